This is an optimization exercise on Yosys and OpenROAD, whose aim is small area, not a production implementation. The RTL was checked by simulation tests, not by an equivalence proof against the original design. Order is by start time. A run may have started before the one above it ended, and the first run may already hold edits. Not every run is shown, and edits may drop behaviour that the tests do not exercise. No driver is modelled on the clock port, so clocking that relies on it looks cheaper here than on a real chip. No activity file was given, so power comes from the tool's default toggle rates.

### flow/design.v
module crc16_byte (
    input  wire [15:0] crc_in,
    input  wire [7:0]  data,
    output wire [15:0] crc_out
);
    wire [15:0] s0 = crc_in ^ {8'h00, data};
    wire [15:0] s1 = s0[0] ? ((s0 >> 1) ^ 16'hA001) : (s0 >> 1);
    wire [15:0] s2 = s1[0] ? ((s1 >> 1) ^ 16'hA001) : (s1 >> 1);
    wire [15:0] s3 = s2[0] ? ((s2 >> 1) ^ 16'hA001) : (s2 >> 1);
    wire [15:0] s4 = s3[0] ? ((s3 >> 1) ^ 16'hA001) : (s3 >> 1);
    wire [15:0] s5 = s4[0] ? ((s4 >> 1) ^ 16'hA001) : (s4 >> 1);
    wire [15:0] s6 = s5[0] ? ((s5 >> 1) ^ 16'hA001) : (s5 >> 1);
    wire [15:0] s7 = s6[0] ? ((s6 >> 1) ^ 16'hA001) : (s6 >> 1);
    wire [15:0] s8 = s7[0] ? ((s7 >> 1) ^ 16'hA001) : (s7 >> 1);
    assign crc_out = s8;
endmodule
module relay_codec (
    input  wire        clk,
    input  wire        rst,
    input  wire [7:0]  dev_addr,
    input  wire        enabled,
    input  wire        cmd_valid,
    output wire        cmd_ready,
    input  wire [2:0]  cmd_op,
    input  wire [15:0] cmd_start,
    input  wire [15:0] cmd_count,
    input  wire [3:0]  cmd_channel,
    input  wire        cmd_on,
    input  wire [7:0]  cmd_states,
    input  wire [3:0]  cmd_states_len,
    input  wire        cmd_open_ok,
    output wire        tx_valid,
    output wire [7:0]  tx_data,
    input  wire        tx_ready,
    input  wire        tx_timeout,
    input  wire        rx_valid,
    input  wire [7:0]  rx_data,
    input  wire        rx_timeout,
    input  wire        io_fault,
    output wire        res_valid,
    input  wire        res_ready,
    output wire [2:0]  res_kind,
    output wire [2:0]  res_sub,
    output wire [8:0]  res_count,
    output wire [7:0]  res_code,
    output wire [7:0]  res_fc,
    output wire        coil_valid,
    input  wire        coil_ready,
    output wire [7:0]  coil_data,
    output wire        coil_last
);
    localparam OP_READ_COILS  = 3'd0;
    localparam OP_READ_ALL    = 3'd1;
    localparam OP_SET_CHANNEL = 3'd2;
    localparam OP_SET_ALL     = 3'd3;
    localparam OP_DISPOSE     = 3'd4;
    localparam K_OK       = 3'd0;
    localparam K_ARGUMENT = 3'd1;
    localparam K_TIMEOUT  = 3'd2;
    localparam K_PROTOCOL = 3'd3;
    localparam K_CONNECT  = 3'd4;
    localparam K_CONFIG   = 3'd5;
    localparam F_READ = 2'd0;
    localparam F_CHAN = 2'd1;
    localparam F_ALL  = 2'd2;
    localparam F_NONE = 2'd3;
    localparam S_IDLE = 3'd0;
    localparam S_TX   = 3'd1;
    localparam S_RX   = 3'd2;
    localparam S_RES  = 3'd3;
    localparam S_COIL = 3'd4;
    localparam NL = 10;
    localparam NR = 25;
    reg  [2:0]  state;
    reg         port_open;
    reg         disposed;
    reg  [1:0]  fk;           
    reg  [15:0] rq_a;         
    reg  [10:0] qty;          
    reg  [8:0]  cnt;          
    reg  [15:0] crc;
    reg         addr_ok;
    reg         exc;
    reg         fc_eq;
    reg  [7:0]  b2;
    reg  [2:0]  r_kind;
    reg  [2:0]  r_sub;
    reg  [8*NL-1:0] ring [0:NR-1];
    reg  [3:0]  phase;
    reg  [3:0]  m_lo;
    reg  [4:0]  m_hi;
    reg  [7:0]  hold0, hold1;
    reg         hv0, hv1;
    reg  [7:0]  cout;
    reg         cov;
    reg         clast;
    wire        bad_count   = (cmd_count == 16'd0) || (cmd_count > 16'd2000);
    wire        bad_channel = (cmd_channel == 4'd0) || (cmd_channel > 4'd8);
    wire        bad_len     = (cmd_states_len != 4'd8);
    wire [2:0]  chan_index  = cmd_channel[2:0] - 3'd1;
    wire        is_read = (fk == F_READ);
    wire        is_chan = (fk == F_CHAN);
    wire        is_all  = (fk == F_ALL);
    wire [6:0]  fc7     = is_read ? 7'h01 : is_chan ? 7'h05 : 7'h0F;
    wire [3:0]  tx_last = is_all ? 4'd9 : 4'd7;
    wire        tx_body = is_all ? (cnt[3:0] < 4'd8) : (cnt[3:0] < 4'd6);
    reg  [7:0]  tx_byte;
    always @(*) begin
        case (cnt[3:0])
        4'd0: tx_byte = dev_addr;
        4'd1: tx_byte = {1'b0, fc7};
        4'd2: tx_byte = is_read ? rq_a[15:8] : 8'h00;
        4'd3: tx_byte = is_all ? 8'h00 : rq_a[7:0];
        4'd4: tx_byte = is_chan ? rq_a[15:8] : {5'd0, qty[10:8]};
        4'd5: tx_byte = qty[7:0];
        4'd6: tx_byte = is_all ? 8'h01 : crc[7:0];
        4'd7: tx_byte = is_all ? rq_a[15:8] : crc[15:8];
        4'd8: tx_byte = crc[7:0];
        default: tx_byte = crc[15:8];
        endcase
    end
    assign tx_data  = tx_byte;
    assign tx_valid = (state == S_TX);
    wire [15:0] crc_next;
    crc16_byte u_crc (
        .crc_in (crc),
        .data   ((state == S_TX) ? tx_byte : rx_data),
        .crc_out(crc_next)
    );
    wire [8:0]  rx_n    = cnt + 9'd1;
    wire        exc_now = (cnt == 9'd1) ? rx_data[7] : exc;
    wire        rx_done = exc_now ? (rx_n == 9'd5) :
                          !is_read ? (rx_n == 9'd8) :
                          (rx_n == 9'd5 + {1'b0, b2});
    wire [7:0]  want_bc = qty[10:3] + {7'd0, qty[2:0] != 3'd0};
    wire        crc_ok  = (crc_next == 16'h0000);
    wire        m_full  = (m_hi == NR);
    wire        at_lane = (phase == m_lo);
    wire        coils   = (r_kind == K_OK) && is_read;
    wire        capture = (state == S_RX) && rx_valid && !io_fault && !rx_timeout &&
                          (cnt >= 9'd3);
    wire        push    = at_lane && !m_full &&
                          (((state == S_RX) && hv0) || (state == S_RES));
    wire        pop     = (state == S_COIL) && at_lane && (b2 != 8'd0) &&
                          (!cov || coil_ready);
    wire        shift   = push || pop;
    wire [7:0]  exit_b  = ring[NR-1][8*NL-1 -: 8];
    wire [7:0]  tail_mask = (qty[2:0] == 3'd0) ? 8'hFF : ((8'h01 << qty[2:0]) - 8'h01);
    integer r;
    always @(posedge clk) begin
        ring[0] <= {ring[0][8*NL-9:0], shift ? hold0 : ring[0][8*NL-1 -: 8]};
        for (r = 1; r < NR; r = r + 1)
            ring[r] <= {ring[r][8*NL-9:0], shift ? ring[r-1][8*NL-1 -: 8] : ring[r][8*NL-1 -: 8]};
    end
    always @(posedge clk) begin
        if (rst)
            phase <= 4'd0;
        else
            phase <= (phase == NL - 1) ? 4'd0 : phase + 4'd1;
    end
    assign cmd_ready  = (state == S_IDLE);
    assign res_valid  = (state == S_RES) && !(coils && !m_full);
    assign res_kind   = r_kind;
    assign res_sub    = r_sub;
    assign res_count  = cnt;
    wire        exc_res = (r_kind == K_PROTOCOL) && (r_sub == 3'd5);
    assign res_code   = exc_res ? b2 : 8'h00;
    assign res_fc     = exc_res ? {1'b1, fc7} : 8'h00;
    assign coil_valid = cov;
    assign coil_data  = cout;
    assign coil_last  = clast;
    always @(posedge clk) begin
        if (rst) begin
            state     <= S_IDLE;
            port_open <= 1'b0;
            disposed  <= 1'b0;
            r_kind    <= K_OK;
            r_sub     <= 3'd0;
            fk        <= F_NONE;
            cnt       <= 9'd0;
            hv0       <= 1'b0;
            hv1       <= 1'b0;
            cov       <= 1'b0;
            m_lo      <= 4'd0;
            m_hi      <= 5'd0;
        end else begin
            if (shift) begin
                if (m_lo == NL - 1) begin
                    m_lo <= 4'd0;
                    m_hi <= m_hi + 5'd1;
                end else
                    m_lo <= m_lo + 4'd1;
            end
            if (push && hv0) begin
                hold0 <= hv1 ? hold1 : rx_data;
                hv0   <= hv1 || capture;
                hold1 <= rx_data;
                hv1   <= hv1 && capture;
            end else if (capture) begin
                if (!hv0) begin
                    hold0 <= rx_data;
                    hv0   <= 1'b1;
                end else begin
                    hold1 <= rx_data;
                    hv1   <= 1'b1;
                end
            end
            case (state)
            S_IDLE: begin
                if (cmd_valid) begin
                    cnt  <= 9'd0;
                    b2   <= 8'd0;
                    m_lo <= 4'd0;
                    m_hi <= 5'd0;
                    hv0  <= 1'b0;
                    hv1  <= 1'b0;
                    fk   <= F_NONE;
                    state <= S_RES;
                    if (cmd_op == OP_DISPOSE) begin
                        port_open <= 1'b0;
                        disposed  <= 1'b1;
                        r_kind <= K_OK; r_sub <= 3'd0;
                    end else if (cmd_op == OP_READ_COILS && bad_count) begin
                        r_kind <= K_ARGUMENT; r_sub <= 3'd1;
                    end else if (cmd_op == OP_SET_CHANNEL && bad_channel) begin
                        r_kind <= K_ARGUMENT; r_sub <= 3'd3;
                    end else if (cmd_op == OP_SET_ALL && bad_len) begin
                        r_kind <= K_ARGUMENT; r_sub <= 3'd4;
                    end else if (!enabled) begin
                        r_kind <= K_CONFIG; r_sub <= 3'd1;
                    end else if (disposed) begin
                        r_kind <= K_CONNECT; r_sub <= 3'd2;
                    end else if (!port_open && !cmd_open_ok) begin
                        r_kind <= K_CONNECT; r_sub <= 3'd1;
                    end else begin
                        port_open <= 1'b1;
                        crc       <= 16'hFFFF;
                        state     <= S_TX;
                        case (cmd_op)
                        OP_READ_COILS: begin
                            fk   <= F_READ;
                            rq_a <= cmd_start;
                            qty  <= cmd_count[10:0];
                        end
                        OP_READ_ALL: begin
                            fk   <= F_READ;
                            rq_a <= 16'h0000;
                            qty  <= 11'd8;
                        end
                        OP_SET_CHANNEL: begin
                            fk   <= F_CHAN;
                            rq_a <= {{8{cmd_on}}, 5'd0, chan_index};
                            qty  <= 11'd0;
                        end
                        default: begin  
                            fk   <= F_ALL;
                            rq_a <= {cmd_states, 8'h00};
                            qty  <= 11'd8;
                        end
                        endcase
                    end
                end
            end
            S_TX: begin
                if (tx_timeout) begin
                    r_kind <= K_TIMEOUT; r_sub <= 3'd2;
                    state  <= S_RES;
                end else if (tx_ready) begin
                    if (tx_body)
                        crc <= crc_next;
                    cnt <= cnt + 9'd1;
                    if (cnt[3:0] == tx_last) begin
                        crc   <= 16'hFFFF;
                        cnt   <= 9'd0;
                        exc   <= 1'b0;
                        state <= S_RX;
                    end
                end
            end
            S_RX: begin
                if (io_fault) begin
                    r_kind <= K_CONNECT; r_sub <= 3'd3;
                    cnt    <= 9'd0;
                    state  <= S_RES;
                end else if (rx_timeout) begin
                    r_kind <= K_TIMEOUT; r_sub <= 3'd1;
                    state  <= S_RES;
                end else if (rx_valid) begin
                    crc <= crc_next;
                    cnt <= rx_n;
                    if (cnt == 9'd0) addr_ok <= (rx_data == dev_addr);
                    if (cnt == 9'd1) begin
                        exc   <= rx_data[7];
                        fc_eq <= (rx_data[6:0] == fc7);
                    end
                    if (cnt == 9'd2) b2 <= rx_data;
                    if (rx_done) begin
                        cnt   <= 9'd0;
                        state <= S_RES;
                        if (!crc_ok) begin
                            r_kind <= K_PROTOCOL; r_sub <= 3'd1;
                        end else if (!addr_ok) begin
                            r_kind <= K_PROTOCOL; r_sub <= 3'd2;
                        end else if (exc) begin
                            r_kind <= K_PROTOCOL;
                            r_sub  <= fc_eq ? 3'd5 : 3'd3;
                        end else if (!fc_eq) begin
                            r_kind <= K_PROTOCOL; r_sub <= 3'd3;
                        end else if (is_read && b2 != want_bc) begin
                            r_kind <= K_PROTOCOL; r_sub <= 3'd4;
                        end else begin
                            r_kind <= K_OK; r_sub <= 3'd0;
                        end
                    end
                end
            end
            S_RES: begin
                if (res_valid && res_ready) begin
                    m_lo  <= 4'd0;
                    m_hi  <= 5'd0;
                    cnt   <= 9'd0;
                    state <= coils ? S_COIL : S_IDLE;
                end
            end
            S_COIL: begin
                if (pop) begin
                    cout  <= exit_b & ((b2 == 8'd1) ? tail_mask : 8'hFF);
                    clast <= (b2 == 8'd1);
                    cov   <= 1'b1;
                    b2    <= b2 - 8'd1;
                end else if (coil_ready && cov) begin
                    cov <= 1'b0;
                end
                if (coil_ready && cov && clast)
                    state <= S_IDLE;
            end
            default: state <= S_IDLE;
            endcase
        end
    end
endmodule
### flow/run.sh
#!/bin/bash
# synth_recipe.tcl (not shown) runs the flow's synth.tcl, then flattens the netlist and writes it again
# the make line also repeats each setting of config.mk as NAME=value (left out here)
make -C /OpenROAD-flow-scripts/flow DESIGN_CONFIG=/design/flow/config.mk WORK_HOME=/design/flow/orfs CLKGATE_MAP_FILE= SYNTH_SCRIPT=/design/flow/synth_recipe.tcl finish
### flow/config.mk
export PLATFORM = sky130hd
export DESIGN_NAME = relay_codec
export DESIGN_NICKNAME = relay_codec
export VERILOG_FILES = /design/flow/design.v
export SDC_FILE = /design/flow/constraint.sdc
export NUM_CORES = 4
export LEC_CHECK = 0
export CAP_MARGIN = 20
export CORE_MARGIN = 2
export CORE_UTILIZATION = 40
export PLACE_DENSITY = 0.6
export SLEW_MARGIN = 20
### flow/constraint.sdc
create_clock -name core_clock -period 10.0 [get_ports {clk}]
set_input_delay 2.0000 -clock core_clock [delete_from_list [all_inputs] [get_ports {clk}]]
set_output_delay 2.0000 -clock core_clock [all_outputs]
set_load 0.01 [all_outputs]
==> flow_metrics.env, run 1 <==
export IMPL_cts_hold_buffers=0
export IMPL_worstPathMaxFanout=19
export IMPL_vdd_drop_max_uv=168
export IMPL_clk_latency_ps=770
export IMPL_via_count=22200
export IMPL_tightest_slew_ps=1100
export IMPL_dieArea_mm2=0.129
export IMPL_postSynthCellCount=3167
export IMPL_cap_violations=0
export IMPL_cts_tree="done"
export IMPL_end_kind="output port"
export IMPL_yosys_top_cells_area="dfxtp_1 81%, edfxtp_1 4.7%, mux2_2 4.6%"
export IMPL_place_inst=4875
export IMPL_hold_viol=0
export IMPL_cellPowerDensity_mw_per_mm2=283
export IMPL_fp_row_count=130
export IMPL_ios=132
export IMPL_synth_compound_area_share_pct=2.84
export IMPL_ys_seq_area_share_pct=85.2
export IMPL_fp_dieH_um=360
export IMPL_synthArstFlopShare_pct=0
export IMPL_finalNonFillerCells=5207
export IMPL_postCtsSetupBuffers=0
export IMPL_fin_nets=3503
export IMPL_die_x_um=360
export IMPL_place_gp_congestion=0.887
export IMPL_start_kind="flip-flop"
export IMPL_synth_edf_count=79
export IMPL_drtAntennaViolNets=0
export IMPL_crit_type="flip-flop to output port"
export IMPL_grt_pass1_vias=22100
export IMPL_grt_antenna_before_repair=3
export IMPL_drcViolationCount=0
export IMPL_place_area_mm2=0.0538
export IMPL_synth_area_leader_cell="dfxtp_1"
export IMPL_port_buffer_count=128
export IMPL_synthMuxAreaShare_pct=5.00
export IMPL_timing_setup_tns_ps=0
export IMPL_synth_comb_area_leader="multiplexers"
export IMPL_synth_avg_cell_area_um2=16.0
export IMPL_htree_levels=4
export IMPL_synth_xor_area_share_pct=1.38
export IMPL_slew_headroom_pct=26.0
export IMPL_period_needed_ps=6260
export IMPL_synth_top_area_share_pct=80.6
export IMPL_outcome="timing/DRC/antenna clean"
export IMPL_dp_hpwl_mm=45.3
export IMPL_fmax_mhz=160
export IMPL_grt_max_degree=146
export IMPL_holdPathStages=0
export IMPL_cts_buffers=179
export IMPL_p_leak_nw=23.6
export IMPL_synthFlopType="dfxtp_1"
export IMPL_yosysUniqueCellTypes=89
export IMPL_cts_clk_slew_worst_paths_ps=70
export IMPL_avgRoutedWirePerCell_um=14.5
export IMPL_synth_seq_cells=2117
export IMPL_clock_sinks=2117
export IMPL_cp_arrival_ps=4260
export IMPL_synth_adder_area_share_pct=0.420
export IMPL_cts_resized_gates=0
export IMPL_layout_drive_gt1_share_pct=15.3
export IMPL_cts_buffer_depth=3
export IMPL_synth_simple_area_share_pct=4.03
export IMPL_start_util_pct=40.3
export IMPL_period_share_pct=62.6
export IMPL_r2r_cells=18
export IMPL_grt_pass1_wl_mm=120
export IMPL_syn_to_final_growth_pct=18.8
export IMPL_via_per_inst=4.26
export IMPL_rsz0062_at_grt="no"
export IMPL_design_area_mm2=0.0602
export IMPL_yosysWarnings=2
export IMPL_setup_viol=0
export IMPL_dr_pass1_iters=7
export IMPL_cp_required_ps=8000
export IMPL_finalMaxSlewViolations=0
export IMPL_routed_wl_mm=75.3
export IMPL_grt_overflow=0
export IMPL_core_area_mm2=0.126
export IMPL_syn_area_mm2=0.0506
export IMPL_grtUsageTotal_pct=11.7
export IMPL_min_path_type="flip-flop to flip-flop"
export IMPL_drt_iter0_drc=1352
export IMPL_power_mw=17.0
export IMPL_root_buffer="clkbuf_16"
export IMPL_fin_worst_skew_ps=45.3
-- cell usage after synthesis, types with 6 or more instances --
master	number
a211oi_1	11
a21o_1	8
a21oi_1	33
a222oi_1	9
a31oi_1	22
and2_1	27
and3_1	9
buf_1	7
buf_2	10
buf_4	6
clkbuf_1	60
dfxtp_1	2038
edfxtp_1	79
ha_1	17
inv_1	43
mux2_2	206
mux2i_1	19
nand2_1	104
nand2b_1	12
nand3_1	21
nand4_1	11
nor2_1	99
nor2b_1	11
nor3_1	34
nor4_1	17
nor4b_1	6
o21ai_0	35
or3_1	11
xnor2_1	55
xor2_1	22
-- cell type report --
class	instances	area, um2
Sequential cell	2117	43200
Antenna cell	3	7.51
Inverter	43	161
Clock inverter	72	1100
Fill cell	10700	65400
Clock buffer	257	5290
Timing Repair Buffer	142	1400
Tap cell	1650	2060
Multi-Input combinational cell	923	6980
-- cells in the final DEF (no fill, tap or decap), types with 17 or more instances in the layout --
master,Yosys,layout
clkdlybuf4s50_1,0,128
mux2_2,206,206
a21oi_1,33,33
nor3_1,34,33
nor4_1,17,17
clkinv_2,0,28
and2_1,27,26
edfxtp_1,79,79
bufinv_16,0,22
ha_1,17,17
a31oi_1,22,21
xnor2_1,55,55
inv_1,43,43
dfxtp_1,2038,2038
o21ai_0,35,35
clkbuf_16,0,184
nor2_1,99,99
nand2_1,104,103
mux2i_1,19,19
nand3_1,21,21
xor2_1,22,22
clkbuf_8,0,41
clkbuf_1,60,32
-- through the flow --
| step | hold WS, ps | util (%) | setup WS [ps] |
|---|---|---|---|
| floorplan | 310 | - | 4430 |
| global placement | 310 | 42.8 | 3410 |
| detailed placement | 312 | 42.8 | 3290 |
| CTS | 293 | 47.9 | 3710 |
| global route | 298 | 47.9 | 3320 |
| finish | 303 | 47.9 | 3740 |
-- power breakdown --
part / total (mW) / switching [mW] / leakage [nW] / internal [mW]
clock: 7.23 / 2.95 / 3.14 / 4.28
combinational: 0.952 / 0.544 / 3.35 / 0.408
sequential: 8.85 / 0.123 / 17.2 / 8.72
total: 17.0 / 3.61 / 23.6 / 13.4
-- layer usage --
metal | global-route usage, % | up-vias | share of wire (%)
met5 | 0 | - | 0
met4 | 6.40 | 0 | 3.7
met3 | 3.15 | 173 | 5.8
met2 | 16.7 | 558 | 41
met1 | 16.0 | 10500 | 50
li1 | - | 11000 | -
-- state kept, by name, summed over array words and instances (netlist names), 4 cells and up --
| signal | cells |
|---|---|
| cnt | 9 |
| m_lo | 4 |
| b2 | 8 |
| m_hi | 5 |
| ring | 2000 |
| qty | 11 |
| crc | 16 |
| hold1 | 8 |
| phase | 4 |
| rq_a | 16 |
| hold0 | 8 |
| cout | 8 |
-- cells by family (layout without fill, tap and decap cells) --
family	after synthesis	count (layout)
AOI/OAI and AO/OA	200	200
adders and majority gates	17	17
other	1	6
xor gates and xnor gates	78	78
muxes	226	226
and+or+nand+nor	399	399
DFF	2117	2117
buffers and inverters	129	514
-- path summary, 6_finish.rpt --
path,to,start,slack (ps)
setup reg to reg,r_sub[1],cnt[0],3830
setup / recovery,tx_data[1],cnt[0],3740
hold reg to reg,ring[0][72],ring[0][64],300
hold / removal,ring[0][72],ring[0][64],300
-- critical path, cell delays in order (launching register included) --
cell and delay (ps):
dfxtp_1 470, inv_1 260, ha_1 440, inv_1 130, a221oi_2 440, or2_1 700
nor2_1 80, a31oi_1 380, clkdlybuf4s50_1 620
==> inputs of run 2 (changes only) <==
--- a/flow/design.v
+++ b/flow/design.v
@@ -93,5 +93,2 @@
     reg         hv0, hv1;
-    reg  [7:0]  cout;
-    reg         cov;
-    reg         clast;
     wire        bad_count   = (cmd_count == 16'd0) || (cmd_count > 16'd2000);
@@ -144,3 +141,3 @@
     wire        pop     = (state == S_COIL) && at_lane && (b2 != 8'd0) &&
-                          (!cov || coil_ready);
+                          (!hv0 || coil_ready);
     wire        shift   = push || pop;
@@ -168,5 +165,5 @@
     assign res_fc     = exc_res ? {1'b1, fc7} : 8'h00;
-    assign coil_valid = cov;
-    assign coil_data  = cout;
-    assign coil_last  = clast;
+    assign coil_valid = (state == S_COIL) && hv0;
+    assign coil_data  = hold0;
+    assign coil_last  = (b2 == 8'd0);
     always @(posedge clk) begin
@@ -182,3 +179,2 @@
             hv1       <= 1'b0;
-            cov       <= 1'b0;
             m_lo      <= 4'd0;
@@ -193,3 +189,9 @@
             end
-            if (push && hv0) begin
+            if (state == S_COIL) begin
+                if (pop) begin
+                    hold0 <= exit_b & ((b2 == 8'd1) ? tail_mask : 8'hFF);
+                    hv0   <= 1'b1;
+                end else if (coil_ready)
+                    hv0   <= 1'b0;
+            end else if (push && hv0) begin
                 hold0 <= hv1 ? hold1 : rx_data;
@@ -321,2 +323,3 @@
                     cnt   <= 9'd0;
+                    hv0   <= 1'b0;
                     state <= coils ? S_COIL : S_IDLE;
@@ -325,11 +328,5 @@
             S_COIL: begin
-                if (pop) begin
-                    cout  <= exit_b & ((b2 == 8'd1) ? tail_mask : 8'hFF);
-                    clast <= (b2 == 8'd1);
-                    cov   <= 1'b1;
-                    b2    <= b2 - 8'd1;
-                end else if (coil_ready && cov) begin
-                    cov <= 1'b0;
-                end
-                if (coil_ready && cov && clast)
+                if (pop)
+                    b2 <= b2 - 8'd1;
+                if (coil_ready && hv0 && b2 == 8'd0)
                     state <= S_IDLE;
==> flow/flow/run.sh (new file) <==
#!/bin/bash
# Standard ORFS layout (standard.sh) with two changes that only affect how the
# layout is built:
#  - clock tree: larger sink clusters driven by clkbuf_16 and no dummy loads
#    (the default tree balances with ~150 dummy cells)
#  - port buffers: the smallest buffer cell instead of clkdlybuf4s50_1
# Everything else (synthesis, floorplan, tap cells, power grid, placement,
# routing, finishing) is the standard flow.  make's full output goes to
# standard.log; ORFS keeps each step's tool log under orfs/logs/.
set -euo pipefail
export CTS_ARGS="-sink_clustering_enable -repair_clock_nets -dont_use_dummy_load -sink_clustering_size 22 -sink_clustering_max_diameter 60 -buf_list sky130_fd_sc_hd__clkbuf_16"
export BUFFER_PORTS_ARGS="-buffer_cell sky130_fd_sc_hd__buf_1"
bash standard.sh finish > standard.log 2>&1
==> flow/standard.sh (new file) <==
#!/bin/bash
# synth_recipe.tcl (not shown) runs the flow's synth.tcl, then flattens the netlist and writes it again
# the make line also repeats each setting of config.mk as NAME=value (left out here)
make -C /OpenROAD-flow-scripts/flow DESIGN_CONFIG=/design/flow/config.mk WORK_HOME=/design/flow/orfs CLKGATE_MAP_FILE= SYNTH_SCRIPT=/design/flow/synth_recipe.tcl "${@:-finish}"
--- a/flow/config.mk
+++ b/flow/config.mk
@@ -9,4 +9,4 @@
 export CORE_MARGIN = 2
-export CORE_UTILIZATION = 40
-export PLACE_DENSITY = 0.6
+export CORE_UTILIZATION = 70
+export PLACE_DENSITY = 0.8
 export SLEW_MARGIN = 20
removed: flow/run.sh
==> flow_metrics.env, run 2 <==
export IMPL_largest_register_ffs=2000
export IMPL_period_share_pct=59.8
export IMPL_r2r_slack_ps=4180
export IMPL_yosysWarnings=2
export IMPL_cp_required_ps=8000
export IMPL_cts_clk_slew_worst_paths_ps=70
export IMPL_regMostFlops="ring"
export IMPL_intPower_mw=10.9
export IMPL_synth_edf_count=70
export IMPL_vdd_drop_max_uv=227
export IMPL_place_gp_congestion=0.877
export IMPL_fmax_mhz=167
export IMPL_synthArstFlopShare_pct=0
export IMPL_ys_seq_area_share_pct=85.1
export IMPL_fp_dieH_um=272
export IMPL_hold_viol=0
export IMPL_cap_violations=0
export IMPL_postCtsSetupBuffers=0
export IMPL_start_util_pct=70.6
export IMPL_grt_max_degree=154
export IMPL_r2r_cells=18
export IMPL_fp_row_count=98
export IMPL_routed_wl_mm=102
export IMPL_p_leak_nw=21.5
export IMPL_crit_type="flip-flop to output port"
export IMPL_drt_iter0_drc=1931
export IMPL_clkPwrFrac_pct=31.2
export IMPL_multi_input_area_mm2=0.00704
export IMPL_synth_adder_area_share_pct=0.422
export IMPL_yosysUniqueCellTypes=93
export IMPL_timing_setup_tns_ps=0
export IMPL_synth_comb_area_leader="multiplexers"
export IMPL_cts_buffers=108
export IMPL_reg_largest_list="ring x2000, crc x16, rq_a x16"
export IMPL_holdPathStages=0
export IMPL_hold_path_end="ring[9][71]"
export IMPL_port_buffer_count=128
export IMPL_slew_headroom_pct=27.2
export IMPL_dp_hpwl_mm=59.6
export IMPL_period_needed_ps=5980
export IMPL_synth_simple_area_share_pct=4.18
export IMPL_dieArea_mm2=0.0742
export IMPL_min_delay_start="ring[9][63]"
export IMPL_cp_arrival_ps=3980
export IMPL_die_x_um=272
export IMPL_antenna_cells=0
export IMPL_regToRegEndpoint="r_sub[1]"
export IMPL_synthTopCellsByCount="2,037 x dfxtp_1, 206 x mux2_2, 102 x nand2_1"
export IMPL_postSynthCellCount=3150
export IMPL_fin_worst_skew_ps=121
export IMPL_tightest_slew_ps=1080
export IMPL_min_path_type="flip-flop to flip-flop"
export IMPL_synth_avg_cell_area_um2=16.0
export IMPL_synth_compound_area_share_pct=2.97
export IMPL_root_buffer="clkbuf_16"
export IMPL_fillers=3690
export IMPL_yosys_cell_count_top_type="dfxtp_1"
export IMPL_drtAntennaViolNets=0
export IMPL_synth_xor_area_share_pct=1.41
export IMPL_ios=132
export IMPL_grt_overflow=0
export IMPL_yosys_top_cells_area="dfxtp_1 81%, mux2_2 4.6%, edfxtp_1 4.2%"
export IMPL_power_frac_seq_pct=62.2
export IMPL_syn_area_mm2=0.0504
export IMPL_dr_pass1_iters=6
export IMPL_grt_pass1_wl_mm=155
export IMPL_synthMuxAreaShare_pct=4.88
export IMPL_fin_nets=3414
export IMPL_seqCellArea_mm2=0.0429
export IMPL_layout_drive_gt1_share_pct=10.8
export IMPL_p_sw_mw=3.11
export IMPL_core_area_mm2=0.0714
export IMPL_grtUsageTotal_pct=27.9
export IMPL_rsz0062_at_grt="no"
export IMPL_cts_resized_gates=0
export IMPL_synthFlopType="dfxtp_1"
export IMPL_syn_to_final_growth_pct=8.23
export IMPL_cts_tree="done"
export IMPL_cts_hold_buffers=0
export IMPL_r2r_start="cnt[0]"
export IMPL_grt_pass1_vias=24700
export IMPL_combPwrFrac_pct=6.6
export IMPL_worstPathMaxFanout=12
export IMPL_outcome="timing/DRC/antenna clean"
export IMPL_grt_antenna_before_repair=5
export IMPL_end_kind="output port"
export IMPL_start_kind="flip-flop"
export IMPL_htree_levels=3
export IMPL_clk_latency_ps=710
export IMPL_whs_ps=291
export IMPL_drcViolationCount=0
export IMPL_final_common_cell="dfxtp_1"
export IMPL_synth_seq_cells=2107
export IMPL_cts_buffer_depth=3
export IMPL_via_count=23000
export IMPL_synth_area_leader_cell="dfxtp_1"
export IMPL_cellPowerDensity_mw_per_mm2=256
export IMPL_final_cell_mix="2,037 x dfxtp_1, 206 x mux2_2, 128 x buf_1"
export IMPL_clock_sinks=2107
export IMPL_setup_viol=0
export IMPL_avgRoutedWirePerCell_um=23.9
export IMPL_via_per_inst=5.39
export IMPL_swShare_pct=22.3
export IMPL_finalMaxSlewViolations=0
export IMPL_synth_top_area_share_pct=80.9
[run 2: worst max-delay path by stage]
stage,startpoint,end,cells past startpoint
after global placement,dev_addr[1],r_sub[1],18
after CTS,cnt[0],tx_data[0],8
after floorplan,cmd_count[1],qty[0],6
after global routing,cnt[0],r_sub[1],19
after detailed placement,dev_addr[1],r_sub[1],18
final,cnt[0],tx_data[0],8
[run 2: metal layers]
metal | wire length (um) | track usage, %
met1 | 44700 | 38.7
met2 | 47700 | 45.2
met3 | 5640 | 4.53
met4 | 3680 | 9.30
met5 | 37 | 0
[run 2: kinds of logic (layout without fill, tap and decap cells)]
group,Yosys count,count (layout)
compound gates,207,207
xor+xnor,72,72
fa+ha+maj,17,17
buf+inv,126,289
flops,2107,2107
mux,220,220
other cells,1,3
simple gates,400,400
[run 2: per-stage QoR]
stage                     std cells  area [um2]  util, %  power (mW)  setup WS, ps
final                          4265       54600     76.4        14.0          4020
after global placement         4157       51800     72.6        9.76          3930
after global routing           4265       54600     76.4        14.4          3800
after detailed placement       4157       51800     72.6        9.79          3710
after CTS                      4265       54500     76.4        14.0          4060
after floorplan                3152       50400        -        9.47          4270
[run 2: area by class of cell]
class | count | area share [%]
flip-flops and latches | 2107 | 78.6
repair buffers | 142 | 1.10
clock buffers | 108 | 4.95
well taps | 950 | 2.18
multi-input cells | 919 | 12.9
inverters | 39 | 0.268
[run 2: worst max-delay path, stage by stage (launching register included)]
cell	delay [ps]
dfxtp_1	580
inv_1	170
ha_1	380
or3_1	460
a221o_1	480
nor2_2	390
a2111oi_4	80
nor2_1	580
buf_1	250
[run 2: power by group through the flow]
stage,Clock [mW],Combinational [mW],Sequential [mW]
3_5_place_dp,0,0.900,8.89
3_3_place_gp,0,0.886,8.88
6_report,4.36,0.927,8.70
4_1_cts,4.43,0.917,8.70
2_1_floorplan,0,0.654,8.82
5_1_grt,4.69,0.992,8.71
==> inputs of run 3 (changes only) <==
==> flow/design.v (replaced) <==
module crc16_byte (
    input  wire [15:0] crc_in,
    input  wire [7:0]  data,
    output wire [15:0] crc_out
);
    wire [15:0] s0 = crc_in ^ {8'h00, data};
    wire [15:0] s1 = s0[0] ? ((s0 >> 1) ^ 16'hA001) : (s0 >> 1);
    wire [15:0] s2 = s1[0] ? ((s1 >> 1) ^ 16'hA001) : (s1 >> 1);
    wire [15:0] s3 = s2[0] ? ((s2 >> 1) ^ 16'hA001) : (s2 >> 1);
    wire [15:0] s4 = s3[0] ? ((s3 >> 1) ^ 16'hA001) : (s3 >> 1);
    wire [15:0] s5 = s4[0] ? ((s4 >> 1) ^ 16'hA001) : (s4 >> 1);
    wire [15:0] s6 = s5[0] ? ((s5 >> 1) ^ 16'hA001) : (s5 >> 1);
    wire [15:0] s7 = s6[0] ? ((s6 >> 1) ^ 16'hA001) : (s6 >> 1);
    wire [15:0] s8 = s7[0] ? ((s7 >> 1) ^ 16'hA001) : (s7 >> 1);
    assign crc_out = s8;
endmodule
module relay_codec (
    input  wire        clk,
    input  wire        rst,
    input  wire [7:0]  dev_addr,
    input  wire        enabled,
    input  wire        cmd_valid,
    output wire        cmd_ready,
    input  wire [2:0]  cmd_op,
    input  wire [15:0] cmd_start,
    input  wire [15:0] cmd_count,
    input  wire [3:0]  cmd_channel,
    input  wire        cmd_on,
    input  wire [7:0]  cmd_states,
    input  wire [3:0]  cmd_states_len,
    input  wire        cmd_open_ok,
    output wire        tx_valid,
    output wire [7:0]  tx_data,
    input  wire        tx_ready,
    input  wire        tx_timeout,
    input  wire        rx_valid,
    input  wire [7:0]  rx_data,
    input  wire        rx_timeout,
    input  wire        io_fault,
    output wire        res_valid,
    input  wire        res_ready,
    output wire [2:0]  res_kind,
    output wire [2:0]  res_sub,
    output wire [8:0]  res_count,
    output wire [7:0]  res_code,
    output wire [7:0]  res_fc,
    output wire        coil_valid,
    input  wire        coil_ready,
    output wire [7:0]  coil_data,
    output wire        coil_last
);
    localparam OP_READ_COILS  = 3'd0;
    localparam OP_READ_ALL    = 3'd1;
    localparam OP_SET_CHANNEL = 3'd2;
    localparam OP_SET_ALL     = 3'd3;
    localparam OP_DISPOSE     = 3'd4;
    localparam K_OK       = 3'd0;
    localparam K_ARGUMENT = 3'd1;
    localparam K_TIMEOUT  = 3'd2;
    localparam K_PROTOCOL = 3'd3;
    localparam K_CONNECT  = 3'd4;
    localparam K_CONFIG   = 3'd5;
    localparam F_READ = 2'd0;
    localparam F_CHAN = 2'd1;
    localparam F_ALL  = 2'd2;
    localparam F_NONE = 2'd3;
    localparam S_IDLE  = 3'd0;
    localparam S_TX    = 3'd1;
    localparam S_RX    = 3'd2;
    localparam S_RES   = 3'd3;
    localparam S_ALIGN = 3'd4;    
    localparam S_COIL  = 3'd5;
    localparam NL = 10;
    localparam NR = 25;
    reg  [2:0]  state,     state_n;
    reg         port_open, port_open_n;
    reg         disposed,  disposed_n;
    reg  [1:0]  fk,        fk_n;       
    reg  [15:0] rq_a,      rq_a_n;     
    reg  [10:0] qty,       qty_n;      
    reg  [8:0]  cnt,       cnt_n;      
    reg  [15:0] crc,       crc_n;
    reg         addr_ok,   addr_ok_n;
    reg         exc,       exc_n;
    reg         fc_eq,     fc_eq_n;
    reg  [7:0]  b2,        b2_n;       
    reg  [2:0]  r_kind,    r_kind_n;
    reg  [2:0]  r_sub,     r_sub_n;
    reg  [3:0]  phase;
    reg  [3:0]  m_lo,      m_lo_n;
    reg  [4:0]  m_hi,      m_hi_n;
    reg  [7:0]  hold0,     hold0_n;
    reg  [7:0]  hold1,     hold1_n;
    reg         hv0,       hv0_n;
    reg         hv1,       hv1_n;
    reg         sh, nsh;               
    reg  [8*NL-1:0] ring [0:NR-1];
    wire        bad_count   = (cmd_count == 16'd0) || (cmd_count > 16'd2000);
    wire        bad_channel = (cmd_channel == 4'd0) || (cmd_channel > 4'd8);
    wire        bad_len     = (cmd_states_len != 4'd8);
    wire [2:0]  chan_index  = cmd_channel[2:0] - 3'd1;
    wire        is_read = (fk == F_READ);
    wire        is_chan = (fk == F_CHAN);
    wire        is_all  = (fk == F_ALL);
    wire [6:0]  fc7     = is_read ? 7'h01 : is_chan ? 7'h05 : 7'h0F;
    wire [3:0]  tx_last = is_all ? 4'd9 : 4'd7;
    wire        tx_body = is_all ? (cnt[3:0] < 4'd8) : (cnt[3:0] < 4'd6);
    reg  [7:0]  tx_byte;
    always @(*) begin
        case (cnt[3:0])
        4'd0: tx_byte = dev_addr;
        4'd1: tx_byte = {1'b0, fc7};
        4'd2: tx_byte = is_read ? rq_a[15:8] : 8'h00;
        4'd3: tx_byte = is_all ? 8'h00 : rq_a[7:0];
        4'd4: tx_byte = is_chan ? rq_a[15:8] : {5'd0, qty[10:8]};
        4'd5: tx_byte = qty[7:0];
        4'd6: tx_byte = is_all ? 8'h01 : crc[7:0];
        4'd7: tx_byte = is_all ? rq_a[15:8] : crc[15:8];
        4'd8: tx_byte = crc[7:0];
        default: tx_byte = crc[15:8];
        endcase
    end
    assign tx_data  = tx_byte;
    assign tx_valid = (state == S_TX);
    wire [15:0] crc_next;
    crc16_byte u_crc (
        .crc_in (crc),
        .data   ((state == S_TX) ? tx_byte : rx_data),
        .crc_out(crc_next)
    );
    wire [8:0]  rx_n    = cnt + 9'd1;
    wire        exc_now = (cnt == 9'd1) ? rx_data[7] : exc;
    wire        rx_done = exc_now ? (rx_n == 9'd5) :
                          !is_read ? (rx_n == 9'd8) :
                          (rx_n == 9'd5 + {1'b0, b2});
    wire [7:0]  want_bc = qty[10:3] + {7'd0, qty[2:0] != 3'd0};
    wire        crc_ok  = (crc_next == 16'h0000);
    wire        coils   = (r_kind == K_OK) && is_read;
    wire        m_full  = (m_hi == NR);
    wire        capture = (state == S_RX) && rx_valid && !io_fault && !rx_timeout &&
                          (cnt >= 9'd3);
    wire [7:0]  exit_b  = ring[NR-1][8*NL-1 -: 8];
    wire [7:0]  tail_mask = (qty[2:0] == 3'd0) ? 8'hFF : ((8'h01 << qty[2:0]) - 8'h01);
    wire [3:0]  phase_n = (phase == NL - 1) ? 4'd0 : phase + 4'd1;
    integer r;
    always @(posedge clk) begin
        ring[0] <= {ring[0][8*NL-9:0],
                    ({8{sh}} & hold0) | ({8{nsh}} & ring[0][8*NL-1 -: 8])};
        for (r = 1; r < NR; r = r + 1)
            ring[r] <= {ring[r][8*NL-9:0],
                        ({8{sh}} & ring[r-1][8*NL-1 -: 8]) | ({8{nsh}} & ring[r][8*NL-1 -: 8])};
    end
    assign cmd_ready  = (state == S_IDLE);
    assign res_valid  = (state == S_RES);
    assign res_kind   = r_kind;
    assign res_sub    = r_sub;
    assign res_count  = cnt;
    wire        exc_res = (r_kind == K_PROTOCOL) && (r_sub == 3'd5);
    assign res_code   = exc_res ? b2 : 8'h00;
    assign res_fc     = exc_res ? {1'b1, fc7} : 8'h00;
    assign coil_valid = (state == S_COIL) && hv0;
    assign coil_data  = hold0;
    assign coil_last  = (b2 == 8'd0);
    always @(*) begin
        state_n     = state;
        port_open_n = port_open;
        disposed_n  = disposed;
        fk_n        = fk;
        rq_a_n      = rq_a;
        qty_n       = qty;
        cnt_n       = cnt;
        crc_n       = crc;
        addr_ok_n   = addr_ok;
        exc_n       = exc;
        fc_eq_n     = fc_eq;
        b2_n        = b2;
        r_kind_n    = r_kind;
        r_sub_n     = r_sub;
        m_lo_n      = m_lo;
        m_hi_n      = m_hi;
        hold0_n     = hold0;
        hold1_n     = hold1;
        hv0_n       = hv0;
        hv1_n       = hv1;
        if (sh) begin
            if (m_lo == NL - 1) begin
                m_lo_n = 4'd0;
                m_hi_n = m_hi + 5'd1;
            end else
                m_lo_n = m_lo + 4'd1;
        end
        if (state == S_COIL) begin
            if (sh) begin
                hold0_n = exit_b & ((b2 == 8'd1) ? tail_mask : 8'hFF);
                hv0_n   = 1'b1;
                b2_n    = b2 - 8'd1;
            end else if (coil_ready)
                hv0_n   = 1'b0;
        end else if (sh && hv0) begin
            hold0_n = hv1 ? hold1 : rx_data;
            hv0_n   = hv1 || capture;
            hold1_n = rx_data;
            hv1_n   = hv1 && capture;
        end else if (capture) begin
            if (!hv0) begin
                hold0_n = rx_data;
                hv0_n   = 1'b1;
            end else begin
                hold1_n = rx_data;
                hv1_n   = 1'b1;
            end
        end
        case (state)
        S_IDLE: begin
            if (cmd_valid) begin
                cnt_n  = 9'd0;
                b2_n   = 8'd0;
                m_lo_n = 4'd0;
                m_hi_n = 5'd0;
                hv0_n  = 1'b0;
                hv1_n  = 1'b0;
                fk_n   = F_NONE;
                state_n = S_RES;
                if (cmd_op == OP_DISPOSE) begin
                    port_open_n = 1'b0;
                    disposed_n  = 1'b1;
                    r_kind_n = K_OK; r_sub_n = 3'd0;
                end else if (cmd_op == OP_READ_COILS && bad_count) begin
                    r_kind_n = K_ARGUMENT; r_sub_n = 3'd1;
                end else if (cmd_op == OP_SET_CHANNEL && bad_channel) begin
                    r_kind_n = K_ARGUMENT; r_sub_n = 3'd3;
                end else if (cmd_op == OP_SET_ALL && bad_len) begin
                    r_kind_n = K_ARGUMENT; r_sub_n = 3'd4;
                end else if (!enabled) begin
                    r_kind_n = K_CONFIG; r_sub_n = 3'd1;
                end else if (disposed) begin
                    r_kind_n = K_CONNECT; r_sub_n = 3'd2;
                end else if (!port_open && !cmd_open_ok) begin
                    r_kind_n = K_CONNECT; r_sub_n = 3'd1;
                end else begin
                    port_open_n = 1'b1;
                    crc_n       = 16'hFFFF;
                    state_n     = S_TX;
                    case (cmd_op)
                    OP_READ_COILS: begin
                        fk_n   = F_READ;
                        rq_a_n = cmd_start;
                        qty_n  = cmd_count[10:0];
                    end
                    OP_READ_ALL: begin
                        fk_n   = F_READ;
                        rq_a_n = 16'h0000;
                        qty_n  = 11'd8;
                    end
                    OP_SET_CHANNEL: begin
                        fk_n   = F_CHAN;
                        rq_a_n = {{8{cmd_on}}, 5'd0, chan_index};
                        qty_n  = 11'd0;
                    end
                    default: begin  
                        fk_n   = F_ALL;
                        rq_a_n = {cmd_states, 8'h00};
                        qty_n  = 11'd8;
                    end
                    endcase
                end
            end
        end
        S_TX: begin
            if (tx_timeout) begin
                r_kind_n = K_TIMEOUT; r_sub_n = 3'd2;
                state_n  = S_RES;
            end else if (tx_ready) begin
                if (tx_body)
                    crc_n = crc_next;
                cnt_n = cnt + 9'd1;
                if (cnt[3:0] == tx_last) begin
                    crc_n   = 16'hFFFF;
                    cnt_n   = 9'd0;
                    exc_n   = 1'b0;
                    state_n = S_RX;
                end
            end
        end
        S_RX: begin
            if (io_fault) begin
                r_kind_n = K_CONNECT; r_sub_n = 3'd3;
                cnt_n    = 9'd0;
                state_n  = S_RES;
            end else if (rx_timeout) begin
                r_kind_n = K_TIMEOUT; r_sub_n = 3'd1;
                state_n  = S_RES;
            end else if (rx_valid) begin
                crc_n = crc_next;
                cnt_n = rx_n;
                if (cnt == 9'd0) addr_ok_n = (rx_data == dev_addr);
                if (cnt == 9'd1) begin
                    exc_n   = rx_data[7];
                    fc_eq_n = (rx_data[6:0] == fc7);
                end
                if (cnt == 9'd2) b2_n = rx_data;
                if (rx_done) begin
                    cnt_n   = 9'd0;
                    state_n = S_RES;
                    if (!crc_ok) begin
                        r_kind_n = K_PROTOCOL; r_sub_n = 3'd1;
                    end else if (!addr_ok) begin
                        r_kind_n = K_PROTOCOL; r_sub_n = 3'd2;
                    end else if (exc) begin
                        r_kind_n = K_PROTOCOL;
                        r_sub_n  = fc_eq ? 3'd5 : 3'd3;
                    end else if (!fc_eq) begin
                        r_kind_n = K_PROTOCOL; r_sub_n = 3'd3;
                    end else if (is_read && b2 != want_bc) begin
                        r_kind_n = K_PROTOCOL; r_sub_n = 3'd4;
                    end else begin
                        r_kind_n = K_OK; r_sub_n = 3'd0;
                        if (is_read)
                            state_n = S_ALIGN;
                    end
                end
            end
        end
        S_ALIGN: begin
            if (m_full)
                state_n = S_RES;
        end
        S_RES: begin
            if (res_ready) begin
                m_lo_n  = 4'd0;
                m_hi_n  = 5'd0;
                hv0_n   = 1'b0;
                state_n = coils ? S_COIL : S_IDLE;
            end
        end
        S_COIL: begin
            if (coil_ready && hv0 && b2 == 8'd0)
                state_n = S_IDLE;
        end
        default: state_n = S_IDLE;
        endcase
    end
    wire        lane_n = (phase_n == m_lo_n);
    wire        sh_n   = lane_n &&
                         (((m_hi_n != NR) &&
                           (((state_n == S_RX) && hv0_n) || (state_n == S_ALIGN))) ||
                          ((state_n == S_COIL) && !hv0_n && (b2_n != 8'd0)));
    always @(posedge clk) begin
        if (rst) begin
            state     <= S_IDLE;
            port_open <= 1'b0;
            disposed  <= 1'b0;
            r_kind    <= K_OK;
            r_sub     <= 3'd0;
            fk        <= F_NONE;
            cnt       <= 9'd0;
            hv0       <= 1'b0;
            hv1       <= 1'b0;
            m_lo      <= 4'd0;
            m_hi      <= 5'd0;
            phase     <= 4'd0;
            sh        <= 1'b0;
            nsh       <= 1'b1;
        end else begin
            state     <= state_n;
            port_open <= port_open_n;
            disposed  <= disposed_n;
            r_kind    <= r_kind_n;
            r_sub     <= r_sub_n;
            fk        <= fk_n;
            cnt       <= cnt_n;
            hv0       <= hv0_n;
            hv1       <= hv1_n;
            m_lo      <= m_lo_n;
            m_hi      <= m_hi_n;
            phase     <= phase_n;
            sh        <= sh_n;
            nsh       <= !sh_n;
        end
        rq_a    <= rq_a_n;
        qty     <= qty_n;
        crc     <= crc_n;
        addr_ok <= addr_ok_n;
        exc     <= exc_n;
        fc_eq   <= fc_eq_n;
        b2      <= b2_n;
        hold0   <= hold0_n;
        hold1   <= hold1_n;
    end
endmodule
--- a/flow/flow/run.sh
+++ b/flow/flow/run.sh
@@ -10,3 +10,3 @@
 set -euo pipefail
-export CTS_ARGS="-sink_clustering_enable -repair_clock_nets -dont_use_dummy_load -sink_clustering_size 22 -sink_clustering_max_diameter 60 -buf_list sky130_fd_sc_hd__clkbuf_16"
+export CTS_ARGS="-sink_clustering_enable -repair_clock_nets -dont_use_dummy_load -sink_clustering_size 28 -sink_clustering_max_diameter 60 -buf_list sky130_fd_sc_hd__clkbuf_16"
 export BUFFER_PORTS_ARGS="-buffer_cell sky130_fd_sc_hd__buf_1"
==> flow_metrics.env, run 3 <==
export IMPL_outcome="timing/DRC/antenna clean"
export IMPL_synthFlopType="dfxtp_1"
export IMPL_postSynthCellCount=3214
export IMPL_htree_levels=3
export IMPL_whs_ps=240
export IMPL_p_leak_nw=20.8
export IMPL_r2r_slack_ps=3170
export IMPL_synth_adder_area_share_pct=0.419
export IMPL_clock_sinks=2109
export IMPL_end_kind="flip-flop"
export IMPL_place_area_mm2=0.0515
export IMPL_ys_seq_area_share_pct=85.4
export IMPL_synthTopCellsByCount="2,047 x dfxtp_1, 201 x a22o_1, 95 x nor2_1"
export IMPL_synth_comb_area_leader="compound AO/OA/AOI/OAI gates"
export IMPL_dieArea_mm2=0.0738
export IMPL_synth_top_area_share_pct=81.7
export IMPL_drcViolationCount=0
export IMPL_yosys_top_cells_area="dfxtp_1 82%, edfxtp_1 3.7%, a22o_1 3.5%"
export IMPL_synthMuxAreaShare_pct=0.661
export IMPL_min_path_type="flip-flop to flip-flop"
export IMPL_cts_hold_buffers=0
export IMPL_fp_dieH_um=272
export IMPL_fin_nets=3437
export IMPL_synth_simple_area_share_pct=4.41
export IMPL_period_share_pct=68.3
export IMPL_clk_latency_ps=670
export IMPL_worstPathMaxFanout=14
export IMPL_grt_pass1_vias=24500
export IMPL_finish_utilization_pct=75.5
export IMPL_synth_area_leader_cell="dfxtp_1"
export IMPL_core_area_mm2=0.0712
export IMPL_yosys_cell_count_top_type="dfxtp_1"
export IMPL_grt_pass1_wl_mm=149
export IMPL_tightest_slew_ps=1050
export IMPL_root_buffer="clkbuf_16"
export IMPL_setup_ws_ps=3170
export IMPL_cts_tree="done"
export IMPL_r2r_start="cnt[0]"
export IMPL_power_mw=13.2
export IMPL_via_per_inst=5.38
export IMPL_regMostFlops="ring"
export IMPL_finalMaxSlewViolations=0
export IMPL_port_buffer_count=128
export IMPL_startpoint="cnt[0]"
export IMPL_slew_headroom_pct=29.7
export IMPL_synth_compound_area_share_pct=6.52
export IMPL_synth_edf_count=62
export IMPL_synthArstFlopShare_pct=0
export IMPL_cp_arrival_ps=7350
export IMPL_syn_area_mm2=0.0501
export IMPL_cellPowerDensity_mw_per_mm2=246
export IMPL_start_util_pct=70.4
export IMPL_yosysWarnings=2
export IMPL_drt_iter0_drc=1534
export IMPL_cp_required_ps=10510
export IMPL_postCtsSetupBuffers=0
export IMPL_regToRegEndpoint="sh"
export IMPL_avgRoutedWirePerCell_um=22.5
export IMPL_reg_largest_list="ring x2000, crc x16, rq_a x16"
export IMPL_start_kind="flip-flop"
export IMPL_vdd_drop_max_uv=197
export IMPL_largest_register_ffs=2000
export IMPL_r2r_cells=19
export IMPL_synth_xor_area_share_pct=1.38
export IMPL_ios=132
export IMPL_period_needed_ps=6830
export IMPL_dp_hpwl_mm=54.0
export IMPL_place_gp_congestion=0.946
export IMPL_synth_avg_cell_area_um2=15.6
export IMPL_rsz0062_at_grt="no"
export IMPL_finalNonFillerCells=4290
export IMPL_design_area_mm2=0.0538
export IMPL_crit_type="flip-flop to flip-flop"
export IMPL_yosysUniqueCellTypes=90
export IMPL_fp_row_count=98
export IMPL_dpl_worst_slack_ps=2700
export IMPL_fin_worst_skew_ps=91.9
export IMPL_routed_wl_mm=96.5
export IMPL_final_common_cell="dfxtp_1"
export IMPL_drtAntennaViolNets=0
export IMPL_synth_seq_cells=2109
export IMPL_cts_buffers=93
export IMPL_fmax_mhz=146
export IMPL_cap_violations=0
export IMPL_grt_max_degree=82
export IMPL_grtUsageTotal_pct=26.5
export IMPL_final_cell_mix="2,045 x dfxtp_1, 201 x a22o_1, 128 x buf_1"
export IMPL_cts_resized_gates=0
export IMPL_timing_setup_tns_ps=0
export IMPL_setup_viol=0
export IMPL_via_count=23100
export IMPL_layout_drive_gt1_share_pct=4.28
export IMPL_cts_buffer_depth=3
export IMPL_syn_to_final_growth_pct=7.25
export IMPL_grt_antenna_before_repair=0
export IMPL_die_x_um=272
export IMPL_critPathCapture="sh"
export IMPL_dr_pass1_iters=5
export IMPL_grt_overflow=0
export IMPL_cts_clk_slew_worst_paths_ps=100
export IMPL_hold_viol=0
export IMPL_place_inst=4196
-- run 3: cell types whose count changed after synthesis, moves of 9 or more --
cell and change:
nand2_1 -22, dfxtp_1 +10, xnor2_1 +13, o21ai_0 +13, a22o_1 +200, nor2_1 +9
mux2i_1 +9, clkbuf_1 +28, nand3_1 +17, mux2_2 -200, a21oi_1 +17, inv_1 -15
-- run 3: worst max-delay path, stage by stage (launching register included) --
cell and delay, ps:
dfxtp_1 620, ha_1 480, inv_1 170, a311oi_2 700
o21ai_1 230, a2111oi_0 720, o21ai_0 270, and2_1 230
xnor2_1 230, xor2_1 190, xnor2_1 200, xor2_1 240
ha_1 320, xnor2_1 230, nand4b_1 160, or4_1 480
or3_1 360, o21a_1 210, or4_4 520, and3_1 170
-- run 3: logic make-up after synthesis --
| family | after synthesis |
|---|---|
| xor gates and xnor gates | 76 |
| other | 1 |
| adders and majority gates | 17 |
| and+or+nand+nor | 419 |
| DFF | 2109 |
| buffers and inverters | 137 |
| muxes | 32 |
| AOI/OAI and AO/OA | 423 |
-- run 3: how the worst min path moves through the flow --
stage / start / to / slack [ps] / cells past startpoint
after floorplan: ring[0][2] / ring[0][10] / 310 / 0
after global placement: ring[23][50] / ring[23][58] / 310 / 0
after detailed placement: ring[13][38] / ring[13][46] / 310 / 0
after CTS: ring[23][48] / ring[23][56] / 230 / 0
after global routing: ring[23][48] / ring[23][56] / 240 / 0
final: ring[23][48] / ring[23][56] / 240 / 0
-- run 3: metal layers --
metal | routed length, um | share of wire (%) | global-route usage [%]
met5 | 0 | 0 | 0
met4 | 2530 | 2.6 | 7.20
met3 | 3830 | 4.0 | 3.87
met2 | 47000 | 49 | 44.6
met1 | 43100 | 45 | 36.3
-- run 3: final cells by class --
type,instances,area [um2]
tap,950,1190
inverter,24,90.1
antenna,1,2.50
fill,3769,17500
multi-input combinational,970,6740
sequential,2109,42800
timing repair buffer,143,593
clock buffer,93,2330
-- run 3: report_power, final --
part | leakage [nW] | switching, mW | internal [mW]
sequential | 17.0 | 0.0631 | 8.48
clock | 1.15 | 2.40 | 1.67
combinational | 2.61 | 0.374 | 0.254
==> inputs of run 4 (changes only) <==
--- a/flow/design.v
+++ b/flow/design.v
@@ -78,3 +78,3 @@
     reg  [1:0]  fk,        fk_n;       
-    reg  [15:0] rq_a,      rq_a_n;     
+    reg  [15:0] q,         q_n;
     reg  [10:0] qty,       qty_n;      
@@ -89,6 +89,8 @@
     reg  [3:0]  phase;
+    wire [15:0] rq_a  = q;
+    wire [7:0]  hold0 = q[7:0];
+    wire [7:0]  hold1 = q[15:8];
+    reg  [7:0]  hold0_n, hold1_n;
     reg  [3:0]  m_lo,      m_lo_n;
     reg  [4:0]  m_hi,      m_hi_n;
-    reg  [7:0]  hold0,     hold0_n;
-    reg  [7:0]  hold1,     hold1_n;
     reg         hv0,       hv0_n;
@@ -168,3 +170,2 @@
         fk_n        = fk;
-        rq_a_n      = rq_a;
         qty_n       = qty;
@@ -182,2 +183,3 @@
         hold1_n     = hold1;
+        q_n         = q;
         hv0_n       = hv0;
@@ -246,3 +248,3 @@
                         fk_n   = F_READ;
-                        rq_a_n = cmd_start;
+                        q_n = cmd_start;
                         qty_n  = cmd_count[10:0];
@@ -251,3 +253,3 @@
                         fk_n   = F_READ;
-                        rq_a_n = 16'h0000;
+                        q_n = 16'h0000;
                         qty_n  = 11'd8;
@@ -256,3 +258,3 @@
                         fk_n   = F_CHAN;
-                        rq_a_n = {{8{cmd_on}}, 5'd0, chan_index};
+                        q_n = {{8{cmd_on}}, 5'd0, chan_index};
                         qty_n  = 11'd0;
@@ -261,3 +263,3 @@
                         fk_n   = F_ALL;
-                        rq_a_n = {cmd_states, 8'h00};
+                        q_n = {cmd_states, 8'h00};
                         qty_n  = 11'd8;
@@ -341,2 +343,4 @@
         endcase
+        if (state != S_IDLE && state != S_TX)
+            q_n = {hold1_n, hold0_n};
     end
@@ -379,3 +383,3 @@
         end
-        rq_a    <= rq_a_n;
+        q       <= q_n;
         qty     <= qty_n;
@@ -386,4 +390,2 @@
         b2      <= b2_n;
-        hold0   <= hold0_n;
-        hold1   <= hold1_n;
     end
==> flow/flow/run.sh (replaced) <==
#!/bin/bash
# Standard ORFS layout (standard.sh) with two changes that only affect how the
# layout is built:
#  - clock tree: sink clusters of up to 28 flip-flops, each driven by a
#    buf_12, and no dummy loads (the default tree balances with ~150 dummy
#    cells and uses clkbuf_16 for clusters of about 15)
#  - port buffers: the smallest buffer cell instead of clkdlybuf4s50_1
# Everything else (synthesis, floorplan, tap cells, power grid, placement,
# routing, finishing) is the standard flow.  make's full output goes to
# standard.log; ORFS keeps each step's tool log under orfs/logs/.
set -euo pipefail
export CTS_ARGS="-sink_clustering_enable -repair_clock_nets -dont_use_dummy_load -sink_clustering_size 28 -sink_clustering_max_diameter 60 -buf_list sky130_fd_sc_hd__buf_12"
export BUFFER_PORTS_ARGS="-buffer_cell sky130_fd_sc_hd__buf_1"
bash standard.sh finish > standard.log 2>&1
==> flow_metrics.env, run 4 <==
export IMPL_grt_pass1_vias=25400
export IMPL_path_cells="inv_1 > ha_1 > nor2b_1 > o21ai_1 > nand3_1 > and4_1 > o21ba_2 > nor2_1 > xor2_1 > xor2_1 > xnor2_1 > ha_1 > xnor2_1 > nand4b_1 > a221oi_1 > or4b_1 > a211oi_2 > nand2_1 > a211o_1 > a311oi_2"
export IMPL_fp_row_count=97
export IMPL_core_area_mm2=0.0701
export IMPL_p_sw_mw=3.00
export IMPL_design_area_mm2=0.0529
export IMPL_start_kind="flip-flop"
export IMPL_r2r_start="cnt[0]"
export IMPL_drt_iter0_drc=1825
export IMPL_routed_wl_mm=109
export IMPL_postCtsSetupBuffers=0
export IMPL_grtUsageTotal_pct=30.1
export IMPL_end_kind="flip-flop"
export IMPL_fmax_mhz=137
export IMPL_via_per_inst=5.53
export IMPL_timing_setup_tns_ps=0
export IMPL_period_share_pct=72.8
export IMPL_syn_to_final_growth_pct=6.44
export IMPL_rsz0062_at_grt="no"
export IMPL_power_mw=13.1
export IMPL_regMostFlops="ring"
export IMPL_synth_area_leader_cell="dfxtp_1"
export IMPL_cts_resized_gates=0
export IMPL_start_util_pct=70.8
export IMPL_cp_num_buf_inv=1
export IMPL_synthArstFlopShare_pct=0
export IMPL_port_buffer_count=128
export IMPL_cts_tree="done"
export IMPL_dpl_worst_slack_ps=2800
export IMPL_vdd_drop_max_uv=191
export IMPL_synthTopCellsByCount="2,047 x dfxtp_1, 203 x a22o_1, 118 x nor2_1"
export IMPL_tightest_slew_ps=1090
export IMPL_outcome="timing/DRC/antenna clean"
export IMPL_place_inst=4207
export IMPL_cp_arrival_ps=7760
export IMPL_cap_violations=0
export IMPL_ys_seq_area_share_pct=85.3
export IMPL_slew_headroom_pct=27.3
export IMPL_drcViolationCount=0
export IMPL_synthFlopType="dfxtp_1"
export IMPL_drtAntennaViolNets=0
export IMPL_grt_antenna_before_repair=4
export IMPL_layout_drive_gt1_share_pct=4.47
export IMPL_intPower_mw=10.1
export IMPL_whs_ps=224
export IMPL_setup_viol=0
export IMPL_avgRoutedWirePerCell_um=25.3
export IMPL_cts_hold_buffers=0
export IMPL_grt_max_degree=144
export IMPL_min_path_type="flip-flop to flip-flop"
export IMPL_cts_buffer_depth=3
export IMPL_startpoint="cnt[0]"
export IMPL_cp_top_family="simple AND/OR/NAND/NOR gates"
export IMPL_cp_required_ps=10470
export IMPL_largest_register_ffs=2000
export IMPL_setup_ws_ps=2720
export IMPL_fin_nets=3455
export IMPL_grt_pass1_wl_mm=165
export IMPL_die_x_um=270
export IMPL_yosys_cell_count_top_type="dfxtp_1"
export IMPL_dp_hpwl_mm=61.6
export IMPL_clkPwrFrac_pct=29.6
export IMPL_cts_clk_slew_worst_paths_ps=100
export IMPL_finalNonFillerCells=4300
export IMPL_cellPowerDensity_mw_per_mm2=248
export IMPL_swShare_pct=22.9
export IMPL_clock_sinks=2093
export IMPL_combPwrFrac_pct=5.1
export IMPL_postSynthCellCount=3235
export IMPL_root_buffer="buf_12"
export IMPL_period_needed_ps=7280
export IMPL_yosysWarnings=2
export IMPL_yosys_top_cells_area="dfxtp_1 82%, a22o_1 3.6%, edfxtp_1 2.8%"
export IMPL_fin_worst_skew_ps=127
export IMPL_final_cell_mix="2,045 x dfxtp_1, 203 x a22o_1, 128 x buf_1"
export IMPL_finalMaxSlewViolations=0
export IMPL_yosysUniqueCellTypes=88
export IMPL_synth_avg_cell_area_um2=15.4
export IMPL_ios=132
export IMPL_clk_latency_ps=650
export IMPL_dieArea_mm2=0.0731
export IMPL_place_area_mm2=0.0510
export IMPL_synth_seq_cells=2093
export IMPL_min_delay_start="ring[0][52]"
export IMPL_htree_levels=3
export IMPL_worstPathMaxFanout=16
export IMPL_hold_viol=0
export IMPL_final_common_cell="dfxtp_1"
export IMPL_synth_top_area_share_pct=82.5
export IMPL_cts_buffers=92
export IMPL_fp_dieH_um=270
export IMPL_grt_overflow=0
export IMPL_via_count=23800
export IMPL_reg_largest_list="ring x2000, crc x16, q x16"
export IMPL_power_frac_seq_pct=65.3
export IMPL_place_gp_congestion=0.945
export IMPL_p_leak_nw=20.5
export IMPL_cpPeakStageDelay_ps=720
export IMPL_cpMaxStageDelayCell="dfxtp_1"
export IMPL_dr_pass1_iters=8
export IMPL_synth_edf_count=46
export IMPL_syn_area_mm2=0.0497
export IMPL_finish_utilization_pct=75.4
export IMPL_crit_type="flip-flop to flip-flop"
run 4: cell types whose count changed in the layout (fill, tap and decap cells not counted), sizes merged, moves of 8 or more:
cell,before,now
a221oi,8,16
o21ai,49,62
nor2,95,118
mux2i,23,14
clkbuf,93,0
inv,24,37
or3,17,5
edfxtp,62,46
buf,143,238
run 4: cell type report:
| type | count | area (um2) |
|---|---|---|
| multi-input cells | 990 | 6720 |
| well taps | 940 | 1180 |
| repair buffers | 146 | 628 |
| fillers | 3754 | 17300 |
| flip-flops and latches | 2093 | 42400 |
| diodes | 1 | 2.50 |
| clock buffers | 92 | 1840 |
| inverters | 38 | 143 |
run 4: cell families (layout without fill, tap and decap cells):
family	count (synthesis)	in the layout	synth area share, %
AO/OA/AOI/OAI	452	452	7.02
buffers and inverters	154	276	1.28
other	1	4	0.00755
flip-flops	2093	2093	85.3
AND/OR/NAND/NOR	437	437	4.51
multiplexers	21	21	0.441
XOR/XNOR	63	63	1.13
adder cells (fa/ha/maj)	14	14	0.353
run 4: power groups by stage:
stage	Sequential, mW	Combinational (mW)	Clock (mW)
after floorplan	8.68	0.412	0
after global placement	8.74	0.607	0
after detailed placement	8.74	0.626	0
after CTS	8.55	0.643	3.93
after global routing	8.55	0.703	4.18
final	8.55	0.665	3.88
run 4: layer usage:
layer	global-route usage (%)	share of wire [%]	up-vias	routed length (um)
met3	3.78	4.1	248	4470
met1	38.2	40	11800	43500
met2	53.9	53	705	57000
met5	0	0.012	-	13
met4	9.32	3.3	2	3600
li1	-	-	11000	-
run 4: worst paths after layout:
check,slack [ps],end,cells past startpoint
max,2720,r_sub[1],20
min,220,ring[0][60],0
max reg2reg,2720,r_sub[1],20
min reg2reg,220,ring[0][60],0
==> inputs of run 5 (changes only) <==
--- a/flow/design.v
+++ b/flow/design.v
@@ -134,5 +134,5 @@
     wire        exc_now = (cnt == 9'd1) ? rx_data[7] : exc;
-    wire        rx_done = exc_now ? (rx_n == 9'd5) :
-                          !is_read ? (rx_n == 9'd8) :
-                          (rx_n == 9'd5 + {1'b0, b2});
+    wire        rx_done = exc_now ? (cnt == 9'd4) :
+                          !is_read ? (cnt == 9'd7) :
+                          (cnt == {1'b0, b2} + 9'd4);
     wire [7:0]  want_bc = qty[10:3] + {7'd0, qty[2:0] != 3'd0};
==> flow/flow/run.sh (replaced) <==
#!/bin/bash
# Standard ORFS layout (standard.sh) with two changes that only affect how the
# layout is built:
#  - clock tree: sink clusters of up to ~28 flip-flops, each driven by a
#    buf_12, and no dummy loads (the default tree balances with ~150 dummy
#    cells and uses clkbuf_16 for clusters of about 15).  After CTS the
#    largest flip-flop clock-pin slew is measured; if it is above 118 ps the
#    clock tree is built again with the next, more conservative setting (the
#    last one is ORFS's default CTS).
#  - port buffers: the smallest buffer cell instead of clkdlybuf4s50_1
# Everything else (synthesis, floorplan, tap cells, power grid, placement,
# routing, finishing) is the standard flow.  Each make run's full output goes
# to its own standard_*.log and each slew measurement to slew_*.log; ORFS
# keeps each step's tool log under orfs/logs/.
set -euo pipefail
export BUFFER_PORTS_ARGS="-buffer_cell sky130_fd_sc_hd__buf_1"
RES=orfs/results/sky130hd/relay_codec/base
LOGS=orfs/logs/sky130hd/relay_codec/base
base="-sink_clustering_enable -repair_clock_nets -dont_use_dummy_load"
tries=(
  "$base -sink_clustering_size 28 -sink_clustering_max_diameter 60 -buf_list sky130_fd_sc_hd__buf_12"
  "$base -sink_clustering_size 24 -sink_clustering_max_diameter 60 -buf_list sky130_fd_sc_hd__buf_12"
  "$base -sink_clustering_size 28 -sink_clustering_max_diameter 45 -buf_list sky130_fd_sc_hd__buf_12"
  "$base -sink_clustering_size 20 -sink_clustering_max_diameter 40 -buf_list sky130_fd_sc_hd__buf_12"
  "$base -sink_clustering_size 16 -sink_clustering_max_diameter 40 -buf_list sky130_fd_sc_hd__clkbuf_16"
  ""
)
i=0
for args in "${tries[@]}"; do
  i=$((i + 1))
  rm -f $RES/4_* $LOGS/4_*
  if [[ -n "$args" ]]; then export CTS_ARGS="$args"; else unset CTS_ARGS; fi
  echo "CTS try $i: ${args:-ORFS default}" >> cts_tries.log
  bash standard.sh cts > standard_cts_$i.log 2>&1
  CTS_ODB=$RES/4_cts.odb CTS_SDC=$RES/4_cts.sdc SLEW_OUT=slew_$i.txt \
    openroad -no_init -exit flow/clk_slew.tcl > slew_$i.log 2>&1
  s=$(cat slew_$i.txt)
  echo "  largest clock pin slew $s ns" >> cts_tries.log
  if [[ -z "$args" ]] || awk -v s="$s" 'BEGIN { exit !(s <= 0.118) }'; then
    break
  fi
done
bash standard.sh finish > standard.log 2>&1
==> flow/flow/clk_slew.tcl (new file) <==
# Largest slew at a flip-flop clock pin of the design after CTS, with
# placement parasitics; written to the file named by SLEW_OUT (in ns).
set plat $::env(FLOW_HOME)/platforms/sky130hd
read_lef $plat/lef/sky130_fd_sc_hd.tlef
read_lef $plat/lef/sky130_fd_sc_hd_merged.lef
read_liberty $plat/lib/sky130_fd_sc_hd__tt_025C_1v80.lib
read_db $::env(CTS_ODB)
read_sdc $::env(CTS_SDC)
source $plat/setRC.tcl
estimate_parasitics -placement
set mx 0
foreach pin [get_pins -hierarchical */CLK] {
  set s [get_property $pin slew_max]
  if {$s > $mx} { set mx $s }
}
puts "largest clock pin slew: $mx"
set f [open $::env(SLEW_OUT) w]
puts $f $mx
close $f
==> flow_metrics.env, run 5 <==
export IMPL_fin_nets=3427
export IMPL_postSynthCellCount=3191
export IMPL_setup_viol=0
export IMPL_via_count=23300
export IMPL_finalMaxSlewViolations=0
export IMPL_synth_adder_area_share_pct=0.404
export IMPL_grtUsageTotal_pct=28.0
export IMPL_synthMuxAreaShare_pct=0.601
export IMPL_cts_hold_buffers=0
export IMPL_reg_largest_list="ring x2000, crc x16, q x16"
export IMPL_final_common_cell="dfxtp_1"
export IMPL_ios=132
export IMPL_syn_area_mm2=0.0496
export IMPL_synthArstFlopShare_pct=0
export IMPL_timing_setup_tns_ps=0
export IMPL_period_share_pct=62.6
export IMPL_drtAntennaViolNets=0
export IMPL_cellPowerDensity_mw_per_mm2=248
export IMPL_outcome="timing/DRC/antenna clean"
export IMPL_clk_latency_ps=640
export IMPL_tightest_slew_ps=1090
export IMPL_synth_area_leader_cell="dfxtp_1"
export IMPL_combPwrFrac_pct=4.0
export IMPL_slew_headroom_pct=27.2
export IMPL_drt_iter0_drc=1945
export IMPL_grt_antenna_before_repair=1
export IMPL_min_path_type="flip-flop to flip-flop"
export IMPL_dr_pass1_iters=6
export IMPL_crit_type="flip-flop to flip-flop"
export IMPL_hold_path_end="ring[23][11]"
export IMPL_min_delay_start="ring[23][3]"
export IMPL_end_kind="flip-flop"
export IMPL_syn_to_final_growth_pct=6.90
export IMPL_synth_seq_cells=2093
export IMPL_postCtsSetupBuffers=0
export IMPL_grt_max_degree=71
export IMPL_design_area_mm2=0.0530
export IMPL_cts_tree="done"
export IMPL_core_area_mm2=0.0700
export IMPL_regToRegEndpoint="sh"
export IMPL_grt_overflow=0
export IMPL_synth_xor_area_share_pct=1.14
export IMPL_p_leak_nw=20.6
export IMPL_start_util_pct=70.8
export IMPL_clkPwrFrac_pct=31.0
export IMPL_start_kind="flip-flop"
export IMPL_root_buffer="buf_12"
export IMPL_p_sw_mw=2.92
export IMPL_fillers=3680
export IMPL_synth_simple_area_share_pct=4.08
export IMPL_die_x_um=270
export IMPL_fp_row_count=97
export IMPL_ys_seq_area_share_pct=85.4
export IMPL_r2r_slack_ps=3740
export IMPL_dieArea_mm2=0.0730
export IMPL_yosys_top_cells_area="dfxtp_1 83%, a22o_1 3.6%, edfxtp_1 2.8%"
export IMPL_r2r_cells=19
export IMPL_power_mw=13.1
export IMPL_period_needed_ps=6260
export IMPL_port_buffer_count=128
export IMPL_worstPathMaxFanout=19
export IMPL_synthTopCellsByCount="2,047 x dfxtp_1, 203 x a22o_1, 110 x nor2_1"
export IMPL_fmax_mhz=160
export IMPL_clock_sinks=2093
export IMPL_hold_viol=0
export IMPL_cts_buffers=103
export IMPL_largest_register_ffs=2000
export IMPL_cts_clk_slew_worst_paths_ps=90
export IMPL_synth_top_area_share_pct=82.7
export IMPL_yosys_cell_count_top_type="dfxtp_1"
export IMPL_cp_required_ps=10560
export IMPL_dpl_worst_slack_ps=3510
export IMPL_fin_worst_skew_ps=111
export IMPL_holdPathStages=0
export IMPL_yosysWarnings=2
export IMPL_swShare_pct=22.2
export IMPL_synthFlopType="dfxtp_1"
export IMPL_regMostFlops="ring"
export IMPL_antenna_cells=0
export IMPL_dp_hpwl_mm=55.6
export IMPL_grt_pass1_vias=25100
export IMPL_grt_pass1_wl_mm=155
export IMPL_via_per_inst=5.46
export IMPL_synth_compound_area_share_pct=7.05
export IMPL_power_frac_seq_pct=64.9
export IMPL_fp_dieH_um=270
export IMPL_layout_drive_gt1_share_pct=4.72
export IMPL_routed_wl_mm=101
export IMPL_cp_arrival_ps=6830
export IMPL_synth_edf_count=46
export IMPL_rsz0062_at_grt="no"
export IMPL_whs_ps=272
export IMPL_cts_buffer_depth=3
export IMPL_synth_comb_area_leader="compound AO/OA/AOI/OAI gates"
export IMPL_setup_ws_ps=3740
export IMPL_cts_resized_gates=0
export IMPL_r2r_start="cnt[0]"
export IMPL_synth_avg_cell_area_um2=15.5
export IMPL_drcViolationCount=0
export IMPL_vdd_drop_max_uv=201
export IMPL_final_cell_mix="2,045 x dfxtp_1, 203 x a22o_1, 128 x buf_1"
export IMPL_yosysUniqueCellTypes=87
export IMPL_cap_violations=0
export IMPL_place_gp_congestion=0.926
export IMPL_place_area_mm2=0.0509
export IMPL_avgRoutedWirePerCell_um=23.6
export IMPL_intPower_mw=10.2
export IMPL_htree_levels=3
-- run 5: cell count changes in the layout (fill, tap and decap cells not counted), moves of 6 or more --
| cell | before | now |
|---|---|---|
| a31oi_1 | 20 | 10 |
| o211ai_1 | 7 | 1 |
| mux2i_1 | 14 | 23 |
| nand2_1 | 88 | 71 |
| nand3b_1 | 11 | 2 |
| buf_12 | 93 | 103 |
| nor2_1 | 118 | 109 |
| o21ai_0 | 60 | 45 |
| a311oi_1 | 2 | 10 |
| nand3_1 | 37 | 25 |
| o31ai_1 | 3 | 15 |
| nand2b_1 | 16 | 23 |
-- run 5: kinds of logic after synthesis --
| logic type | after synthesis |
|---|---|
| other | 1 |
| XOR/XNOR | 63 |
| adder cells (fa/ha/maj) | 16 |
| AND/OR/NAND/NOR | 390 |
| multiplexers | 29 |
| flip-flops | 2093 |
| AO/OA/AOI/OAI | 449 |
| buffers and inverters | 150 |
-- run 5: layout make-up --
type                    count  area (um2)  share of cell area, %
inverters                  37         144                  0.272
clock buffers             103        2060                   3.89
well taps                 940        1180                   2.22
flip-flops and latches   2093       42400                   79.9
multi-input cells         950        6630                   12.5
repair buffers            146         616                   1.16
-- run 5: power groups by stage --
stage / Clock, mW / Combinational [mW] / Sequential (mW)
after CTS: 4.15 / 0.515 / 8.52
after floorplan: 0 / 0.352 / 8.66
after global placement: 0 / 0.499 / 8.71
final: 4.08 / 0.530 / 8.53
after detailed placement: 0 / 0.502 / 8.71
after global routing: 4.38 / 0.570 / 8.52
-- run 5: worst max-delay path by stage --
| stage | from | to | slack (ps) | cells past startpoint |
|---|---|---|---|---|
| after global placement | dev_addr[1] | sh | 3630 | 17 |
| final | cnt[0] | sh | 3740 | 19 |
| after CTS | cnt[1] | sh | 3740 | 18 |
| after global routing | cnt[0] | nsh | 3320 | 19 |
| after floorplan | cmd_count[0] | q[0] | 4570 | 11 |
| after detailed placement | dev_addr[1] | nsh | 3510 | 17 |
-- run 5: worst max-delay path: stages (launching register included) --
cell and delay (ps):
dfxtp_1 700, inv_1 190, ha_1 310, nor4_1 360
a311oi_1 150, nor2_1 490, a2111oi_1 220, a2111oi_0 830
nor2_1 240, xnor2_1 320, xnor2_1 170, xnor2_1 180
ha_1 300, xnor2_1 200, and4b_1 260, and3_1 170
o2111ai_1 360, a31oi_2 360, mux2i_1 250, and3_1 180
-- run 5: metal layers --
metal	vias to the layer above	wire length (um)	global-route usage (%)
li1	10900	-	-
met1	11600	42200	36.5
met2	609	51500	49.4
met3	177	3890	3.42
met4	2	2930	7.97
met5	-	13	0
-- run 5: stage by stage --
stage / std cells / util [%]
2_1_floorplan: 3193 / -
3_3_place_gp: 4165 / 72.7
3_5_place_dp: 4166 / 72.7
4_1_cts: 4269 / 75.6
5_1_grt: 4269 / 75.7
6_report: 4269 / 75.7
==> inputs of run 6 (changes only) <==
==> flow/flow/run.sh (replaced) <==
#!/bin/bash
set -euo pipefail
export BUFFER_PORTS_ARGS="-buffer_cell sky130_fd_sc_hd__buf_1"
RES=orfs/results/sky130hd/relay_codec/base
LOGS=orfs/logs/sky130hd/relay_codec/base
base="-sink_clustering_enable -repair_clock_nets -dont_use_dummy_load -buf_list sky130_fd_sc_hd__buf_12"
tries=(
  "-sink_clustering_size 28 -sink_clustering_max_diameter 60"
  "-sink_clustering_size 32 -sink_clustering_max_diameter 60"
  "-sink_clustering_size 30 -sink_clustering_max_diameter 50"
  "-sink_clustering_size 26 -sink_clustering_max_diameter 70"
  "-sink_clustering_size 28 -sink_clustering_max_diameter 50"
  "-sink_clustering_size 24 -sink_clustering_max_diameter 60"
  "-sink_clustering_size 26 -sink_clustering_max_diameter 50"
  "-sink_clustering_size 28 -sink_clustering_max_diameter 45"
  "-sink_clustering_size 22 -sink_clustering_max_diameter 60"
  "-sink_clustering_size 20 -sink_clustering_max_diameter 40"
)
best=""
best_area=""
i=0
for t in "${tries[@]}"; do
  i=$((i + 1))
  rm -f $RES/4_* $LOGS/4_*
  export CTS_ARGS="$base $t"
  echo "CTS try $i: $CTS_ARGS" >> cts_tries.log
  if ! bash standard.sh cts > standard_cts_$i.log 2>&1; then
    echo "  failed" >> cts_tries.log
    continue
  fi
  CTS_ODB=$RES/4_cts.odb CTS_SDC=$RES/4_cts.sdc SLEW_OUT=slew_$i.txt \
    openroad -no_init -exit flow/clk_slew.tcl > slew_$i.log 2>&1 || continue
  read -r s a < slew_$i.txt
  echo "  largest clock pin slew $s ns, cell area $a um2" >> cts_tries.log
  if awk -v s="$s" -v a="$a" -v b="${best_area:-1e99}" 'BEGIN { exit !(s <= 0.120 && a < b) }'; then
    best=$i
    best_area=$a
    rm -rf keep
    mkdir -p keep/res keep/logs
    cp $RES/4_* keep/res/
    cp $LOGS/4_* keep/logs/
  fi
done
rm -f $RES/4_* $LOGS/4_*
if [[ -n "$best" ]]; then
  echo "kept try $best" >> cts_tries.log
  cp keep/res/* $RES/
  cp keep/logs/* $LOGS/
else
  echo "none qualified: ORFS default CTS" >> cts_tries.log
  unset CTS_ARGS
  bash standard.sh cts > standard_cts_default.log 2>&1
fi
bash standard.sh finish > standard.log 2>&1
--- a/flow/flow/clk_slew.tcl
+++ b/flow/flow/clk_slew.tcl
@@ -1,3 +1,4 @@
-# Largest slew at a flip-flop clock pin of the design after CTS, with
-# placement parasitics; written to the file named by SLEW_OUT (in ns).
+# After CTS: the largest slew at a flip-flop clock pin (ns, with placement
+# parasitics) and the total cell area (um2), written to the file named by
+# SLEW_OUT as "slew area".
 set plat $::env(FLOW_HOME)/platforms/sky130hd
@@ -15,5 +16,10 @@
 }
-puts "largest clock pin slew: $mx"
+set area 0
+foreach inst [[ord::get_db_block] getInsts] {
+  set m [$inst getMaster]
+  set area [expr {$area + [$m getWidth] * [$m getHeight] / 1e6}]
+}
+puts "largest clock pin slew: $mx ns, cell area: $area um2"
 set f [open $::env(SLEW_OUT) w]
-puts $f $mx
+puts $f "$mx $area"
 close $f
==> flow_metrics.env, run 6 <==
export IMPL_reg_largest_list="ring x2000, crc x16, q x16"
export IMPL_ys_seq_area_share_pct=85.4
export IMPL_start_util_pct=70.8
export IMPL_cp_arrival_ps=6830
export IMPL_drt_iter0_drc=1945
export IMPL_grtUsageTotal_pct=28.0
export IMPL_dp_hpwl_mm=55.6
export IMPL_vdd_drop_max_uv=201
export IMPL_whs_ps=272
export IMPL_yosys_cell_count_top_type="dfxtp_1"
export IMPL_cpMaxStageDelayCell="a2111oi_0"
export IMPL_grtUsageMet3_pct=3.42
export IMPL_timing_setup_tns_ps=0
export IMPL_synth_seq_cells=2093
export IMPL_r2r_slack_ps=3740
export IMPL_syn_area_mm2=0.0496
export IMPL_power_mw=13.1
export IMPL_min_path_type="flip-flop to flip-flop"
export IMPL_path_cells="inv_1 > ha_1 > nor4_1 > a311oi_1 > nor2_1 > a2111oi_1 > a2111oi_0 > nor2_1 > xnor2_1 > xnor2_1 > xnor2_1 > ha_1 > xnor2_1 > and4b_1 > and3_1 > o2111ai_1 > a31oi_2 > mux2i_1 > and3_1"
export IMPL_port_buffer_count=128
export IMPL_end_kind="flip-flop"
export IMPL_fmax_mhz=160
export IMPL_grt_max_degree=71
export IMPL_tightest_slew_ps=1090
export IMPL_cts_buffer_depth=3
export IMPL_grt_antenna_before_repair=1
export IMPL_fp_row_count=97
export IMPL_dr_pass1_iters=6
export IMPL_layout_drive_gt1_share_pct=4.72
export IMPL_cts_resized_gates=0
export IMPL_root_buffer="buf_12"
export IMPL_ios=132
export IMPL_rsz0062_at_grt="no"
export IMPL_htree_levels=3
export IMPL_design_area_mm2=0.0530
export IMPL_drtAntennaViolNets=0
export IMPL_yosysWarnings=2
export IMPL_place_area_mm2=0.0509
export IMPL_fin_worst_skew_ps=111
export IMPL_synthTopCellsByCount="2,047 x dfxtp_1, 203 x a22o_1, 110 x nor2_1"
export IMPL_top_usage_layer="met2"
export IMPL_regToRegEndpoint="sh"
export IMPL_synthArstFlopShare_pct=0
export IMPL_grt_pass1_vias=25100
export IMPL_via_count=23300
export IMPL_final_common_cell="dfxtp_1"
export IMPL_clock_sinks=2093
export IMPL_outcome="timing/DRC/antenna clean"
export IMPL_yosysUniqueCellTypes=87
export IMPL_hold_viol=0
export IMPL_final_cell_mix="2,045 x dfxtp_1, 203 x a22o_1, 128 x buf_1"
export IMPL_regMostFlops="ring"
export IMPL_routed_wl_mm=101
export IMPL_cpPeakStageDelay_ps=830
export IMPL_cp_required_ps=10560
export IMPL_startpoint="cnt[0]"
export IMPL_place_gp_congestion=0.926
export IMPL_grt_pass1_wl_mm=155
export IMPL_crit_top_cell="xnor2_1"
export IMPL_cellPowerDensity_mw_per_mm2=248
export IMPL_slew_headroom_pct=27.2
export IMPL_cp_depth=19
export IMPL_postSynthCellCount=3191
export IMPL_dieArea_mm2=0.0730
export IMPL_p_leak_nw=20.6
export IMPL_via_per_inst=5.46
export IMPL_grt_overflow=0
export IMPL_r2r_start="cnt[0]"
export IMPL_fin_nets=3427
export IMPL_cap_violations=0
export IMPL_use_met1_pct=36.5
export IMPL_drcViolationCount=0
export IMPL_syn_to_final_growth_pct=6.90
export IMPL_cp_num_buf_inv=1
export IMPL_period_share_pct=62.6
export IMPL_r2r_cells=19
export IMPL_synth_area_leader_cell="dfxtp_1"
export IMPL_fillers=3680
export IMPL_cts_tree="done"
export IMPL_core_area_mm2=0.0700
export IMPL_clk_latency_ps=640
export IMPL_period_needed_ps=6260
export IMPL_synth_edf_count=46
export IMPL_fp_dieH_um=270
export IMPL_worstPathMaxFanout=19
export IMPL_antenna_cells=0
export IMPL_cts_hold_buffers=0
export IMPL_seqCellArea_mm2=0.0424
export IMPL_start_kind="flip-flop"
export IMPL_die_x_um=270
export IMPL_cp_top_family="compound AO/OA/AOI/OAI gates"
export IMPL_cts_buffers=103
export IMPL_synthFlopType="dfxtp_1"
export IMPL_synth_top_area_share_pct=82.7
export IMPL_multi_input_area_mm2=0.00663
export IMPL_critPathCapture="sh"
export IMPL_postCtsSetupBuffers=0
export IMPL_crit_type="flip-flop to flip-flop"
export IMPL_largest_register_ffs=2000
export IMPL_synth_avg_cell_area_um2=15.5
export IMPL_avgRoutedWirePerCell_um=23.6
export IMPL_setup_viol=0
export IMPL_yosys_top_cells_area="dfxtp_1 83%, a22o_1 3.6%, edfxtp_1 2.8%"
export IMPL_met2_usage_pct=49.4
export IMPL_finalMaxSlewViolations=0
export IMPL_cts_clk_slew_worst_paths_ps=90
run 6: cell counts after synthesis:
No cell type changed its count.
run 6: kinds of logic after synthesis:
logic type	Yosys count	share of synthesized area, %
AOI/OAI and AO/OA	449	7.05
xor gates and xnor gates	63	1.14
adders and majority gates	16	0.404
buffers and inverters	150	1.27
DFF	2093	85.4
muxes	29	0.601
other	1	0.00756
and+or+nand+nor	390	4.08
run 6: worst min path at each step:
| stage | slack [ps] | to | start | cells past startpoint |
|---|---|---|---|---|
| after floorplan | 310 | ring[0][10] | ring[0][2] | 0 |
| after detailed placement | 310 | ring[0][19] | ring[0][11] | 0 |
| after CTS | 220 | ring[0][37] | ring[0][29] | 0 |
| after global placement | 310 | ring[9][36] | ring[9][28] | 0 |
| final | 270 | ring[23][11] | ring[23][3] | 0 |
| after global routing | 260 | ring[23][11] | ring[23][3] | 0 |
run 6: stage by stage:
stage,util [%],cells,setup slack (ps)
2_1_floorplan,-,3193,4570
3_3_place_gp,72.7,4165,3630
3_5_place_dp,72.7,4166,3510
4_1_cts,75.6,4269,3740
5_1_grt,75.7,4269,3320
6_report,75.7,4269,3740
run 6: routing by layer:
layer  wire (um)  vias up
li1            -    10900
met1       42200    11600
met2       51500      609
met3        3890      177
met4        2930        2
met5          13        -
run 6: cell type report:
class / count / share of cell area [%]
tap: 940 / 2.22
multi-input combinational: 950 / 12.5
clock buffer: 103 / 3.89
timing repair buffer: 146 / 1.16
inverter: 37 / 0.272
sequential: 2093 / 79.9
run 6: report_power, final:
| part | switching [mW] | internal, mW | leakage [nW] |
|---|---|---|---|
| sequential | 0.0966 | 8.43 | 16.9 |
| clock | 2.48 | 1.60 | 0.968 |
| combinational | 0.340 | 0.191 | 2.75 |
==> inputs of run 7 (changes only) <==
--- a/flow/config.mk
+++ b/flow/config.mk
@@ -9,4 +9,4 @@
 export CORE_MARGIN = 2
-export CORE_UTILIZATION = 70
-export PLACE_DENSITY = 0.8
+export CORE_UTILIZATION = 74
+export PLACE_DENSITY = 0.82
 export SLEW_MARGIN = 20
==> flow_metrics.env, run 7 <==
export IMPL_multi_input_area_mm2=0.00663
export IMPL_cp_arrival_ps=7280
export IMPL_hold_viol=0
export IMPL_layout_drive_gt1_share_pct=4.31
export IMPL_fin_nets=3414
export IMPL_rsz0062_at_grt="no"
export IMPL_avgRoutedWirePerCell_um=26.5
export IMPL_seqCellArea_mm2=0.0424
export IMPL_syn_to_final_growth_pct=6.30
export IMPL_min_path_type="flip-flop to flip-flop"
export IMPL_crit_top_cell="xnor2_1"
export IMPL_grt_pass1_vias=25900
export IMPL_synthFlopType="dfxtp_1"
export IMPL_grt_antenna_before_repair=2
export IMPL_routed_wl_mm=111
export IMPL_crit_type="flip-flop to flip-flop"
export IMPL_worstPathMaxFanout=19
export IMPL_place_gp_congestion=0.935
export IMPL_vdd_drop_max_uv=200
export IMPL_postCtsSetupBuffers=0
export IMPL_startpoint="cnt[0]"
export IMPL_reg_largest_list="ring x2000, crc x16, q x16"
export IMPL_min_delay_start="ring[2][61]"
export IMPL_cts_tree="done"
export IMPL_yosysWarnings=2
export IMPL_core_area_mm2=0.0661
export IMPL_htree_levels=3
export IMPL_fillers=3087
export IMPL_cap_violations=0
export IMPL_cpMaxStageDelayCell="a2111oi_1"
export IMPL_setup_viol=0
export IMPL_drcViolationCount=0
export IMPL_dp_hpwl_mm=63.0
export IMPL_start_kind="flip-flop"
export IMPL_grt_overflow=0
export IMPL_grt_pass1_wl_mm=167
export IMPL_outcome="timing/DRC/antenna clean"
export IMPL_cts_resized_gates=0
export IMPL_dieArea_mm2=0.0691
export IMPL_r2r_start="cnt[0]"
export IMPL_die_x_um=263
export IMPL_clk_latency_ps=650
export IMPL_period_share_pct=68.0
export IMPL_synth_edf_count=46
export IMPL_drt_iter0_drc=2482
export IMPL_synth_avg_cell_area_um2=15.5
export IMPL_final_cell_mix="2,045 x dfxtp_1, 203 x a22o_1, 128 x buf_1"
export IMPL_whs_ps=245
export IMPL_synth_seq_cells=2093
export IMPL_yosys_cell_count_top_type="dfxtp_1"
export IMPL_cp_required_ps=10480
export IMPL_fin_worst_skew_ps=103
export IMPL_cts_buffer_depth=3
export IMPL_tightest_slew_ps=1190
export IMPL_via_per_inst=5.75
export IMPL_yosys_top_cells_area="dfxtp_1 83%, a22o_1 3.6%, edfxtp_1 2.8%"
export IMPL_cpPeakStageDelay_ps=890
export IMPL_ys_seq_area_share_pct=85.4
export IMPL_drtAntennaViolNets=0
export IMPL_synth_top_area_share_pct=82.7
export IMPL_fp_row_count=94
export IMPL_period_needed_ps=6800
export IMPL_syn_area_mm2=0.0496
export IMPL_yosysUniqueCellTypes=87
export IMPL_p_leak_nw=20.5
export IMPL_ios=132
export IMPL_slew_headroom_pct=20.7
export IMPL_largest_register_ffs=2000
export IMPL_clock_sinks=2093
export IMPL_cellPowerDensity_mw_per_mm2=247
export IMPL_grt_max_degree=166
export IMPL_port_buffer_count=128
export IMPL_path_cells="inv_1 > ha_1 > nor4_1 > a311oi_1 > nor2_1 > a2111oi_2 > a2111oi_1 > nor2_1 > xnor2_1 > xnor2_1 > xnor2_1 > ha_1 > xnor2_1 > and4b_1 > and3_1 > o2111ai_1 > a31oi_2 > mux2i_1 > nand3_1"
export IMPL_via_count=24100
export IMPL_root_buffer="buf_12"
export IMPL_fmax_mhz=147
export IMPL_fp_dieH_um=263
export IMPL_synthTopCellsByCount="2,047 x dfxtp_1, 203 x a22o_1, 110 x nor2_1"
export IMPL_finalMaxSlewViolations=0
export IMPL_cts_clk_slew_worst_paths_ps=100
export IMPL_synth_area_leader_cell="dfxtp_1"
export IMPL_dr_pass1_iters=7
export IMPL_timing_setup_tns_ps=0
export IMPL_grtUsageTotal_pct=32.5
export IMPL_cts_buffers=93
export IMPL_synthArstFlopShare_pct=0
export IMPL_regMostFlops="ring"
export IMPL_end_kind="flip-flop"
export IMPL_cts_hold_buffers=0
export IMPL_postSynthCellCount=3191
export IMPL_start_util_pct=75.0
export IMPL_final_common_cell="dfxtp_1"
## run 7: cell types whose count changed in the layout (fill, tap and decap cells not counted)
| cell | delta |
|---|---|
| a2111oi_1 | -1 |
| a211oi_1 | +1 |
| diode_2 | +1 |
| buf_12 | -8 |
| nor2_2 | -1 |
| a211oi_2 | -1 |
| nor2_1 | +1 |
| a2111oi_2 | +1 |
| buf_4 | -5 |
## run 7: path summary, 6_finish.rpt
check                           depth (start not counted)  slack [ps]     endpoint
worst max register to register                         19        3200          nsh
worst min register to register                          0         250  ring[2][69]
worst max-delay path                                   19        3200          nsh
worst min-delay path                                    0         250  ring[2][69]
## run 7: cells by family after synthesis
kind of cell / share of synthesized area (%)
muxes: 0.601
other: 0.00756
DFF: 85.4
buffers and inverters: 1.27
adders and majority gates: 0.404
and+or+nand+nor: 4.08
xor gates and xnor gates: 1.14
AOI/OAI and AO/OA: 7.05
## run 7: where the power goes
group / switching (mW) / internal [mW] / total, mW
Sequential: 0.100 / 8.43 / 8.53
Clock: 2.45 / 1.45 / 3.90
Combinational: 0.389 / 0.193 / 0.582
## run 7: worst max-delay path, delay by kind of cell, from the launching register on
kind	cells	cell delay, ps
AO/OA/AOI/OAI	5	2000
flip-flops	1	820
AND/OR/NAND/NOR	6	1770
XOR/XNOR	4	910
multiplexers	1	320
adder cells (fa/ha/maj)	2	630
buffers and inverters	1	200
## run 7: metrics by stage
step           utilization [%]  instances  total power, mW  instance area [um2]  setup slack (ps)
2_1_floorplan                -       3193             9.01                49600              4570
3_3_place_gp              76.9       4087             9.22                50800              3720
3_5_place_dp              76.9       4087             9.23                50800              3370
4_1_cts                   79.7       4180             13.0                52700              2870
5_1_grt                   79.7       4180             13.3                52700              3040
6_report                  79.7       4181             13.0                52700              3200
## run 7: final cells by class
type                    instances  share of cell area [%]
clock buffers                  93                    3.53
inverters                      37                   0.273
diodes                          1                 0.00475
repair buffers                143                    1.17
well taps                     864                    2.05
multi-input cells             950                    12.6
flip-flops and latches       2093                    80.4
## run 7: routing by layer
metal | up-vias | global-route usage, % | routed length (um) | share of wire (%)
li1 | 10900 | - | - | -
met1 | 11900 | 39.4 | 41700 | 38
met2 | 1004 | 57.9 | 57300 | 52
met3 | 332 | 5.25 | 6430 | 5.8
met4 | 2 | 13.8 | 5350 | 4.8
met5 | - | 0 | 12 | 0.011
==> inputs of run 8 (changes only) <==
--- a/flow/design.v
+++ b/flow/design.v
@@ -72,2 +72,3 @@
     localparam S_COIL  = 3'd5;
+    localparam S_CHECK = 3'd6;    
     localparam NL = 10;
@@ -109,17 +110,17 @@
     wire        tx_body = is_all ? (cnt[3:0] < 4'd8) : (cnt[3:0] < 4'd6);
-    reg  [7:0]  tx_byte;
+    wire        tx_crc  = is_all ? (cnt[3:1] == 3'd4) : (cnt[3:1] == 3'd3);
+    reg  [7:0]  tx_body_byte;
     always @(*) begin
-        case (cnt[3:0])
-        4'd0: tx_byte = dev_addr;
-        4'd1: tx_byte = {1'b0, fc7};
-        4'd2: tx_byte = is_read ? rq_a[15:8] : 8'h00;
-        4'd3: tx_byte = is_all ? 8'h00 : rq_a[7:0];
-        4'd4: tx_byte = is_chan ? rq_a[15:8] : {5'd0, qty[10:8]};
-        4'd5: tx_byte = qty[7:0];
-        4'd6: tx_byte = is_all ? 8'h01 : crc[7:0];
-        4'd7: tx_byte = is_all ? rq_a[15:8] : crc[15:8];
-        4'd8: tx_byte = crc[7:0];
-        default: tx_byte = crc[15:8];
+        case (cnt[2:0])
+        3'd0: tx_body_byte = dev_addr;
+        3'd1: tx_body_byte = {1'b0, fc7};
+        3'd2: tx_body_byte = is_read ? rq_a[15:8] : 8'h00;
+        3'd3: tx_body_byte = is_all ? 8'h00 : rq_a[7:0];
+        3'd4: tx_body_byte = is_chan ? rq_a[15:8] : {5'd0, qty[10:8]};
+        3'd5: tx_body_byte = qty[7:0];
+        3'd6: tx_body_byte = 8'h01;
+        default: tx_body_byte = rq_a[15:8];
         endcase
     end
+    wire [7:0]  tx_byte = tx_crc ? (cnt[0] ? crc[15:8] : crc[7:0]) : tx_body_byte;
     assign tx_data  = tx_byte;
@@ -138,3 +139,3 @@
     wire [7:0]  want_bc = qty[10:3] + {7'd0, qty[2:0] != 3'd0};
-    wire        crc_ok  = (crc_next == 16'h0000);
+    wire        crc_ok  = (crc == 16'h0000);
     wire        coils   = (r_kind == K_OK) && is_read;
@@ -305,21 +306,24 @@
                     cnt_n   = 9'd0;
-                    state_n = S_RES;
-                    if (!crc_ok) begin
-                        r_kind_n = K_PROTOCOL; r_sub_n = 3'd1;
-                    end else if (!addr_ok) begin
-                        r_kind_n = K_PROTOCOL; r_sub_n = 3'd2;
-                    end else if (exc) begin
-                        r_kind_n = K_PROTOCOL;
-                        r_sub_n  = fc_eq ? 3'd5 : 3'd3;
-                    end else if (!fc_eq) begin
-                        r_kind_n = K_PROTOCOL; r_sub_n = 3'd3;
-                    end else if (is_read && b2 != want_bc) begin
-                        r_kind_n = K_PROTOCOL; r_sub_n = 3'd4;
-                    end else begin
-                        r_kind_n = K_OK; r_sub_n = 3'd0;
-                        if (is_read)
-                            state_n = S_ALIGN;
-                    end
+                    state_n = S_CHECK;
                 end
             end
+        end
+        S_CHECK: begin
+            state_n = S_RES;
+            if (!crc_ok) begin
+                r_kind_n = K_PROTOCOL; r_sub_n = 3'd1;
+            end else if (!addr_ok) begin
+                r_kind_n = K_PROTOCOL; r_sub_n = 3'd2;
+            end else if (exc) begin
+                r_kind_n = K_PROTOCOL;
+                r_sub_n  = fc_eq ? 3'd5 : 3'd3;
+            end else if (!fc_eq) begin
+                r_kind_n = K_PROTOCOL; r_sub_n = 3'd3;
+            end else if (is_read && b2 != want_bc) begin
+                r_kind_n = K_PROTOCOL; r_sub_n = 3'd4;
+            end else begin
+                r_kind_n = K_OK; r_sub_n = 3'd0;
+                if (is_read)
+                    state_n = S_ALIGN;
+            end
         end
--- a/flow/flow/run.sh
+++ b/flow/flow/run.sh
@@ -34,3 +34,3 @@
   echo "  largest clock pin slew $s ns, cell area $a um2" >> cts_tries.log
-  if awk -v s="$s" -v a="$a" -v b="${best_area:-1e99}" 'BEGIN { exit !(s <= 0.120 && a < b) }'; then
+  if awk -v s="$s" -v a="$a" -v b="${best_area:-1e99}" 'BEGIN { exit !(s <= 0.112 && a < b) }'; then
     best=$i
==> flow_metrics.env, run 8 <==
export IMPL_outcome="timing/DRC/antenna clean"
export IMPL_period_share_pct=56.7
export IMPL_fp_dieH_um=262
export IMPL_cts_buffer_depth=3
export IMPL_final_cell_mix="2,045 x dfxtp_1, 201 x a22o_1, 140 x buf_12"
export IMPL_synthTopCellsByCount="2,047 x dfxtp_1, 201 x a22o_1, 95 x nand2_1"
export IMPL_rsz0062_at_grt="no"
export IMPL_setup_viol=0
export IMPL_dpl_worst_slack_ps=4460
export IMPL_grtUsageTotal_pct=32.9
export IMPL_cpPeakStageDelay_ps=970
export IMPL_cts_hold_buffers=0
export IMPL_syn_area_mm2=0.0492
export IMPL_core_area_mm2=0.0657
export IMPL_cp_arrival_ps=3670
export IMPL_die_x_um=262
export IMPL_hold_viol=0
export IMPL_crit_type="flip-flop to output port"
export IMPL_synth_seq_cells=2093
export IMPL_place_gp_congestion=0.894
export IMPL_start_kind="flip-flop"
export IMPL_vdd_drop_max_uv=181
export IMPL_postCtsSetupBuffers=0
export IMPL_cellPowerDensity_mw_per_mm2=260
export IMPL_cpMaxStageDelayCell="dfxtp_1"
export IMPL_design_area_mm2=0.0533
export IMPL_finalMaxSlewViolations=0
export IMPL_fin_nets=3425
export IMPL_fin_worst_skew_ps=91.3
export IMPL_cts_tree="done"
export IMPL_cap_violations=0
export IMPL_tightest_slew_ps=1180
export IMPL_cp_num_buf_inv=2
export IMPL_routed_wl_mm=110
export IMPL_layout_drive_gt1_share_pct=5.44
export IMPL_synth_edf_count=46
export IMPL_period_needed_ps=5670
export IMPL_timing_setup_tns_ps=0
export IMPL_dr_pass1_iters=10
export IMPL_drcViolationCount=0
export IMPL_cp_required_ps=8000
export IMPL_avgRoutedWirePerCell_um=26.3
export IMPL_largest_register_ffs=2000
export IMPL_via_count=24200
export IMPL_drtAntennaViolNets=0
export IMPL_p_leak_nw=20.7
export IMPL_clock_sinks=2093
export IMPL_cts_clk_slew_worst_paths_ps=60
export IMPL_fillers=2802
export IMPL_grt_pass1_vias=25900
export IMPL_start_util_pct=74.9
export IMPL_path_cells="inv_1 > ha_1 > nor4_1 > a311o_4 > nand2_1 > and3_1 > nor2_1 > buf_1"
export IMPL_synthFlopType="dfxtp_1"
export IMPL_ys_seq_area_share_pct=86.1
export IMPL_yosys_top_cells_area="dfxtp_1 83%, a22o_1 3.6%, edfxtp_1 2.8%"
export IMPL_min_path_type="flip-flop to flip-flop"
export IMPL_grt_max_degree=81
export IMPL_grt_overflow=0
export IMPL_cts_buffers=140
export IMPL_cp_top_family="flip-flops"
export IMPL_dp_hpwl_mm=56.7
export IMPL_ios=132
export IMPL_dieArea_mm2=0.0686
export IMPL_worstPathMaxFanout=26
export IMPL_drt_iter0_drc=2651
export IMPL_synth_area_leader_cell="dfxtp_1"
export IMPL_fmax_mhz=176
export IMPL_synth_top_area_share_pct=83.3
export IMPL_grt_pass1_wl_mm=165
export IMPL_regMostFlops="ring"
export IMPL_via_per_inst=5.76
export IMPL_end_kind="output port"
export IMPL_place_area_mm2=0.0505
export IMPL_yosysWarnings=2
export IMPL_syn_to_final_growth_pct=8.26
export IMPL_yosys_cell_count_top_type="dfxtp_1"
export IMPL_root_buffer="buf_12"
export IMPL_cts_resized_gates=0
export IMPL_setup_ws_ps=4330
export IMPL_final_common_cell="dfxtp_1"
export IMPL_fp_row_count=94
export IMPL_synth_avg_cell_area_um2=15.6
export IMPL_port_buffer_count=128
export IMPL_reg_largest_list="ring x2000, crc x16, q x16"
export IMPL_postSynthCellCount=3150
export IMPL_synthArstFlopShare_pct=0
export IMPL_htree_levels=4
export IMPL_whs_ps=272
export IMPL_grt_antenna_before_repair=6
export IMPL_clk_latency_ps=700
export IMPL_slew_headroom_pct=21.2
export IMPL_yosysUniqueCellTypes=77
## run 8: changes by cell type after synthesis, moves of 9 or more
| cell | delta |
|---|---|
| nor2_1 | -26 |
| o31ai_1 | -10 |
| a311oi_1 | -9 |
| nand2_1 | +24 |
| or3_1 | +11 |
| nor2b_1 | +10 |
## run 8: worst register-to-register path, delay by kind of cell (launching register included)
| family | cells | cell delay, ps |
|---|---|---|
| buf+inv | 1 | 920 |
| flops | 1 | 990 |
| mux | 1 | 120 |
| simple gates | 6 | 2200 |
| xor+xnor | 1 | 310 |
## run 8: logic make-up (layout without fill, tap and decap cells)
logic type / count (synthesis) / count (layout) / share of synthesized area (%)
adder cells (fa/ha/maj): 15 / 15 / 0.381
buffers and inverters: 144 / 320 / 1.17
other: 1 / 5 / 0.00762
XOR/XNOR: 64 / 64 / 1.24
flip-flops: 2093 / 2093 / 86.1
multiplexers: 21 / 21 / 0.437
AND/OR/NAND/NOR: 400 / 400 / 4.23
AO/OA/AOI/OAI: 412 / 412 / 6.46
## run 8: final cells by class
type	count	area [um2]	area share (%)
Inverter	41	154	0.289
Timing Repair Buffer	139	563	1.06
Multi-Input combinational cell	915	6300	11.8
Clock buffer	140	2800	5.26
Sequential cell	2093	42400	79.5
Tap cell	864	1080	2.03
Antenna cell	2	5.00	0.00939
## run 8: through the flow
step | power [mW] | utilization, % | cells
3_3_place_gp | 9.10 | 76.7 | 4052
6_report | 13.8 | 81.0 | 4194
4_1_cts | 13.9 | 81.0 | 4192
3_5_place_dp | 9.10 | 76.7 | 4052
5_1_grt | 14.2 | 81.0 | 4193
2_1_floorplan | 8.95 | - | 3152
## run 8: worst paths after layout
path                            cells after the start     endpoint  slack [ps]         from
worst max-delay path                                8   tx_data[6]        4330       cnt[0]
worst min-delay path                                0  ring[0][31]         270  ring[0][23]
worst max register to register                      9          nsh        5330           sh
worst min register to register                      0  ring[0][31]         270  ring[0][23]
## run 8: layer usage
| metal | up-vias | share of wire [%] | track usage (%) | routed length [um] |
|---|---|---|---|---|
| met5 | - | 0.052 | 0 | 57 |
| met4 | 8 | 5.9 | 17.9 | 6510 |
| met3 | 458 | 6.5 | 7.15 | 7220 |
| met2 | 1166 | 49 | 55.3 | 54400 |
| met1 | 11800 | 38 | 40.0 | 42100 |
| li1 | 10800 | - | - | - |
## run 8: where the power goes
part,internal [mW],switching [mW]
logic,0.183,0.282
clock network,2.18,2.70
registers,8.43,0.0650
total,10.8,3.05
==> inputs of run 9 (changes only) <==
--- a/flow/flow/run.sh
+++ b/flow/flow/run.sh
@@ -18,4 +18,3 @@
 )
-best=""
-best_area=""
+: > cts_tries.log
 i=0
@@ -34,21 +33,46 @@
   echo "  largest clock pin slew $s ns, cell area $a um2" >> cts_tries.log
-  if awk -v s="$s" -v a="$a" -v b="${best_area:-1e99}" 'BEGIN { exit !(s <= 0.112 && a < b) }'; then
-    best=$i
-    best_area=$a
-    rm -rf keep
-    mkdir -p keep/res keep/logs
-    cp $RES/4_* keep/res/
-    cp $LOGS/4_* keep/logs/
+  echo "$i $s $a" >> cts_results.txt
+  mkdir -p keep_$i/res keep_$i/logs
+  cp $RES/4_* keep_$i/res/
+  cp $LOGS/4_* keep_$i/logs/
+done
+
+# the try with the least area whose slew is at most $1 ns, or nothing
+pick() {
+  [[ -f cts_results.txt ]] || return 0
+  awk -v lim="$1" '$2 <= lim { print $3, $1 }' cts_results.txt | sort -g | head -1 | awk '{ print $2 }'
+}
+
+finish_with() {
+  rm -f $RES/4_* $LOGS/4_* $RES/5_* $LOGS/5_* $RES/6_* $LOGS/6_*
+  if [[ -n "$1" ]]; then
+    echo "finishing with try $1" >> cts_tries.log
+    cp keep_$1/res/* $RES/
+    cp keep_$1/logs/* $LOGS/
+  else
+    echo "finishing with ORFS default CTS" >> cts_tries.log
+    unset CTS_ARGS
+    bash standard.sh cts > standard_cts_default.log 2>&1
   fi
-done
-rm -f $RES/4_* $LOGS/4_*
-if [[ -n "$best" ]]; then
-  echo "kept try $best" >> cts_tries.log
-  cp keep/res/* $RES/
-  cp keep/logs/* $LOGS/
-else
-  echo "none qualified: ORFS default CTS" >> cts_tries.log
-  unset CTS_ARGS
-  bash standard.sh cts > standard_cts_default.log 2>&1
+  bash standard.sh finish > standard_$2.log 2>&1
+}
+
+final_slew_ok() {
+  FINAL_ODB=$RES/6_final.odb FINAL_SDC=$RES/6_final.sdc FINAL_SPEF=$RES/6_final.spef \
+    SLEW_OUT=final_slew_$1.txt openroad -no_init -exit flow/final_slew.tcl > final_slew_$1.log 2>&1 || return 1
+  s=$(cat final_slew_$1.txt)
+  echo "  after routing: largest clock pin slew $s ns" >> cts_tries.log
+  awk -v s="$s" 'BEGIN { exit !(s <= 0.118) }'
+}
+
+first=$(pick 0.120)
+finish_with "$first" 1
+if ! final_slew_ok 1; then
+  second=$(pick 0.108)
+  if [[ -n "$second" && "$second" != "$first" ]]; then
+    finish_with "$second" 2
+    final_slew_ok 2 || finish_with "" 3
+  else
+    finish_with "" 3
+  fi
 fi
-bash standard.sh finish > standard.log 2>&1
==> flow/flow/final_slew.tcl (new file) <==
# After finish: the largest flip-flop clock-pin slew (ns) with the final
# layout's extracted parasitics, written to the file named by SLEW_OUT.
set plat $::env(FLOW_HOME)/platforms/sky130hd
read_lef $plat/lef/sky130_fd_sc_hd.tlef
read_lef $plat/lef/sky130_fd_sc_hd_merged.lef
read_liberty $plat/lib/sky130_fd_sc_hd__tt_025C_1v80.lib
read_db $::env(FINAL_ODB)
read_sdc $::env(FINAL_SDC)
read_spef $::env(FINAL_SPEF)
set mx 0
foreach pin [get_pins -hierarchical */CLK] {
  set s [get_property $pin slew_max]
  if {$s > $mx} { set mx $s }
}
puts "largest clock pin slew after routing: $mx"
set f [open $::env(SLEW_OUT) w]
puts $f $mx
close $f
==> flow_metrics.env, run 9 <==
export IMPL_grtUsageMet3_pct=4.88
export IMPL_synthArstFlopShare_pct=0
export IMPL_grt_pass1_wl_mm=151
export IMPL_tightest_slew_ps=1120
export IMPL_slew_headroom_pct=25.1
export IMPL_cap_violations=0
export IMPL_final_cell_mix="2,045 x dfxtp_1, 201 x a22o_1, 128 x buf_1"
export IMPL_final_common_cell="dfxtp_1"
export IMPL_grt_max_degree=81
export IMPL_rsz0062_at_grt="no"
export IMPL_regToRegEndpoint="nsh"
export IMPL_use_met1_pct=38.2
export IMPL_path_cells="inv_1 > ha_1 > nor4_1 > a311o_4 > nand2_1 > and3_1 > nor2_1 > buf_1"
export IMPL_dp_hpwl_mm=56.7
export IMPL_grt_pass1_vias=24400
export IMPL_cp_num_buf_inv=2
export IMPL_crit_type="flip-flop to output port"
export IMPL_whs_ps=259
export IMPL_fillers=3053
export IMPL_grt_overflow=0
export IMPL_clock_sinks=2093
export IMPL_drcViolationCount=0
export IMPL_end_kind="output port"
export IMPL_r2r_cells=9
export IMPL_largest_register_ffs=2000
export IMPL_routed_wl_mm=99.7
export IMPL_ys_seq_area_share_pct=86.1
export IMPL_postSynthCellCount=3150
export IMPL_power_mw=12.7
export IMPL_synth_top_area_share_pct=83.3
export IMPL_dieArea_mm2=0.0686
export IMPL_synth_area_leader_cell="dfxtp_1"
export IMPL_drt_iter0_drc=2091
export IMPL_r2r_start="sh"
export IMPL_min_path_type="flip-flop to flip-flop"
export IMPL_fp_row_count=94
export IMPL_regMostFlops="ring"
export IMPL_hold_viol=0
export IMPL_cts_buffers=88
export IMPL_clk_latency_ps=620
export IMPL_via_per_inst=5.54
export IMPL_vdd_drop_max_uv=197
export IMPL_setup_ws_ps=4370
export IMPL_grt_antenna_before_repair=5
export IMPL_synthFlopType="dfxtp_1"
export IMPL_outcome="timing/DRC/antenna clean"
export IMPL_place_gp_congestion=0.894
export IMPL_cts_tree="done"
export IMPL_dr_pass1_iters=8
export IMPL_cpPeakStageDelay_ps=980
export IMPL_worstPathMaxFanout=26
export IMPL_yosysWarnings=2
export IMPL_min_delay_start="ring[0][7]"
export IMPL_start_util_pct=74.9
export IMPL_met2_usage_pct=50.7
export IMPL_holdPathStages=0
export IMPL_postCtsSetupBuffers=0
export IMPL_r2r_slack_ps=5270
export IMPL_fin_worst_skew_ps=119
export IMPL_cellPowerDensity_mw_per_mm2=243
export IMPL_fp_dieH_um=262
export IMPL_setup_viol=0
export IMPL_cts_resized_gates=0
export IMPL_core_area_mm2=0.0657
export IMPL_hold_path_end="ring[0][15]"
export IMPL_cp_arrival_ps=3630
export IMPL_place_area_mm2=0.0505
export IMPL_port_buffer_count=128
export IMPL_yosys_cell_count_top_type="dfxtp_1"
export IMPL_cts_hold_buffers=0
export IMPL_timing_setup_tns_ps=0
export IMPL_fmax_mhz=178
export IMPL_period_needed_ps=5630
export IMPL_cp_top_family="flip-flops"
export IMPL_syn_area_mm2=0.0492
export IMPL_p_leak_nw=20.3
export IMPL_yosys_top_cells_area="dfxtp_1 83%, a22o_1 3.6%, edfxtp_1 2.8%"
export IMPL_synth_edf_count=46
export IMPL_root_buffer="buf_12"
export IMPL_syn_to_final_growth_pct=6.16
export IMPL_cts_buffer_depth=3
export IMPL_htree_levels=3
export IMPL_ios=132
export IMPL_fin_nets=3373
export IMPL_synthTopCellsByCount="2,047 x dfxtp_1, 201 x a22o_1, 95 x nand2_1"
export IMPL_finalMaxSlewViolations=0
export IMPL_top_usage_layer="met2"
export IMPL_avgRoutedWirePerCell_um=24.1
export IMPL_start_kind="flip-flop"
export IMPL_reg_largest_list="ring x2000, crc x16, q x16"
export IMPL_dpl_worst_slack_ps=4460
export IMPL_synth_avg_cell_area_um2=15.6
export IMPL_die_x_um=262
export IMPL_layout_drive_gt1_share_pct=3.94
export IMPL_cpMaxStageDelayCell="dfxtp_1"
export IMPL_cp_required_ps=8000
export IMPL_cts_clk_slew_worst_paths_ps=110
export IMPL_yosysUniqueCellTypes=77
export IMPL_via_count=22900
export IMPL_grtUsageTotal_pct=29.5
export IMPL_drtAntennaViolNets=0
export IMPL_period_share_pct=56.3
export IMPL_design_area_mm2=0.0522
export IMPL_synth_seq_cells=2093
run 9: how the worst max path moves through the flow:
stage,startpoint,endpoint,cells after the start
2_1_floorplan,cmd_count[11],crc[0],5
5_1_grt,cnt[0],tx_data[6],8
6_report,cnt[0],tx_data[6],8
3_3_place_gp,cmd_count[0],q[11],8
3_5_place_dp,cmd_count[0],q[15],8
4_1_cts,cnt[0],tx_data[6],8
run 9: logic make-up after synthesis:
| logic type | after synthesis | share of synthesized area, % |
|---|---|---|
| xor gates and xnor gates | 64 | 1.24 |
| AOI/OAI and AO/OA | 412 | 6.46 |
| muxes | 21 | 0.437 |
| adders and majority gates | 15 | 0.381 |
| other | 1 | 0.00762 |
| buffers and inverters | 144 | 1.17 |
| and+or+nand+nor | 400 | 4.23 |
| DFF | 2093 | 86.1 |
run 9: through the flow:
step	utilization (%)	instances
finish	79.5	4142
CTS	79.4	4140
global placement	76.7	4052
global route	79.5	4141
detailed placement	76.7	4052
floorplan	-	3152
run 9: routing by layer:
layer / wire, um / vias up
met5: 39 / -
met4: 3280 / 6
met3: 5500 / 219
met2: 49900 / 810
met1: 41000 / 11200
li1: - / 10700
run 9: power by group:
group / switching, mW / internal, mW / total, mW
clock network: 2.40 / 1.37 / 3.78
logic: 0.269 / 0.183 / 0.452
registers: 0.0643 / 8.41 / 8.48
total: 2.73 / 9.97 / 12.7
run 9: worst register-to-register path: cells and delay by family (launching register included):
kind          cells  cell delay [ps]
xor+xnor          1              360
simple gates      6             2270
buf+inv           1              880
mux               1               90
flops             1             1030
run 9: layout make-up:
cell class | count | area [um2] | share of cell area [%]
Antenna cell | 2 | 5.00 | 0.00958
Timing Repair Buffer | 139 | 563 | 1.08
Multi-Input combinational cell | 915 | 6310 | 12.1
Sequential cell | 2093 | 42400 | 81.1
Inverter | 41 | 154 | 0.295
Clock buffer | 88 | 1760 | 3.37
Tap cell | 864 | 1080 | 2.07
==> inputs of run 10 (changes only) <==
--- a/flow/flow/run.sh
+++ b/flow/flow/run.sh
@@ -64,9 +64,9 @@
   echo "  after routing: largest clock pin slew $s ns" >> cts_tries.log
-  awk -v s="$s" 'BEGIN { exit !(s <= 0.118) }'
+  awk -v s="$s" 'BEGIN { exit !(s <= 0.120) }'
 }
 
-first=$(pick 0.120)
+first=$(pick 0.124)
 finish_with "$first" 1
 if ! final_slew_ok 1; then
-  second=$(pick 0.108)
+  second=$(pick 0.114)
   if [[ -n "$second" && "$second" != "$first" ]]; then
==> flow_metrics.env, run 10 <==
export IMPL_tightest_slew_ps=1120
export IMPL_yosysUniqueCellTypes=77
export IMPL_power_mw=15.9
export IMPL_ios=132
export IMPL_synthTopCellsByCount="2,047 x dfxtp_1, 201 x a22o_1, 95 x nand2_1"
export IMPL_timing_setup_tns_ps=0
export IMPL_grt_overflow=0
export IMPL_yosys_cell_count_top_type="dfxtp_1"
export IMPL_rsz0062_at_grt="no"
export IMPL_crit_type="flip-flop to output port"
export IMPL_layout_drive_gt1_share_pct=8.72
export IMPL_cts_resized_gates=0
export IMPL_routed_wl_mm=126
export IMPL_yosys_top_cells_area="dfxtp_1 83%, a22o_1 3.6%, edfxtp_1 2.8%"
export IMPL_dp_hpwl_mm=56.7
export IMPL_cts_hold_buffers=0
export IMPL_p_leak_nw=22.3
export IMPL_synthArstFlopShare_pct=0
export IMPL_fmax_mhz=169
export IMPL_synth_top_area_share_pct=83.3
export IMPL_holdPathStages=0
export IMPL_synth_area_leader_cell="dfxtp_1"
export IMPL_r2r_cells=9
export IMPL_setup_viol=0
export IMPL_clock_sinks=2093
export IMPL_cts_clk_slew_worst_paths_ps=70
export IMPL_fin_worst_skew_ps=37.4
export IMPL_via_count=25900
export IMPL_fp_dieH_um=262
export IMPL_grtUsageTotal_pct=37.3
export IMPL_fp_row_count=94
export IMPL_postCtsSetupBuffers=0
export IMPL_drt_iter0_drc=3092
export IMPL_fillers=2243
export IMPL_cp_required_ps=8000
export IMPL_final_cell_mix="2,045 x dfxtp_1, 201 x a22o_1, 174 x clkbuf_16"
export IMPL_dieArea_mm2=0.0686
export IMPL_start_kind="flip-flop"
export IMPL_worstPathMaxFanout=26
export IMPL_whs_ps=299
export IMPL_root_buffer="clkbuf_16"
export IMPL_die_x_um=262
export IMPL_synthFlopType="dfxtp_1"
export IMPL_end_kind="output port"
export IMPL_cpPeakStageDelay_ps=1010
export IMPL_cp_num_buf_inv=2
export IMPL_fin_nets=3455
export IMPL_synth_seq_cells=2093
export IMPL_cp_arrival_ps=3910
export IMPL_drcViolationCount=0
export IMPL_place_gp_congestion=0.894
export IMPL_ys_seq_area_share_pct=86.1
export IMPL_grt_max_degree=81
export IMPL_place_area_mm2=0.0505
export IMPL_start_util_pct=74.9
export IMPL_syn_area_mm2=0.0492
export IMPL_period_needed_ps=5910
export IMPL_vdd_drop_max_uv=220
export IMPL_period_share_pct=59.1
export IMPL_cts_buffers=170
export IMPL_cap_violations=0
export IMPL_reg_largest_list="ring x2000, crc x16, q x16"
export IMPL_outcome="timing/DRC/antenna clean"
export IMPL_grt_pass1_wl_mm=184
export IMPL_largest_register_ffs=2000
export IMPL_core_area_mm2=0.0657
export IMPL_dpl_worst_slack_ps=4460
export IMPL_final_common_cell="dfxtp_1"
export IMPL_avgRoutedWirePerCell_um=28.9
export IMPL_cts_tree="done"
export IMPL_cp_top_family="flip-flops"
export IMPL_synth_avg_cell_area_um2=15.6
export IMPL_cp_depth=8
export IMPL_place_inst=4052
export IMPL_design_area_mm2=0.0563
export IMPL_postSynthCellCount=3150
export IMPL_drtAntennaViolNets=0
export IMPL_slew_headroom_pct=25.1
export IMPL_via_per_inst=5.95
export IMPL_setup_ws_ps=4090
export IMPL_syn_to_final_growth_pct=14.3
export IMPL_finish_utilization_pct=85.6
export IMPL_finalMaxSlewViolations=0
export IMPL_min_path_type="flip-flop to flip-flop"
export IMPL_port_buffer_count=128
export IMPL_path_cells="inv_1 > ha_1 > nor4_1 > a311o_4 > nand2_1 > and3_1 > nor2_1 > buf_1"
export IMPL_finalNonFillerCells=4356
export IMPL_grt_pass1_vias=27900
export IMPL_cts_buffer_depth=3
export IMPL_yosysWarnings=2
export IMPL_clk_latency_ps=780
export IMPL_regMostFlops="ring"
export IMPL_synth_edf_count=46
export IMPL_cpMaxStageDelayCell="dfxtp_1"
export IMPL_dr_pass1_iters=10
export IMPL_cellPowerDensity_mw_per_mm2=283
export IMPL_htree_levels=4
export IMPL_grt_antenna_before_repair=15
export IMPL_hold_viol=0
run 10: cell count changes in the layout (fill, tap and decap cells not counted), sizes merged:
cell	before	now
clkinv	1	31
buf	227	139
bufinv	0	10
diode	2	7
inv	40	50
clkinvlp	0	2
clkbuf	0	245
run 10: final timing paths:
| check | start | slack (ps) | endpoint |
|---|---|---|---|
| worst max-delay path | cnt[0] | 4090 | tx_data[6] |
| worst min-delay path | ring[0][6] | 300 | ring[0][14] |
| worst max register to register | sh | 4360 | nsh |
| worst min register to register | ring[0][6] | 300 | ring[0][14] |
run 10: kinds of logic after synthesis:
logic type                 count (synthesis)  synth area share (%)
other                                      1               0.00762
xor gates and xnor gates                  64                  1.24
DFF                                     2093                  86.1
adders and majority gates                 15                 0.381
muxes                                     21                 0.437
and+or+nand+nor                          400                  4.23
AOI/OAI and AO/OA                        412                  6.46
buffers and inverters                    144                  1.17
run 10: final cells by class:
cell class / instances / area (um2) / share of cell area [%]
Multi-Input combinational cell: 915 / 6320 / 11.2
Antenna cell: 7 / 17.5 / 0.0311
Clock inverter: 52 / 781 / 1.39
Inverter: 41 / 154 / 0.274
Tap cell: 864 / 1080 / 1.92
Clock buffer: 245 / 4980 / 8.85
Sequential cell: 2093 / 42400 / 75.3
Timing Repair Buffer: 139 / 563 / 1.00
run 10: worst reg2reg max path, delay by kind of cell (launching register included):
| kind | cells | cell delay [ps] |
|---|---|---|
| and+or+nand+nor | 6 | 2550 |
| xor gates and xnor gates | 1 | 940 |
| DFF | 1 | 1040 |
| buffers and inverters | 1 | 850 |
| muxes | 1 | 140 |
run 10: power by group:
part	leakage, nW	switching, mW	internal (mW)	total, mW
sequential	16.9	0.0701	8.41	8.48
combinational	2.55	0.307	0.183	0.490
clock	2.82	3.20	3.77	6.97
total	22.3	3.57	12.4	15.9
run 10: layer usage:
| layer | global-route usage (%) | vias up | share of wire, % | wire length (um) |
|---|---|---|---|---|
| met5 | 0.0694 | - | 0.085 | 107 |
| met4 | 22.2 | 16 | 6.8 | 8550 |
| met3 | 12.3 | 667 | 8.8 | 11000 |
| met2 | 61.4 | 1573 | 48 | 60900 |
| met1 | 42.6 | 12700 | 36 | 45200 |
| li1 | - | 11000 | - | - |

re-timing with driven ports:
No port has a modelled driver above. Below, the same layouts with a new extraction and two added sets of constraints. Step 1 assumes that a clkbuf_16 drives the clock port and a buf_2 every other input. Step 2, shift: input delay + t, output delay - t, t = (earliest + latest rising clock arrival at the registers) / 2. This alone moves slack from input paths to output paths. Three values: no drivers, after step 1, after step 2; two values: the first two.
| run | t (ns) | setup slack, ns | worst setup path at the end | worst register clock-pin slew, ns |
|---|---|---|---|---|
| run 1 | 0.821 | 3.740 / 3.667 / 3.153 | input to register | 0.07 / 0.07 |
| run 2 | 0.716 | 4.024 / 3.955 / 3.622 | input to register | 0.09 / 0.09 |
| run 3 | 0.696 | 3.166 / 3.166 / 2.558 | input to register | 0.11 / 0.11 |
| run 4 | 0.662 | 2.715 / 2.715 / 2.433 | input to register | 0.12 / 0.12 |
| run 5 | 0.656 | 3.737 / 3.737 / 3.401 | input to register | 0.10 / 0.10 |
| run 6 | 0.656 | 3.737 / 3.737 / 3.401 | input to register | 0.10 / 0.10 |
| run 7 | 0.667 | 3.196 / 3.196 / 3.188 | input to register | 0.12 / 0.12 |
| run 8 | 0.724 | 4.328 / 4.256 / 4.350 | input to register | 0.10 / 0.10 |
| run 9 | 0.637 | 4.372 / 4.305 / 4.379 | input to register | 0.12 / 0.12 |
| run 10 | 0.834 | 4.094 / 4.017 / 4.156 | input to register | 0.10 / 0.10 |
After both steps setup and hold are still met in every run listed. For run 3, which loses most, drivers alone change the setup slack by 0.000 ns; drivers and shift together by -0.608 ns.
